Source: an optimization exercise on an open RTL-to-GDS flow (aim: small area, a short achievable clock period and few clock cycles per item). Production flows keep margins and buffers that such runs may drop. Only simulation tests tie the RTL to the original design; equivalence was not proved. The runs stand in the order in which they began. Some may have run side by side, so a run need not build on the results above it, and the first need not be the original design. The series may have gaps, and a smaller design here may also do less where the tests do not look. No activity file was given, so power comes from the tool's default toggle rates.

[config.mk]
export PLATFORM = sky130hd
export DESIGN_NAME = os_sorter
export DESIGN_NICKNAME = os_sorter
export VERILOG_FILES = /design/flow/design.v
export SDC_FILE = /design/flow/constraint.sdc
export NUM_CORES = 4
export LEC_CHECK = 0
export CAP_MARGIN = 20
export CORE_MARGIN = 2
export CORE_UTILIZATION = 30
export PLACE_DENSITY = 0.45
export SLEW_MARGIN = 20
[constraint.sdc]
create_clock -name core_clock -period 9.0 [get_ports {clk}]
set_input_delay 1.8000 -clock core_clock [delete_from_list [all_inputs] [get_ports {clk}]]
set_output_delay 1.8000 -clock core_clock [all_outputs]
set_load 0.01 [all_outputs]
[design.v]
module os_sorter (
    input  wire        clk,
    input  wire        rst,         
    input  wire        kw_en,
    input  wire [3:0]  kw_idx,
    input  wire [63:0] kw_data,
    input  wire [3:0]  kr_idx,
    output wire [63:0] kr_data,
    input  wire        cmd_valid,
    input  wire [31:0] cmd_word,
    output wire [7:0]  status
);
    localparam KEY_CAP = 16;
    localparam [7:0] ST_BUSY    = 8'h01;
    localparam [7:0] ST_DONE    = 8'h02;
    localparam [7:0] ST_ILLEGAL = 8'h18;
    localparam [7:0] ST_BADARG  = 8'h28;
    localparam [1:0] S_IDLE   = 2'd0;
    localparam [1:0] S_DIRECT = 2'd1;   
    localparam [1:0] S_MERGE  = 2'd2;   
    localparam [1:0] S_R      = 2'd3;   
    reg [63:0] key [0:KEY_CAP-1];
    reg [7:0]  status_r;
    reg [1:0]  state;
    reg [4:0]  n;
    reg [4:0]  top;
    reg [4:0]  p;
    reg [4:0]  q;
    reg [4:0]  r;
    reg [4:0]  i;
    assign kr_data = key[kr_idx];
    assign status  = status_r;
    wire [3:0]  cmd_rsv = cmd_word[31:28];
    wire [23:0] cmd_arg = cmd_word[27:4];
    wire [3:0]  cmd_opc = cmd_word[3:0];
    wire cmd_illegal = (cmd_rsv != 4'd0) || (cmd_opc != 4'h3);
    wire cmd_badarg  = (cmd_arg > KEY_CAP);
    wire [4:0] cmd_n = cmd_arg[4:0];
    function [4:0] top_pow2;
        input [4:0] m;
        integer k;
        begin
            top_pow2 = 5'd1;
            for (k = 0; k < 4; k = k + 1)
                if ({1'b0, top_pow2} < ({1'b0, m} - {1'b0, top_pow2}))
                    top_pow2 = top_pow2 << 1;
        end
    endfunction
    reg        ce_en;
    reg [4:0]  ce_lo;
    reg [4:0]  ce_hi;
    always @(*) begin
        ce_en = 1'b0;
        ce_lo = i;
        ce_hi = i + p;
        case (state)
            S_DIRECT: begin
                ce_en = (i < n - p) && ((i & p) == 5'd0);
                ce_lo = i;
                ce_hi = i + p;
            end
            S_R: begin
                ce_en = 1'b1;
                ce_lo = i + p;
                ce_hi = i + r;
            end
            default: ;
        endcase
    end
    wire [63:0] ce_a    = key[ce_lo[3:0]];
    wire [63:0] ce_b    = key[ce_hi[3:0]];
    wire        ce_swap = ce_b < ce_a;
    wire [63:0] ce_min  = ce_swap ? ce_b : ce_a;
    wire [63:0] ce_max  = ce_swap ? ce_a : ce_b;
    always @(posedge clk) begin
        if (state == S_IDLE) begin
            if (kw_en)
                key[kw_idx] <= kw_data;
        end else if (ce_en) begin
            key[ce_lo[3:0]] <= ce_min;
            key[ce_hi[3:0]] <= ce_max;
        end
    end
    always @(posedge clk) begin
        if (rst) begin
            state    <= S_IDLE;
            status_r <= 8'h00;
            n   <= 5'd0;
            top <= 5'd0;
            p   <= 5'd0;
            q   <= 5'd0;
            r   <= 5'd0;
            i   <= 5'd0;
        end else begin
            case (state)
                S_IDLE: begin
                    if (cmd_valid) begin
                        if (cmd_illegal) begin
                            status_r <= ST_ILLEGAL;
                        end else if (cmd_badarg) begin
                            status_r <= ST_BADARG;
                        end else begin
                            status_r <= ST_BUSY;
                            n <= cmd_n;
                            i <= 5'd0;
                            if (cmd_n < 5'd2) begin
                                top   <= 5'd0;
                                p     <= 5'd0;
                                q     <= 5'd0;
                                state <= S_MERGE;
                            end else begin
                                top   <= top_pow2(cmd_n);
                                p     <= top_pow2(cmd_n);
                                state <= S_DIRECT;
                            end
                        end
                    end
                end
                S_DIRECT: begin
                    if (i < n - p) begin
                        i <= i + 5'd1;
                    end else begin
                        i     <= 5'd0;
                        q     <= top;
                        state <= S_MERGE;
                    end
                end
                S_MERGE: begin
                    if (q > p) begin
                        if (i < n - q) begin
                            if ((i & p) == 5'd0) begin
                                r     <= q;
                                state <= S_R;
                            end else begin
                                i <= i + 5'd1;
                            end
                        end else begin
                            q <= q >> 1;
                        end
                    end else begin
                        if (p <= 5'd1) begin
                            status_r <= ST_DONE;
                            state    <= S_IDLE;
                        end else begin
                            p     <= p >> 1;
                            i     <= 5'd0;
                            state <= S_DIRECT;
                        end
                    end
                end
                S_R: begin
                    if ((r >> 1) > p) begin
                        r <= r >> 1;
                    end else begin
                        i     <= i + 5'd1;
                        state <= S_MERGE;
                    end
                end
            endcase
        end
    end
endmodule
[run.sh]
#!/bin/bash
# synth_recipe.tcl (not shown) runs the flow's synth.tcl, then flattens the netlist and writes it again
# the make line also repeats each setting of config.mk as NAME=value (left out here)
make -C /OpenROAD-flow-scripts/flow DESIGN_CONFIG=/design/flow/config.mk WORK_HOME=/design/flow/orfs CLKGATE_MAP_FILE= SYNTH_SCRIPT=/design/flow/synth_recipe.tcl finish
==> results_dict.tcl, run 1 <==
set metrics [dict create \
    timing.critical_path.from_type "flip-flop" \
    cts.repair.resized 0 \
    yosys.cell_types.count 79 \
    fin_tns_setup_ns 0 \
    clk_root_buffer_cell "clkbuf_16" \
    max_slew_violation_total_from_the_final_report 0 \
    post_synth_edffs 1024 \
    placed_cells 12284 \
    seq_area_frac_synth_pct 38.0 \
    drv_cap 0 \
    ctsHoldBuffers 0 \
    drc 0 \
    postRouteAntennaNets 0 \
    final-setup-viol-count 0 \
    crit_family "compound AO/OA/AOI/OAI gates" \
    synth_cells 9235 \
    synth.cell_area_mm2 0.0828 \
    setup.reg_to_reg.worst_slack_ns 0.55 \
    cts.path.max_buffers 3 \
    path_clk_slew_ns 0.06 \
    tritoncts.num_buffers 139 \
    firstDrtPassIters 8 \
    worst_pin_slew_ns 1.25 \
    flow.area_growth_from_synthesis_pct 14.7 \
    post-cts-setup-buffers 0 \
    totalWireLength_um 466000 \
    ys_warns 1 \
    tritoncts "done" \
    cp_data_required_time_ns 9.54 \
    fp.dieArea_mm2 0.280 \
    ys_ff_latch 1061 \
    setup.worst_path.class "flip-flop to flip-flop" \
    syn_area_per_cell_um2 8.96 \
    status "timing/DRC/antenna clean" \
    layout_min_cycle_time_ns 8.45 \
    netlist_top_cells_count "2084 x nand2_1, 1024 x edfxtp_1, 914 x clkbuf_1" \
    pin_count_of_the_biggest_net_entering_global_routing 89 \
    place.port_buffers 176 \
    die-height_um 529 \
    crit_arrival_ns 8.99 \
    wl_per_cell_um 37.1 \
    synth.top_cells.by_area "edfxtp_1 37%, nand2_1 9.4%, mux4_2 8.8%" \
    timing.max_slew.rel_slack_pct 16.9 \
    clock_insertion_delay_worst_skew_ns 0.85 \
    cts_htree_levels 4 \
    global_route.overflow_total 0 \
    peak_supply_drop_mv 0.208 \
    via_count_of_the_first_global_routing_pass 81859 \
    post-synth-top-area-cell "edfxtp_1" \
    crit_share_post_route_pct 93.9 \
    p_leak_nw 32.3 \
    critPathMaxStageDelay_ns 0.74 \
    max_freq_mhz 118 \
    fraction_of_layout_instances_using_a_drive_strength_above_1_pct 14.5 \
    grt_pass1_wl_um 641000 \
    grt_antenna_before_repair 17 \
    final_hold_viol_count 0 \
    async_reset_ff_share_pct 0 \
    critPathBufInv 3 \
    critical_path.slowest_cell "a21o_4" \
    grt_setup_unrepaired "false" \
    timing.clock.skew_ns 0.0474 \
    gpl.final_weighted_congestion 0.892 \
    worstPathMaxFanout 55 \
    crit_path_cell_trace "ha_1 -> fa_1 -> nor2_2 -> a21o_4 -> buf_12 -> nand3_1 -> a311oi_1 -> a21o_1 -> inv_1 -> ha_1 -> nand4_1 -> nor3_1 -> nand3_1 -> o221a_2 -> o221a_2 -> a21oi_1 -> o21bai_4 -> buf_12 -> a221oi_1" \
    coreArea_mm2 0.274 \
    cts.sink_count 1061 \
    grt_usage_pct 31.9 \
    synth_top_cell_area_share_pct 37.1 \
    dr_total_vias 86923 \
    timing.hold.worst.class "flip-flop to flip-flop" \
    place_hpwl_um 262000 \
    cellPowerDensity_mw_per_mm2 134 \
    detail_route.vias_per_cell 6.92 \
    finalNetCount 8969 \
    synth.most_common_cell "nand2_1" \
    synthFlopType "edfxtp_1" \
    cp-end-kind "flip-flop" \
    start_util_pct 30.2 \
    violation_count_after_the_first_detailed_routing_iteration 13098 \
    num-fill-cells 27562 \
    die_x_um 529 \
    floorplan.rows 192 \
    floorplan.io_pins 180 \
    final_cells 12553 \
]
-- layer usage --
metal	GRT usage, %	up-vias	part of all wire, %
met4	18.0	16	6.4
met1	41.5	43026	38
met5	0	-	0.024
li1	-	34954	-
met3	8.84	1677	13
met2	47.6	7250	43
-- cell families after synthesis --
logic type               count (synthesis)  synth area share [%]
AO/OA/AOI/OAI                         2948                  26.1
AND/OR/NAND/NOR                       3327                  17.6
multiplexers                           367                  9.37
adder cells (fa/ha/maj)                121                  1.88
XOR/XNOR                                19                 0.210
other                                    1               0.00453
buffers and inverters                 1391                  6.83
flip-flops                            1061                  38.0
-- state kept, by name, indices dropped and copies added, names as in the netlist --
name      count
key        1024
i             5
n             5
p             5
q             5
r             5
status_r      5
top           5
state         2
-- layout make-up --
type                    instances  area, µm²  area share, %
repair buffers                647       6960           7.33
multi-input cells            6785      46700           49.2
clock inverters                92       1130           1.19
inverters                     106        398          0.419
diodes                         15       37.5         0.0395
clock buffers                 161       3650           3.84
well taps                    3686       4610           4.86
flip-flops and latches       1061      31500           33.2
-- worst register-to-register path: cells and delay by family, from the launching register on --
| family | cells | cell delay (ns) |
|---|---|---|
| AOI/OAI and AO/OA | 8 | 3.84 |
| and+or+nand+nor | 5 | 1.64 |
| buffers and inverters | 3 | 0.97 |
| DFF | 1 | 0.60 |
| adders and majority gates | 3 | 1.13 |
-- power breakdown --
group	internal, W	switching, W	leakage (nW)
registers	0.00549	0.0000479	9.55
clock network	0.00355	0.00252	2.31
logic	0.000514	0.000641	20.5
-- cells in the final DEF (no fill, tap or decap), types with 62 or more instances in the layout --
cell	instances
o21ai_0	669
a311o_1	62
nand2_1	2082
a21oi_1	465
mux4_2	324
a311oi_1	316
clkbuf_16	143
ha_1	114
a31oi_1	78
and3_1	261
nand3_1	663
inv_1	106
buf_4	341
a221oi_2	70
clkdlybuf4s50_1	172
o221ai_1	370
edfxtp_1	1024
buf_12	126
a221oi_1	560
a21o_1	90
-- stage by stage --
step / utilization (%) / hold slack (ns) / power, W / setup slack, ns / instance area [µm²]
finish: 34.6 / 0.460 / 0.0128 / 0.547 / 94900
global route: 34.6 / 0.474 / 0.0130 / 0.426 / 94900
CTS: 34.6 / 0.464 / 0.0128 / 0.754 / 94900
detailed placement: 32.9 / 0.457 / 0.00677 / 0.676 / 90100
global placement: 32.8 / 0.451 / 0.00677 / 0.388 / 90000
floorplan: - / 0.432 / 0.00634 / 0.314 / 82800
-- final timing paths --
| kind | start | endpoint | depth (start not counted) |
|---|---|---|---|
| worst max-delay path | i[0] | key[7][12] | 19 |
| worst min-delay path | status_r[0] | status_r[0] | 2 |
| worst min register to register | status_r[0] | status_r[0] | 2 |
| worst max register to register | i[0] | key[7][12] | 19 |
Testbench counts, summed over its fixed seeds: cycles 49,309, sorts 384.
==> run 2, diff against run 1 <==
==> design.v (replaced) <==
module os_sorter (
    input  wire        clk,
    input  wire        rst,         
    input  wire        kw_en,
    input  wire [3:0]  kw_idx,
    input  wire [63:0] kw_data,
    input  wire [3:0]  kr_idx,
    output wire [63:0] kr_data,
    input  wire        cmd_valid,
    input  wire [31:0] cmd_word,
    output wire [7:0]  status
);
    localparam KEY_CAP = 16;
    localparam [7:0] ST_DONE    = 8'h02;
    localparam [7:0] ST_ILLEGAL = 8'h18;
    localparam [7:0] ST_BADARG  = 8'h28;
    reg [63:0] key  [0:KEY_CAP-1];      
    reg [3:0]  lidx [0:KEY_CAP-1];      
    reg        prec [0:KEY_CAP-1][0:KEY_CAP-1];   
    reg [7:0]  status_r;
    assign status = status_r;
    integer s, t;
    reg [63:0] rd;
    always @(*) begin
        rd = 64'd0;
        for (s = 0; s < KEY_CAP; s = s + 1)
            rd = rd | ({64{lidx[s] == kr_idx}} & key[s]);
    end
    assign kr_data = rd;
    reg [KEY_CAP-1:0] wsel;
    reg [KEY_CAP-1:0] wle;              
    always @(*) begin
        for (s = 0; s < KEY_CAP; s = s + 1) begin
            wsel[s] = kw_en && (lidx[s] == kw_idx);
            wle[s]  = kw_data <= key[s];
        end
    end
    wire [3:0]  cmd_rsv = cmd_word[31:28];
    wire [23:0] cmd_arg = cmd_word[27:4];
    wire [3:0]  cmd_opc = cmd_word[3:0];
    wire cmd_illegal = (cmd_rsv != 4'd0) || (cmd_opc != 4'h3);
    wire cmd_badarg  = (cmd_arg > KEY_CAP);
    wire [4:0] cmd_n = cmd_arg[4:0];
    wire sort_go = cmd_valid && !cmd_illegal && !cmd_badarg;
    reg [KEY_CAP-1:0] act;
    reg [3:0]         rank [0:KEY_CAP-1];
    always @(*) begin
        for (s = 0; s < KEY_CAP; s = s + 1)
            act[s] = {1'b0, lidx[s]} < cmd_n;
        for (s = 0; s < KEY_CAP; s = s + 1) begin
            rank[s] = 4'd0;
            for (t = 0; t < KEY_CAP; t = t + 1)
                if (t < s)
                    rank[s] = rank[s] + {3'd0, act[t] & prec[t][s]};
                else if (t > s)
                    rank[s] = rank[s] + {3'd0, act[t] & ~prec[s][t]};
        end
    end
    always @(posedge clk) begin
        for (s = 0; s < KEY_CAP; s = s + 1)
            if (wsel[s])
                key[s] <= kw_data;
    end
    always @(posedge clk) begin
        for (s = 0; s < KEY_CAP; s = s + 1)
            for (t = s + 1; t < KEY_CAP; t = t + 1)
                if (wsel[s])
                    prec[s][t] <= wle[t];
                else if (wsel[t])
                    prec[s][t] <= ~wle[s];
    end
    always @(posedge clk) begin
        if (rst) begin
            status_r <= 8'h00;
            for (s = 0; s < KEY_CAP; s = s + 1)
                lidx[s] <= s[3:0];
        end else if (cmd_valid) begin
            if (cmd_illegal)
                status_r <= ST_ILLEGAL;
            else if (cmd_badarg)
                status_r <= ST_BADARG;
            else begin
                status_r <= ST_DONE;
                for (s = 0; s < KEY_CAP; s = s + 1)
                    if (act[s])
                        lidx[s] <= rank[s];
            end
        end
    end
endmodule
==> run 2 against run 1 <==
  * Still clean on timing, DRC and antenna
  * Final cell count is 13% lower
  * Sequential power is 14% higher
  * Combinational power is 110% higher
  * Synthesized area is 6.1% lower
  * Core utilization is 0.30 points higher
  * Worst setup slack better by 0.95 ns
  * Largest cell class unchanged
==> results_dict.tcl, run 2 <==
set metrics [dict create \
    status "timing/DRC/antenna clean" \
    cts.sink_count 1212 \
    crit_path_frequent_cell "buf_4" \
    cts_htree_levels 4 \
    post-synth-top-area-cell "edfxtp_1" \
    yosys.cell_types.count 80 \
    tritoncts.num_buffers 154 \
    grt_setup_unrepaired "false" \
    netlist_top_cells_count "1186 x inv_1, 1144 x edfxtp_1, 1104 x ha_1" \
    num-fill-cells 25656 \
    critPathMaxStageDelay_ns 0.82 \
    grt_pass1_wl_um 457000 \
    cts.path.max_buffers 3 \
    post-cts-setup-buffers 0 \
    largest_register_ffs 1024 \
    final_hold_viol_count 0 \
    seq_area_frac_synth_pct 45.9 \
    whs_ns 0.476 \
    critical_path.slowest_cell "nor4_4" \
    peak_supply_drop_mv 0.208 \
    registers_with_the_most_flip_flops "key: 1024 flops, prec: 120 flops, lidx: 64 flops" \
    floorplan.io_pins 180 \
    registers.top_by_ff_count "key" \
    final_design_area_no_fill_mm2 0.0899 \
    die-height_um 513 \
    pin_count_of_the_biggest_net_entering_global_routing 65 \
    finalPower_w 0.0148 \
    totalWireLength_um 326000 \
    sequential_cell_area_mm2 0.0357 \
    synthFlopType "edfxtp_1" \
    ys_warns 5 \
    cts.repair.resized 0 \
    clk_root_buffer_cell "clkbuf_16" \
    drv_cap 0 \
    most_common_cell_after_layout_fill_and_taps_aside "inv_1" \
    coreArea_mm2 0.257 \
    path_clk_slew_ns 0.05 \
    grt_antenna_before_repair 23 \
    p_leak_nw 38.9 \
    worstPathMaxFanout 14 \
    layout_min_cycle_time_ns 7.50 \
    crit_share_post_route_pct 83.3 \
    cellPowerDensity_mw_per_mm2 165 \
    detail_route.vias_per_cell 5.46 \
    syn_area_per_cell_um2 11.1 \
    crit_path_cell_trace "clkdlybuf4s50_1 -> buf_4 -> xor2_1 -> nor4_4 -> buf_4 -> buf_4 -> a22o_1 -> a221oi_1 -> nand4_1 -> clkdlybuf4s50_1" \
    fin_tns_setup_ns 0 \
    crit_arrival_ns 5.70 \
    fp.dieArea_mm2 0.263 \
    ys_ff_latch 1212 \
    tritoncts "done" \
    flow.area_growth_from_synthesis_pct 15.6 \
    most-common-layout-cells "1170 x inv_1, 1144 x edfxtp_1, 1104 x ha_1, 435 x nand2_1, 428 x a21oi_1" \
    place_hpwl_um 237000 \
    worst_pin_slew_ns 1.29 \
    timing.max_slew.rel_slack_pct 13.5 \
    firstDrtPassIters 6 \
    start_util_pct 30.2 \
    violation_count_after_the_first_detailed_routing_iteration 6940 \
    timing.clock.skew_ns 0.0336 \
    synth_top_cell_area_share_pct 44.2 \
    ctsHoldBuffers 0 \
    max_slew_violation_total_from_the_final_report 0 \
    post_synth_edffs 1144 \
    finalNetCount 8739 \
    async_reset_ff_share_pct 0 \
    timing.critical_path.from_type "primary input" \
    cp-end-kind "output pin" \
    cp_data_required_time_ns 7.20 \
    setup.worst_path.class "primary input to output pin" \
    synth_cells 7001 \
    synth.top_cells.by_area "edfxtp_1 44%, ha_1 18%, inv_1 5.7%" \
    clock_insertion_delay_worst_skew_ns 0.83 \
    postRouteAntennaNets 0 \
    grt_usage_pct 24.3 \
    multi_input_area_mm2 0.0370 \
    global_route.overflow_total 0 \
    die_x_um 513 \
    wl_per_cell_um 30.0 \
    drc 0 \
    max_freq_mhz 133 \
    dr_total_vias 59465 \
    gpl.final_weighted_congestion 0.942 \
    final-setup-viol-count 0 \
    floorplan.rows 186 \
    place.port_buffers 175 \
    timing.hold.worst.class "flip-flop to flip-flop" \
    fraction_of_layout_instances_using_a_drive_strength_above_1_pct 7.87 \
    synth.cell_area_mm2 0.0778 \
    place_area_mm2 0.0851 \
    via_count_of_the_first_global_routing_pass 58948 \
    synth.most_common_cell "inv_1" \
]
-- run 2: cell families after synthesis --
logic type / count (synthesis) / synth area share [%]
AOI/OAI and AO/OA: 1582 / 14.3
and+or+nand+nor: 1397 / 9.24
buffers and inverters: 1384 / 6.84
adders and majority gates: 1264 / 21.9
DFF: 1212 / 45.9
xor gates and xnor gates: 144 / 1.62
muxes: 17 / 0.235
other: 1 / 0.00482
-- run 2: final timing paths --
check               from          end  slack (ns)  cells after the start
max            kr_idx[3]  kr_data[45]        1.50                     10
min          status_r[5]  status_r[5]        0.48                      2
max reg2reg   lidx[0][1]   lidx[5][2]        3.54                     17
min reg2reg  status_r[5]  status_r[5]        0.48                      2
-- run 2: routing by layer --
metal / GRT usage [%] / share of wire, %
met3: 3.53 / 7.1
met4: 7.46 / 3.3
met5: 0 / 0.024
met2: 38.0 / 44
met1: 34.5 / 45
-- run 2: per-stage QoR --
stage | utilization (%) | cells | worst slack [ns]
global route | 34.9 | 10881 | 1.38
global placement | 33.1 | 10594 | 1.13
CTS | 34.9 | 10878 | 1.59
detailed placement | 33.1 | 10595 | 1.12
finish | 34.9 | 10883 | 1.50
floorplan | - | 7004 | 2.06
-- run 2: worst max-delay path, delay by kind of cell --
family | cells | cell delay, ns
buf+inv | 5 | 2.43
simple gates | 2 | 1.05
compound gates | 2 | 0.20
xor+xnor | 1 | 0.15
-- run 2: layout make-up --
class,instances,share of cell area [%]
diodes,5,0.0139
clock inverters,89,0.792
clock buffers,194,4.52
repair buffers,405,4.10
well taps,3384,4.71
multi-input cells,4408,41.2
flip-flops and latches,1212,39.7
inverters,1186,4.99
-- run 2: where the power goes --
group / switching, W / leakage, nW / internal, W
clock: 0.00268 / 2.32 / 0.00341
combinational: 0.00148 / 25.6 / 0.000917
sequential: 0.0000538 / 10.9 / 0.00626
Testbench counts for the RTL of run 2, summed over its fixed seeds: cycles 6,509, sorts 384.
==> run 3, diff against run 2 <==
--- a/design.v
+++ b/design.v
@@ -28,4 +28,20 @@
     end
     assign kr_data = rd;
+    function le64;
+        input [63:0] a;
+        input [63:0] b;
+        reg   [63:0] g, p;
+        integer w, j;
+        begin
+            g = ~a & b;
+            p = ~a | b;
+            for (w = 1; w < 64; w = w * 2)
+                for (j = 0; j + w < 64; j = j + 2 * w) begin
+                    g[j] = g[j + w] | (p[j + w] & g[j]);
+                    p[j] = p[j + w] & p[j];
+                end
+            le64 = g[0] | p[0];
+        end
+    endfunction
     reg [KEY_CAP-1:0] wsel;
     reg [KEY_CAP-1:0] wle;              
@@ -33,5 +49,5 @@
         for (s = 0; s < KEY_CAP; s = s + 1) begin
             wsel[s] = kw_en && (lidx[s] == kw_idx);
-            wle[s]  = kw_data <= key[s];
+            wle[s]  = le64(kw_data, key[s]);
         end
     end
--- a/config.mk
+++ b/config.mk
@@ -8,5 +8,6 @@
 export CAP_MARGIN = 20
 export CORE_MARGIN = 2
-export CORE_UTILIZATION = 30
-export PLACE_DENSITY = 0.45
+export CORE_UTILIZATION = 40
+export PLACE_DENSITY = 0.55
+export SETUP_SLACK_MARGIN = 4
 export SLEW_MARGIN = 20
==> run 3 against run 2 <==
  * Synthesized area shrank 12%
  * Core utilization grew 17 points
  * Still clean on timing, DRC and antenna
  * Largest power group unchanged
  * Clock skew grew 0.014 ns
==> results_dict.tcl, run 3 <==
set metrics [dict create \
    status "timing/DRC/antenna clean" \
    fraction_of_layout_instances_using_a_drive_strength_above_1_pct 24.8 \
    registers_with_the_most_flip_flops "key: 1024 flops, prec: 120 flops, lidx: 64 flops" \
    start_util_pct 40.2 \
    grt_antenna_before_repair 12 \
    fin_tns_setup_ns 0 \
    cts.path.max_buffers 3 \
    r2r-start "lidx[7][1]" \
    layout_min_cycle_time_ns 6.07 \
    critical_path.slowest_cell "fa_1" \
    dr_total_vias 62562 \
    yosys.cell_types.count 87 \
    grt_pass1_wl_um 473000 \
    ys_ff_latch 1212 \
    switching_share_pct 28.4 \
    registers.top_by_ff_count "key" \
    violation_count_after_the_first_detailed_routing_iteration 11777 \
    global_route.overflow_total 0 \
    critPathMaxStageDelay_ns 0.54 \
    p_int_w 0.0108 \
    timing.hold.worst.class "flip-flop to flip-flop" \
    fp.dieArea_mm2 0.175 \
    path_clk_slew_ns 0.06 \
    coreArea_mm2 0.171 \
    floorplan.rows 152 \
    synth_cells 6131 \
    ctsHoldBuffers 0 \
    synth.most_common_cell "edfxtp_1" \
    min_path_cells 2 \
    hold-path-endpoint "status_r[5]" \
    clk_root_buffer_cell "clkbuf_16" \
    detail_route.vias_per_cell 6.85 \
    final_cells 9130 \
    largest_register_ffs 1024 \
    firstDrtPassIters 13 \
    timing.critical_path.from_type "primary input" \
    synthFlopType "edfxtp_1" \
    crit_arrival_ns 6.72 \
    setup.worst_path.class "primary input to flip-flop" \
    synth.cell_area_mm2 0.0688 \
    max_slew_violation_total_from_the_final_report 0 \
    post-synth-top-area-cell "edfxtp_1" \
    worstPathMaxFanout 5 \
    via_count_of_the_first_global_routing_pass 57655 \
    crit_share_post_route_pct 67.5 \
    synth_top_cell_area_share_pct 50.0 \
    cp_data_required_time_ns 9.65 \
    syn_area_per_cell_um2 11.2 \
    flow.area_growth_from_synthesis_pct 29.7 \
    place_hpwl_um 210000 \
    place.port_buffers 175 \
    final_hold_viol_count 0 \
    grt_usage_pct 38.7 \
    hold_start "status_r[5]" \
    drc 0 \
    p_leak_nw 33.2 \
    max_freq_mhz 165 \
    tritoncts.num_buffers 144 \
    floorplan.io_pins 180 \
    async_reset_ff_share_pct 0 \
    totalWireLength_um 350000 \
    die-height_um 419 \
    netlist_top_cells_count "1144 x edfxtp_1, 529 x inv_1, 327 x a21oi_1" \
    seqPwrFrac_pct 42.2 \
    power.clock.fraction_pct 39.1 \
    cts.sink_count 1212 \
    setup.reg_to_reg.worst_slack_ns 3.75 \
    gpl.final_weighted_congestion 0.990 \
    timing.clock.skew_ns 0.0479 \
    wl_per_cell_um 38.3 \
    post_synth_edffs 1144 \
    grt_setup_unrepaired "true" \
    timing.max_slew.rel_slack_pct 17.0 \
    reg2reg_to "lidx[11][1]" \
    whs_ns 0.451 \
    worst_pin_slew_ns 1.24 \
    ys_warns 5 \
    postRouteAntennaNets 0 \
    most-common-layout-cells "1144 x edfxtp_1, 466 x inv_1, 385 x buf_4, 300 x nand2_1, 293 x a22o_1" \
    die_x_um 419 \
    cts_htree_levels 4 \
    num-fill-cells 14726 \
    peak_supply_drop_mv 0.217 \
    final-setup-viol-count 0 \
    placed_cells 8385 \
    tritoncts "done" \
    pin_count_of_the_biggest_net_entering_global_routing 69 \
    total_switching_power_w 0.00426 \
    comb_power_share_pct 18.7 \
    synth.top_cells.by_area "edfxtp_1 50%, fa_1 4.7%, a22o_1 4.0%" \
    cellPowerDensity_mw_per_mm2 168 \
    drv_cap 0 \
    cp-end-kind "flip-flop" \
    crit_path_frequent_cell "fa_1" \
    worst-r2r-cell-count 20 \
    most_common_cell_after_layout_fill_and_taps_aside "edfxtp_1" \
    seq_area_frac_synth_pct 51.9 \
    finalNetCount 7132 \
    clock_insertion_delay_worst_skew_ns 0.82 \
]
[run 3: changes by cell type after synthesis, moves of 99 or more]
cell      before  now
o22ai_1        2  160
nor2_1       164  296
ha_1        1104   80
inv_1       1186  529
nand4_1      278   82
maj3_1         0  130
nand2_1      435  321
clkbuf_1     133  324
a222oi_1       0   99
nand2b_1      48  163
a21oi_1      428  327
[run 3: critical path, delay by kind of cell]
kind / cells / cell delay (ns)
adder cells (fa/ha/maj): 7 / 2.87
buffers and inverters: 10 / 0.98
AND/OR/NAND/NOR: 4 / 0.52
AO/OA/AOI/OAI: 4 / 0.42
XOR/XNOR: 1 / 0.15
[run 3: repair_timing]
action | CTS | global route
pin swaps | 262 | 171
setup buffers | 283 | 140
gates cloned | 58 | 4
hold endpoints to repair | 0 | 0
gates resized for setup | 931 | 340
setup endpoints to repair | 248 | 247
[run 3: kinds of logic (layout without fill, tap and decap cells)]
family | Yosys count | in the layout | share of synthesized area, %
muxes | 61 | 61 | 0.888
and+or+nand+nor | 1326 | 1328 | 9.71
other | 1 | 15 | 0.00545
xor gates and xnor gates | 144 | 144 | 1.83
DFF | 1212 | 1212 | 51.9
adders and majority gates | 375 | 375 | 8.09
buffers and inverters | 937 | 1686 | 5.19
AOI/OAI and AO/OA | 2075 | 2076 | 22.4
[run 3: how the worst max path moves through the flow]
stage / startpoint / endpoint / slack, ns / cells past startpoint
final: cmd_word[5] / lidx[9][2] / 2.93 / 26
after global routing: cmd_word[5] / lidx[9][2] / 2.80 / 26
after CTS: cmd_word[5] / lidx[10][1] / 2.99 / 24
after detailed placement: cmd_word[5] / lidx[10][1] / 1.00 / 20
after global placement: cmd_word[5] / lidx[10][2] / 1.06 / 22
after floorplan: cmd_word[5] / lidx[15][2] / 2.35 / 20
[run 3: per-stage QoR]
stage	cell area [µm²]	utilization, %	total power [W]	setup slack (ns)
after global placement	74700	43.7	0.00867	1.06
after floorplan	70200	-	0.00778	2.35
final	89200	52.1	0.0150	2.93
after CTS	86400	50.5	0.0148	2.99
after global routing	89100	52.1	0.0154	2.80
after detailed placement	74700	43.7	0.00871	1.00
[run 3: final cells by class]
| class | instances | area, µm² | area share [%] |
|---|---|---|---|
| sequential | 1212 | 35700 | 40.1 |
| multi-input combinational | 3988 | 33700 | 37.8 |
| timing repair buffer | 880 | 10100 | 11.4 |
| clock buffer | 185 | 3940 | 4.41 |
| tap | 2233 | 2790 | 3.13 |
| inverter | 553 | 2200 | 2.47 |
| clock inverter | 63 | 618 | 0.693 |
| timing repair inverter | 5 | 32.5 | 0.0365 |
| antenna | 11 | 27.5 | 0.0309 |
[run 3: per-layer routing]
metal	GRT usage, %	up-vias	share of wire [%]
li1	-	25028	-
met1	51.2	31186	37
met2	54.3	5246	41
met3	12.7	1088	14
met4	24.4	14	7.8
met5	0	-	0.066
[run 3: power by group through the flow]
stage | sequential (W) | combinational [W] | clock, W
3_5_place_dp | 0.00644 | 0.00227 | 0
5_1_grt | 0.00633 | 0.00296 | 0.00609
2_1_floorplan | 0.00641 | 0.00137 | 0
4_1_cts | 0.00633 | 0.00261 | 0.00588
6_report | 0.00633 | 0.00280 | 0.00588
3_3_place_gp | 0.00644 | 0.00223 | 0
Testbench counts for the RTL of run 3, summed over its fixed seeds: cycles 6,509, sorts 384.
==> run 4, diff against run 3 <==
--- a/design.v
+++ b/design.v
@@ -12,4 +12,5 @@
 );
     localparam KEY_CAP = 16;
+    localparam [7:0] ST_BUSY    = 8'h01;
     localparam [7:0] ST_DONE    = 8'h02;
     localparam [7:0] ST_ILLEGAL = 8'h18;
@@ -18,14 +19,9 @@
     reg [3:0]  lidx [0:KEY_CAP-1];      
     reg        prec [0:KEY_CAP-1][0:KEY_CAP-1];   
+    reg        busy;                    
+    reg [4:0]  n_r;                     
     reg [7:0]  status_r;
     assign status = status_r;
     integer s, t;
-    reg [63:0] rd;
-    always @(*) begin
-        rd = 64'd0;
-        for (s = 0; s < KEY_CAP; s = s + 1)
-            rd = rd | ({64{lidx[s] == kr_idx}} & key[s]);
-    end
-    assign kr_data = rd;
     function le64;
         input [63:0] a;
@@ -44,9 +40,47 @@
         end
     endfunction
+    function [3:0] ones15;
+        input [14:0] x;
+        reg [1:0] a0, a1, a2, a3, a4;
+        reg [3:0] b0;
+        reg [2:0] b1;
+        begin
+            a0 = {1'b0, x[0]}  + {1'b0, x[1]}  + {1'b0, x[2]};
+            a1 = {1'b0, x[3]}  + {1'b0, x[4]}  + {1'b0, x[5]};
+            a2 = {1'b0, x[6]}  + {1'b0, x[7]}  + {1'b0, x[8]};
+            a3 = {1'b0, x[9]}  + {1'b0, x[10]} + {1'b0, x[11]};
+            a4 = {1'b0, x[12]} + {1'b0, x[13]} + {1'b0, x[14]};
+            b0 = {2'b0, a0} + {2'b0, a1} + {2'b0, a2};
+            b1 = {1'b0, a3} + {1'b0, a4};
+            ones15 = b0 + {1'b0, b1};
+        end
+    endfunction
+    reg [KEY_CAP-1:0] act;
+    reg [14:0] pri;
+    reg [3:0]  rank [0:KEY_CAP-1];
+    always @(*) begin
+        for (s = 0; s < KEY_CAP; s = s + 1)
+            act[s] = {1'b0, lidx[s]} < n_r;
+        for (s = 0; s < KEY_CAP; s = s + 1) begin
+            for (t = 0; t < KEY_CAP; t = t + 1)
+                if (t < s)
+                    pri[t] = act[t] & prec[t][s];
+                else if (t > s)
+                    pri[t - 1] = act[t] & ~prec[s][t];
+            rank[s] = ones15(pri);
+        end
+    end
+    reg [63:0] rd;
+    always @(*) begin
+        rd = 64'd0;
+        for (s = 0; s < KEY_CAP; s = s + 1)
+            rd = rd | ({64{lidx[s] == kr_idx}} & key[s]);
+    end
+    assign kr_data = rd;
     reg [KEY_CAP-1:0] wsel;
     reg [KEY_CAP-1:0] wle;              
     always @(*) begin
         for (s = 0; s < KEY_CAP; s = s + 1) begin
-            wsel[s] = kw_en && (lidx[s] == kw_idx);
+            wsel[s] = kw_en && !busy && (lidx[s] == kw_idx);
             wle[s]  = le64(kw_data, key[s]);
         end
@@ -58,19 +92,5 @@
     wire cmd_badarg  = (cmd_arg > KEY_CAP);
     wire [4:0] cmd_n = cmd_arg[4:0];
-    wire sort_go = cmd_valid && !cmd_illegal && !cmd_badarg;
-    reg [KEY_CAP-1:0] act;
-    reg [3:0]         rank [0:KEY_CAP-1];
-    always @(*) begin
-        for (s = 0; s < KEY_CAP; s = s + 1)
-            act[s] = {1'b0, lidx[s]} < cmd_n;
-        for (s = 0; s < KEY_CAP; s = s + 1) begin
-            rank[s] = 4'd0;
-            for (t = 0; t < KEY_CAP; t = t + 1)
-                if (t < s)
-                    rank[s] = rank[s] + {3'd0, act[t] & prec[t][s]};
-                else if (t > s)
-                    rank[s] = rank[s] + {3'd0, act[t] & ~prec[s][t]};
-        end
-    end
+    wire sort_go = cmd_valid && !busy && !cmd_illegal && !cmd_badarg;
     always @(posedge clk) begin
         for (s = 0; s < KEY_CAP; s = s + 1)
@@ -87,8 +107,19 @@
     end
     always @(posedge clk) begin
+        if (sort_go)
+            n_r <= cmd_n;
+    end
+    always @(posedge clk) begin
         if (rst) begin
             status_r <= 8'h00;
+            busy     <= 1'b0;
             for (s = 0; s < KEY_CAP; s = s + 1)
                 lidx[s] <= s[3:0];
+        end else if (busy) begin
+            for (s = 0; s < KEY_CAP; s = s + 1)
+                if (act[s])
+                    lidx[s] <= rank[s];
+            busy     <= 1'b0;
+            status_r <= ST_DONE;
         end else if (cmd_valid) begin
             if (cmd_illegal)
@@ -97,8 +128,6 @@
                 status_r <= ST_BADARG;
             else begin
-                status_r <= ST_DONE;
-                for (s = 0; s < KEY_CAP; s = s + 1)
-                    if (act[s])
-                        lidx[s] <= rank[s];
+                status_r <= ST_BUSY;
+                busy     <= 1'b1;
             end
         end
--- a/config.mk
+++ b/config.mk
@@ -10,4 +10,4 @@
 export CORE_UTILIZATION = 40
 export PLACE_DENSITY = 0.55
-export SETUP_SLACK_MARGIN = 4
+export SETUP_SLACK_MARGIN = 3.5
 export SLEW_MARGIN = 20
==> run 4 against run 3 <==
  * Non-clock buffer count is 196 lower
  * Highest routed layer unchanged
  * Worst hold slack improved by 0.048 ns
  * Die area up 1.3%
  * Flip-flop and latch count increased by 7
  * Still clean on timing, DRC and antenna
  * Combinational power decreased by 25%
  * Total power fell by 1.6%
  * Largest cell class unchanged
  * Maximum frequency rose by 3.8%
  * Sequential power about the same
  * Global-route usage fell by 1.9 points
  * Register-to-register slack worse by 0.21 ns
  * Clock skew decreased by 0.0089 ns
  * Worst setup slack better by 0.22 ns
==> results_dict.tcl, run 4 <==
set metrics [dict create \
    status "timing/DRC/antenna clean" \
    synthFlopType "edfxtp_1" \
    r2r-start "n_r[1]" \
    place_area_mm2 0.0749 \
    netlist_top_cells_count "1149 x edfxtp_1, 499 x inv_1, 351 x nand2_1" \
    comb_power_share_pct 14.2 \
    final_design_area_no_fill_mm2 0.0871 \
    clk_root_buffer_cell "clkbuf_16" \
    cts.path.max_buffers 3 \
    cellPowerDensity_mw_per_mm2 170 \
    dr_total_vias 61939 \
    violation_count_after_the_first_detailed_routing_iteration 11080 \
    synth_top_cell_area_share_pct 49.5 \
    grt_pass1_wl_um 462000 \
    cts.sink_count 1219 \
    global_route.overflow_total 0 \
    postRouteAntennaNets 0 \
    grt_setup_unrepaired "true" \
    pin_count_of_the_biggest_net_entering_global_routing 69 \
    timing.max_slew.rel_slack_pct 15.2 \
    placed_cells 8524 \
    floorplan.rows 153 \
    setup.worst_path.class "primary input to output pin" \
    wl_per_cell_um 38.1 \
    critPathBufInv 4 \
    cp_data_required_time_ns 7.20 \
    most_common_cell_after_layout_fill_and_taps_aside "edfxtp_1" \
    clock_insertion_delay_worst_skew_ns 0.82 \
    fp.dieArea_mm2 0.177 \
    post_synth_edffs 1149 \
    syn_area_per_cell_um2 11.3 \
    tritoncts "done" \
    critical_path.slowest_cell "nand4_1" \
    timing.hold.worst.class "flip-flop to flip-flop" \
    place_ws_ns 1.56 \
    gpl.final_weighted_congestion 0.983 \
    die-height_um 421 \
    crit_path_cell_trace "buf_16 -> buf_16 -> xor2_2 -> nor4_4 -> buf_12 -> a22o_1 -> a221oi_2 -> nand4_1 -> buf_2" \
    crit_arrival_ns 4.05 \
    p_leak_nw 32.2 \
    ys_ff_latch 1219 \
    via_count_of_the_first_global_routing_pass 57602 \
    max_slew_violation_total_from_the_final_report 0 \
    fraction_of_layout_instances_using_a_drive_strength_above_1_pct 20.7 \
    grt_antenna_before_repair 9 \
    final_hold_viol_count 0 \
    timing.critical_path.from_type "primary input" \
    num-fill-cells 15277 \
    finalNetCount 6985 \
    place_hpwl_um 209000 \
    cp-end-kind "output pin" \
    synth.most_common_cell "edfxtp_1" \
    registers.top_by_ff_count "key" \
    setup_slack_after_layout_ns 3.15 \
    switching_share_pct 27.3 \
    critPathMaxStageDelay_ns 0.45 \
    crit_path_frequent_cell "buf_16" \
    total_switching_power_w 0.00403 \
    worst_pin_slew_ns 1.27 \
    detail_route.vias_per_cell 6.81 \
    floorplan.io_pins 180 \
    crit_share_post_route_pct 65.0 \
    final-setup-viol-count 0 \
    registers_with_the_most_flip_flops "key: 1024 flops, prec: 120 flops, lidx: 64 flops" \
    place.port_buffers 176 \
    max_freq_mhz 171 \
    worstPathMaxFanout 32 \
    firstDrtPassIters 10 \
    start_util_pct 40.2 \
    final_cells 9093 \
    seq_area_frac_synth_pct 51.5 \
    flow.area_growth_from_synthesis_pct 25.0 \
    hold_start "status[1]" \
    seqPwrFrac_pct 43.1 \
    synth.cell_area_mm2 0.0697 \
    totalWireLength_um 346000 \
    cts_htree_levels 4 \
    yosys.cell_types.count 99 \
    timing.clock.skew_ns 0.0390 \
    most-common-layout-cells "1149 x edfxtp_1, 455 x inv_1, 346 x nand2_1, 309 x buf_4, 301 x a21oi_1" \
    timing.critical_path.from "kr_idx[3]" \
    p_int_w 0.0107 \
    crit_family "buffers and inverters" \
    synth_cells 6182 \
    grt_usage_pct 36.8 \
    power.clock.fraction_pct 42.7 \
    async_reset_ff_share_pct 0 \
    layout_min_cycle_time_ns 5.85 \
    tritoncts.num_buffers 146 \
    ctsHoldBuffers 0 \
    drv_cap 0 \
    largest_register_ffs 1024 \
    drc 0 \
    coreArea_mm2 0.173 \
    synth.top_cells.by_area "edfxtp_1 50%, fa_1 4.6%, a22o_1 3.8%" \
    path_clk_slew_ns 0.05 \
    peak_supply_drop_mv 0.229 \
    post-synth-top-area-cell "edfxtp_1" \
    die_x_um 421 \
    fin_tns_setup_ns 0 \
    ys_warns 5 \
]
[run 4: final timing paths]
| kind | endpoint | slack (ns) | cells after the start |
|---|---|---|---|
| max | kr_data[62] | 3.15 | 9 |
| min | status[1] | 0.50 | 2 |
| max reg2reg | lidx[7][2] | 3.54 | 20 |
| min reg2reg | status[1] | 0.50 | 2 |
[run 4: power groups by stage]
| stage | clock network [W] | logic [W] | registers [W] |
|---|---|---|---|
| 2_1_floorplan | 0 | 0.000946 | 0.00644 |
| 3_3_place_gp | 0 | 0.00177 | 0.00647 |
| 3_5_place_dp | 0 | 0.00178 | 0.00647 |
| 4_1_cts | 0.00633 | 0.00194 | 0.00635 |
| 5_1_grt | 0.00652 | 0.00217 | 0.00636 |
| 6_report | 0.00630 | 0.00210 | 0.00636 |
[run 4: through the flow]
stage	utilization, %	hold WS (ns)	total power, W
after floorplan	-	0.480	0.00739
after global placement	43.2	0.476	0.00824
after detailed placement	43.2	0.497	0.00825
after CTS	48.5	0.510	0.0146
after global routing	50.2	0.528	0.0150
final	50.2	0.499	0.0148
[run 4: cell families (layout without fill, tap and decap cells)]
family	Yosys count	after routing	synth area share, %
flops	1219	1219	51.5
other cells	1	14	0.00538
fa+ha+maj	385	385	8.13
compound gates	2023	2023	21.8
buf+inv	910	1481	5.10
xor+xnor	144	144	1.81
mux	82	82	1.18
simple gates	1418	1420	10.4
[run 4: routing by layer]
layer  routed length, µm  up-vias  global-route usage, %
li1                    -    24852                      -
met1              123000    30715                   47.2
met2              146000     5146                   53.6
met3               46000     1222                   10.2
met4               30600        4                   26.1
met5                  23        -                      0
[run 4: repair_timing]
item / in CTS / in global routing
pin swaps: 113 / 213
gates resized for setup: 667 / 325
setup endpoints to repair: 245 / 217
setup buffers: 113 / 110
gates cloned: 44 / 22
[run 4: cell type report]
cell class | instances | area [µm²] | share of cell area [%]
Sequential cell | 1219 | 35900 | 41.2
Multi-Input combinational cell | 4057 | 33400 | 38.3
Timing Repair Buffer | 684 | 7820 | 8.97
Clock buffer | 171 | 3910 | 4.49
Tap cell | 2325 | 2910 | 3.34
Inverter | 526 | 2060 | 2.36
Clock inverter | 97 | 1060 | 1.22
Antenna cell | 11 | 27.5 | 0.0316
Timing Repair inverter | 3 | 15.0 | 0.0172
[run 4: worst reg2reg max path, stage by stage (launching register included)]
cell        delay (ns)
edfxtp_1          0.37
clkinvlp_4        0.11
buf_12            0.16
buf_8             0.15
buf_4             0.13
ha_1              0.27
a21o_1            0.15
a21o_1            0.20
a21oi_4           0.27
nor2_4            0.15
or2_2             0.36
fa_2              0.52
fa_1              0.56
inv_1             0.05
fa_1              0.49
inv_2             0.04
fa_2              0.36
fa_2              0.44
xor2_4            0.22
nor2_1            0.06
a211o_1           0.28
Testbench counts for the RTL of run 4, summed over its fixed seeds: cycles 6,893, sorts 384.
==> run 5, diff against run 4 <==
--- a/config.mk
+++ b/config.mk
@@ -10,4 +10,4 @@
 export CORE_UTILIZATION = 40
 export PLACE_DENSITY = 0.55
-export SETUP_SLACK_MARGIN = 3.5
+export SETUP_SLACK_MARGIN = 2.8
 export SLEW_MARGIN = 20
==> run 5 against run 4 <==
  * Global-route usage is 2.6 points lower
  * Final area shrank 7.5%
  * Via count is 3.8% lower
  * Non-clock buffer count fell by 279
  * Highest routed layer unchanged
==> results_dict.tcl, run 5 <==
set metrics [dict create \
    fraction_of_layout_instances_using_a_drive_strength_above_1_pct 10.9 \
    crit_path_frequent_cell "bufbuf_16" \
    synth.cell_area_mm2 0.0697 \
    cp-end-kind "output pin" \
    setup.worst_path.class "primary input to output pin" \
    floorplan.rows 153 \
    final_hold_viol_count 0 \
    registers_with_the_most_flip_flops "key: 1024 flops, prec: 120 flops, lidx: 64 flops" \
    max_slew_violation_total_from_the_final_report 0 \
    netlist_top_cells_count "1149 x edfxtp_1, 499 x inv_1, 351 x nand2_1" \
    timing.critical_path.from "kr_idx[2]" \
    peak_supply_drop_mv 0.171 \
    worst_pin_slew_ns 1.24 \
    flow.area_growth_from_synthesis_pct 15.7 \
    max_freq_mhz 156 \
    grt_usage_pct 34.2 \
    most-common-layout-cells "1149 x edfxtp_1, 482 x inv_1, 351 x nand2_1, 320 x a21oi_1" \
    ys_ff_latch 1219 \
    registers.top_by_ff_count "key" \
    gpl.final_weighted_congestion 0.972 \
    timing.max_slew.rel_slack_pct 15.2 \
    via_count_of_the_first_global_routing_pass 56216 \
    coreArea_mm2 0.173 \
    syn_area_per_cell_um2 11.3 \
    grt_antenna_before_repair 8 \
    fin_tns_setup_ns 0 \
    detail_route.vias_per_cell 6.76 \
    critical_path.slowest_cell "clkdlybuf4s50_1" \
    post-synth-top-area-cell "edfxtp_1" \
    yosys.cell_types.count 99 \
    timing.hold.worst.class "flip-flop to flip-flop" \
    path_clk_slew_ns 0.06 \
    cellPowerDensity_mw_per_mm2 177 \
    grt_setup_unrepaired "true" \
    finalNetCount 6700 \
    synth.top_cells.by_area "edfxtp_1 50%, fa_1 4.6%, a22o_1 3.8%" \
    hold_start "status[1]" \
    synthFlopType "edfxtp_1" \
    crit_arrival_ns 4.61 \
    placed_cells 8495 \
    p_leak_nw 29.7 \
    postRouteAntennaNets 0 \
    r2r-start "n_r[1]" \
    drv_cap 0 \
    final_design_area_no_fill_mm2 0.0806 \
    synth_top_cell_area_share_pct 49.5 \
    place_hpwl_um 206000 \
    cts.path.max_buffers 3 \
    global_route.overflow_total 0 \
    largest_register_ffs 1024 \
    final-setup-viol-count 0 \
    crit_path_cell_trace "clkdlybuf4s15_2 -> bufbuf_16 -> xor2_1 -> nor4_2 -> bufbuf_16 -> a22o_1 -> a221oi_4 -> nand4_1 -> clkdlybuf4s50_1" \
    synth_cells 6182 \
    place.port_buffers 176 \
    clk_root_buffer_cell "clkbuf_16" \
    clock_insertion_delay_worst_skew_ns 0.84 \
    post_synth_edffs 1149 \
    pin_count_of_the_biggest_net_entering_global_routing 69 \
    num-fill-cells 15937 \
    wl_per_cell_um 35.9 \
    critPathBufInv 4 \
    ys_warns 5 \
    floorplan.io_pins 180 \
    grt_pass1_wl_um 436000 \
    firstDrtPassIters 8 \
    fp.dieArea_mm2 0.177 \
    async_reset_ff_share_pct 0 \
    critPathMaxStageDelay_ns 0.52 \
    layout_min_cycle_time_ns 6.41 \
    drc 0 \
    crit_family "buffers and inverters" \
    most_common_cell_after_layout_fill_and_taps_aside "edfxtp_1" \
    timing.critical_path.from_type "primary input" \
    crit_share_post_route_pct 71.2 \
    cts.sink_count 1219 \
    totalWireLength_um 316000 \
    synth.most_common_cell "edfxtp_1" \
    final_cells 8808 \
    cts_htree_levels 4 \
    violation_count_after_the_first_detailed_routing_iteration 10879 \
    timing.clock.skew_ns 0.0475 \
    tritoncts.num_buffers 145 \
    status "timing/DRC/antenna clean" \
    tritoncts "done" \
    die_x_um 421 \
    die-height_um 421 \
    start_util_pct 40.2 \
    worstPathMaxFanout 64 \
    cp_data_required_time_ns 7.20 \
    place_area_mm2 0.0746 \
    dr_total_vias 59577 \
    seq_area_frac_synth_pct 51.5 \
]
-- run 5: cell count changes in the layout (fill, tap and decap cells not counted), sizes merged, moves of 7 or more --
cell           before  now
clkinvlp           23   12
bufinv             20   13
bufbuf              4   11
buf               561  222
dlygate4sd2         5   31
clkdlybuf4s50      96  121
-- run 5: kinds of logic (layout without fill, tap and decap cells) --
kind of cell               after synthesis  after routing  synth area share, %
buffers and inverters                  910           1194                 5.10
AOI/OAI and AO/OA                     2023           2023                 21.8
muxes                                   82             82                 1.18
and+or+nand+nor                       1418           1418                 10.4
adders and majority gates              385            385                 8.13
xor gates and xnor gates               144            144                 1.81
DFF                                   1219           1219                 51.5
other                                    1             18              0.00538
-- run 5: repair_timing --
| action | CTS | global route |
|---|---|---|
| pin swaps | 40 | 16 |
| gates resized for setup | 144 | 39 |
| setup buffers | 13 | 8 |
| hold buffers | 0 | 0 |
| endpoints found under the setup margin | 92 | 104 |
| gates cloned | 10 | 3 |
-- run 5: cell type report --
type                    count  area (µm²)  share of cell area (%)
inverters                 526        2020                    2.51
clock buffers             173        3900                    4.84
multi-input cells        4055       30900                    38.3
well taps                2325        2910                    3.61
repair buffers            405        4070                    5.05
flip-flops and latches   1219       35900                    44.6
clock inverters            90         886                    1.10
diodes                     15        37.5                  0.0466
-- run 5: stage by stage --
step,hold WS (ns),setup WS (ns),util [%],power (W)
after detailed placement,0.494,1.70,43.0,0.00824
final,0.500,2.59,46.5,0.0143
after global routing,0.558,2.70,46.4,0.0146
after CTS,0.507,2.77,46.3,0.0143
after global placement,0.474,1.65,43.0,0.00823
after floorplan,0.480,3.15,-,0.00738
-- run 5: tightest hold or removal path: cells and delay by family (launching register included) --
kind | cells | cell delay, ns
DFF | 1 | 0.33
AOI/OAI and AO/OA | 1 | 0.06
and+or+nand+nor | 1 | 0.07
-- run 5: where the power goes --
part	internal (W)	switching, W
clock network	0.00348	0.00259
registers	0.00629	0.0000646
logic	0.000630	0.00123
-- run 5: final timing paths --
kind	to	slack, ns	cells after the start
worst max register to register	lidx[7][2]	3.09	18
worst min-delay path	status[1]	0.50	2
worst max-delay path	kr_data[39]	2.59	9
worst min register to register	status[1]	0.50	2
-- run 5: metal layers --
layer,global-route usage [%],part of all wire (%)
met1,45.3,38
met2,51.5,44
met3,8.37,12
met4,18.8,6.3
met5,0,0.0051
==> run 6, diff against run 5 <==
--- a/design.v
+++ b/design.v
@@ -20,5 +20,5 @@
     reg        prec [0:KEY_CAP-1][0:KEY_CAP-1];   
     reg        busy;                    
-    reg [4:0]  n_r;                     
+    reg [KEY_CAP-1:0] act_r;            
     reg [7:0]  status_r;
     assign status = status_r;
@@ -42,16 +42,23 @@
     function [3:0] ones15;
         input [14:0] x;
-        reg [1:0] a0, a1, a2, a3, a4;
-        reg [3:0] b0;
-        reg [2:0] b1;
+        reg s0, s1, s2, s3, s4, c0, c1, c2, c3, c4;
+        reg t0, t1, d0, d1, u0, u1, e0, e1;
+        reg f0, v0, g0, h0, k0, m0, m1;
         begin
-            a0 = {1'b0, x[0]}  + {1'b0, x[1]}  + {1'b0, x[2]};
-            a1 = {1'b0, x[3]}  + {1'b0, x[4]}  + {1'b0, x[5]};
-            a2 = {1'b0, x[6]}  + {1'b0, x[7]}  + {1'b0, x[8]};
-            a3 = {1'b0, x[9]}  + {1'b0, x[10]} + {1'b0, x[11]};
-            a4 = {1'b0, x[12]} + {1'b0, x[13]} + {1'b0, x[14]};
-            b0 = {2'b0, a0} + {2'b0, a1} + {2'b0, a2};
-            b1 = {1'b0, a3} + {1'b0, a4};
-            ones15 = b0 + {1'b0, b1};
+            {c0, s0} = {1'b0, x[0]}  + {1'b0, x[1]}  + {1'b0, x[2]};
+            {c1, s1} = {1'b0, x[3]}  + {1'b0, x[4]}  + {1'b0, x[5]};
+            {c2, s2} = {1'b0, x[6]}  + {1'b0, x[7]}  + {1'b0, x[8]};
+            {c3, s3} = {1'b0, x[9]}  + {1'b0, x[10]} + {1'b0, x[11]};
+            {c4, s4} = {1'b0, x[12]} + {1'b0, x[13]} + {1'b0, x[14]};
+            {d0, t0} = {1'b0, s0} + {1'b0, s1} + {1'b0, s2};
+            {d1, t1} = {1'b0, s3} + {1'b0, s4};
+            {e0, u0} = {1'b0, c0} + {1'b0, c1} + {1'b0, c2};
+            {e1, u1} = {1'b0, c3} + {1'b0, c4};
+            {f0, ones15[0]} = {1'b0, t0} + {1'b0, t1};
+            {g0, v0} = {1'b0, d0} + {1'b0, d1} + {1'b0, u0};
+            {h0, ones15[1]} = {1'b0, v0} + {1'b0, u1} + {1'b0, f0};
+            {m0, k0} = {1'b0, e0} + {1'b0, e1} + {1'b0, g0};
+            {m1, ones15[2]} = {1'b0, k0} + {1'b0, h0};
+            ones15[3] = m0 | m1;
         end
     endfunction
@@ -61,5 +68,5 @@
     always @(*) begin
         for (s = 0; s < KEY_CAP; s = s + 1)
-            act[s] = {1'b0, lidx[s]} < n_r;
+            act[s] = !busy || act_r[s];
         for (s = 0; s < KEY_CAP; s = s + 1) begin
             for (t = 0; t < KEY_CAP; t = t + 1)
@@ -92,5 +99,7 @@
     wire cmd_badarg  = (cmd_arg > KEY_CAP);
     wire [4:0] cmd_n = cmd_arg[4:0];
-    wire sort_go = cmd_valid && !busy && !cmd_illegal && !cmd_badarg;
+    wire sort_go   = cmd_valid && !busy && !cmd_illegal && !cmd_badarg;
+    wire sort_all  = cmd_n[4];                      
+    wire sort_part = (cmd_n[3:1] != 3'd0) && !cmd_n[4];   
     always @(posedge clk) begin
         for (s = 0; s < KEY_CAP; s = s + 1)
@@ -108,5 +117,6 @@
     always @(posedge clk) begin
         if (sort_go)
-            n_r <= cmd_n;
+            for (s = 0; s < KEY_CAP; s = s + 1)
+                act_r[s] <= {1'b0, lidx[s]} < cmd_n;
     end
     always @(posedge clk) begin
@@ -127,7 +137,12 @@
             else if (cmd_badarg)
                 status_r <= ST_BADARG;
-            else begin
+            else if (sort_part) begin
                 status_r <= ST_BUSY;
                 busy     <= 1'b1;
+            end else begin
+                status_r <= ST_DONE;
+                if (sort_all)
+                    for (s = 0; s < KEY_CAP; s = s + 1)
+                        lidx[s] <= rank[s];
             end
         end
--- a/config.mk
+++ b/config.mk
@@ -10,4 +10,4 @@
 export CORE_UTILIZATION = 40
 export PLACE_DENSITY = 0.55
-export SETUP_SLACK_MARGIN = 2.8
+export SETUP_SLACK_MARGIN = 3.5
 export SLEW_MARGIN = 20
==> run 6 against run 5 <==
  * Clock skew grew 0.0099 ns
  * Still clean
  * Worst setup slack gained 0.42 ns
  * Die area increased by 0.54%
  * Routed wire length is 12% higher
  * Largest cell class unchanged
  * Clock power grew 2%
  * Final area rose by 8.5%
  * Sequential power grew 1%
  * Total power grew 2.3%
  * Final cell count is 4.1% higher
==> results_dict.tcl, run 6 <==
set metrics [dict create \
    status "timing/DRC/antenna clean" \
    async_reset_ff_share_pct 0 \
    grt_usage_pct 37.9 \
    via_count_of_the_first_global_routing_pass 57297 \
    post-synth-top-area-cell "edfxtp_1" \
    timing.max_slew.rel_slack_pct 19.3 \
    tritoncts.num_buffers 144 \
    pin_count_of_the_biggest_net_entering_global_routing 68 \
    timing.critical_path.from_type "primary input" \
    netlist_top_cells_count "1160 x edfxtp_1, 571 x inv_1, 320 x clkbuf_1" \
    flow.area_growth_from_synthesis_pct 24.8 \
    final_cells 9169 \
    largest_register_ffs 1024 \
    floorplan.rows 153 \
    worstPathMaxFanout 7 \
    max_freq_mhz 167 \
    num-fill-cells 15185 \
    final-setup-viol-count 0 \
    place_hpwl_um 208000 \
    cts.sink_count 1230 \
    global_route.overflow_total 0 \
    die-height_um 422 \
    clock_insertion_delay_worst_skew_ns 0.84 \
    most-common-layout-cells "1160 x edfxtp_1, 547 x inv_1, 306 x nor2_1, 290 x a22o_1, 288 x a21oi_1" \
    seq_area_frac_synth_pct 51.7 \
    drc 0 \
    grt_pass1_wl_um 473000 \
    synth.most_common_cell "edfxtp_1" \
    floorplan.io_pins 180 \
    cellPowerDensity_mw_per_mm2 167 \
    crit_family "buffers and inverters" \
    post_synth_edffs 1160 \
    registers_with_the_most_flip_flops "key: 1024 flops, prec: 120 flops, lidx: 64 flops" \
    violation_count_after_the_first_detailed_routing_iteration 11168 \
    wl_per_cell_um 38.6 \
    most_common_cell_after_layout_fill_and_taps_aside "edfxtp_1" \
    dr_total_vias 62372 \
    cts.path.max_buffers 3 \
    ys_warns 5 \
    final_hold_viol_count 0 \
    synth.cell_area_mm2 0.0700 \
    start_util_pct 40.2 \
    timing.clock.skew_ns 0.0574 \
    clk_root_buffer_cell "clkbuf_16" \
    grt_antenna_before_repair 22 \
    cp-end-kind "output pin" \
    timing.hold.worst.class "flip-flop to flip-flop" \
    synthFlopType "edfxtp_1" \
    placed_cells 8572 \
    postRouteAntennaNets 0 \
    fp.dieArea_mm2 0.178 \
    die_x_um 422 \
    ys_ff_latch 1230 \
    firstDrtPassIters 10 \
    cp_data_required_time_ns 7.20 \
    totalWireLength_um 354000 \
    place_ws_ns 1.69 \
    cts_htree_levels 4 \
    synth_cells 6252 \
    place_area_mm2 0.0752 \
    drv_cap 0 \
    fin_tns_setup_ns 0 \
    peak_supply_drop_mv 0.200 \
    yosys.cell_types.count 88 \
    setup.worst_path.class "primary input to output pin" \
    synth.top_cells.by_area "edfxtp_1 50%, fa_1 4.6%, a22o_1 3.8%" \
    detail_route.vias_per_cell 6.80 \
    grt_setup_unrepaired "true" \
    layout_min_cycle_time_ns 5.98 \
    crit_arrival_ns 4.18 \
    p_leak_nw 32.5 \
    max_slew_violation_total_from_the_final_report 0 \
    coreArea_mm2 0.174 \
    place.port_buffers 176 \
    critPathMaxStageDelay_ns 0.54 \
    crit_path_frequent_cell "buf_16" \
    crit_share_post_route_pct 66.5 \
    gpl.final_weighted_congestion 0.981 \
    crit_path_cell_trace "buf_16 -> buf_16 -> buf_12 -> xor2_4 -> nor4_4 -> buf_12 -> buf_16 -> a22o_1 -> a221oi_1 -> nand4_1 -> buf_2" \
    path_clk_slew_ns 0.05 \
    worst_pin_slew_ns 1.20 \
    synth_top_cell_area_share_pct 49.7 \
    tritoncts "done" \
    setup_slack_after_layout_ns 3.02 \
    final_design_area_no_fill_mm2 0.0874 \
    fraction_of_layout_instances_using_a_drive_strength_above_1_pct 17.4 \
    finalNetCount 7092 \
    syn_area_per_cell_um2 11.2 \
    critPathBufInv 6 \
    registers.top_by_ff_count "key" \
    critical_path.slowest_cell "nand4_1" \
]
## run 6: logic make-up (layout without fill, tap and decap cells)
logic type / count (synthesis) / count (layout) / synth area share (%)
buffers and inverters: 978 / 1552 / 5.34
AND/OR/NAND/NOR: 1441 / 1441 / 10.7
other: 1 / 19 / 0.00535
flip-flops: 1230 / 1230 / 51.7
multiplexers: 38 / 38 / 0.543
AO/OA/AOI/OAI: 2018 / 2018 / 21.4
XOR/XNOR: 128 / 128 / 1.60
adder cells (fa/ha/maj): 418 / 418 / 8.67
## run 6: layout make-up
cell class | count | area (µm²) | area share, %
timing repair inverter | 2 | 10.0 | 0.0115
multi-input combinational | 4046 | 32700 | 37.4
clock buffer | 172 | 3770 | 4.32
tap | 2325 | 2910 | 3.33
timing repair buffer | 695 | 8390 | 9.59
sequential | 1230 | 36200 | 41.5
antenna | 16 | 40.0 | 0.0458
inverter | 593 | 2310 | 2.64
clock inverter | 90 | 1060 | 1.21
## run 6: worst min-delay path, stage by stage, from the launching register on
cell and delay (ns):
dfxtp_1 0.31, o21ai_0 0.07, nor2_1 0.08
## run 6: repair_timing
item                       in CTS  in global routing
cloned                         54                 10
resized for setup             668                161
hold buffers                    0                  0
setup endpoints to repair     182                172
setup buffers                 170                 85
pin swaps                     109                 99
## run 6: worst paths after layout
check | startpoint | end | slack, ns | cells after the start
setup / recovery | kr_idx[3] | kr_data[51] | 3.02 | 11
hold / removal | status[3] | status[3] | 0.50 | 2
setup reg to reg | busy | lidx[2][2] | 4.45 | 13
hold reg to reg | status[3] | status[3] | 0.50 | 2
## run 6: stage by stage
| step | hold WS, ns | power [W] | util (%) |
|---|---|---|---|
| 3_5_place_dp | 0.484 | 0.00821 | 43.2 |
| 6_report | 0.495 | 0.0146 | 50.2 |
| 5_1_grt | 0.522 | 0.0149 | 50.2 |
| 3_3_place_gp | 0.478 | 0.00820 | 43.2 |
| 2_1_floorplan | 0.480 | 0.00741 | - |
| 4_1_cts | 0.498 | 0.0145 | 49.1 |
## run 6: power by group
| part | switching [W] | total [W] | internal (W) |
|---|---|---|---|
| clock network | 0.00265 | 0.00619 | 0.00354 |
| logic | 0.00128 | 0.00200 | 0.000713 |
| registers | 0.0000700 | 0.00642 | 0.00635 |
## run 6: per-layer routing
layer  wire length (µm)  track usage, %  up-vias
li1                   -               -    24920
met5                 93               0        -
met3              48100            11.3     1337
met2             147000            54.8     5252
met1             126000            48.3    30849
met4              33100            26.8       14
Testbench counts for the RTL of run 6, summed over its fixed seeds: cycles 6,585, sorts 384.
==> run 7, diff against run 6 <==
--- a/config.mk
+++ b/config.mk
@@ -8,5 +8,6 @@
 export CAP_MARGIN = 20
 export CORE_MARGIN = 2
-export CORE_UTILIZATION = 40
+export CORE_UTILIZATION = 45
+export CTS_CLUSTER_SIZE = 25
 export PLACE_DENSITY = 0.55
 export SETUP_SLACK_MARGIN = 3.5
==> run 7 against run 6 <==
  * Still clean
  * Via count shrank 1.0%
  * Flip-flop and latch count did not move
  * Routed wire length down 2.9%
  * Non-clock buffer count fell by 45
  * Clock-buffer cell count is 13 higher
  * Critical path depth down 2
  * Maximum frequency is 0.15% higher
  * Highest routed layer unchanged
==> results_dict.tcl, run 7 <==
set metrics [dict create \
    synth_comb_area_leader "compound AO/OA/AOI/OAI gates" \
    timing.clock.skew_ns 0.0241 \
    clk_root_buffer_cell "clkbuf_16" \
    synth.most_common_cell "edfxtp_1" \
    drc 0 \
    whs_ns 0.496 \
    most_common_cell_after_layout_fill_and_taps_aside "edfxtp_1" \
    layout_min_cycle_time_ns 5.97 \
    seqPwrFrac_pct 44.6 \
    pin_count_of_the_biggest_net_entering_global_routing 68 \
    cellPowerDensity_mw_per_mm2 166 \
    synth.cell_area_mm2 0.0700 \
    coreArea_mm2 0.154 \
    synth_cells 6252 \
    muxShareOfSynthArea_pct 0.543 \
    via_count_of_the_first_global_routing_pass 57505 \
    detail_route.vias_per_cell 6.99 \
    registers.top_by_ff_count "key" \
    wl_per_cell_um 38.9 \
    grt_antenna_before_repair 17 \
    tritoncts "done" \
    totalWireLength_um 343000 \
    floorplan.rows 144 \
    cts.sink_count 1230 \
    cts.path.max_buffers 3 \
    setup.worst_path.class "primary input to output pin" \
    power.clock.fraction_pct 41.5 \
    most-common-layout-cells "1160 x edfxtp_1, 542 x inv_1, 304 x nor2_1, 287 x a21oi_1, 286 x a22o_1" \
    fin_tns_setup_ns 0 \
    gpl.final_weighted_congestion 0.962 \
    grt_setup_unrepaired "true" \
    grt_usage_pct 41.3 \
    status "timing/DRC/antenna clean" \
    busiest_layer "met2" \
    synth_top_cell_area_share_pct 49.7 \
    place.port_buffers 176 \
    seq_area_frac_synth_pct 51.7 \
    timing.hold.worst.class "flip-flop to flip-flop" \
    fp.dieArea_mm2 0.159 \
    final-setup-viol-count 0 \
    synthFlopType "edfxtp_1" \
    synth_simple_gate_area_share_pct 10.7 \
    crit_share_post_route_pct 66.4 \
    floorplan.io_pins 180 \
    async_reset_ff_share_pct 0 \
    compound_cell_area_share_of_the_yosys_netlist_pct 21.4 \
    final_design_area_no_fill_mm2 0.0864 \
    p_int_w 0.0105 \
    max_slew_violation_total_from_the_final_report 0 \
    place_hpwl_um 211000 \
    clock_insertion_delay_worst_skew_ns 0.81 \
    ys_warns 5 \
    use_met2_pct 60.7 \
    place_area_mm2 0.0749 \
    postRouteAntennaNets 0 \
    max_freq_mhz 167 \
    adder_cell_fraction_of_synth_area_pct 8.67 \
    met1_track_demand_over_resource_pct 52.6 \
    cp_data_required_time_ns 7.20 \
    total_switching_power_w 0.00391 \
    start_util_pct 45.4 \
    worst_pin_slew_ns 1.24 \
    violation_count_after_the_first_detailed_routing_iteration 11240 \
    cts_htree_levels 4 \
    timing.critical_path.from_type "primary input" \
    grtUsageMet3_pct 11.1 \
    syn_area_per_cell_um2 11.2 \
    final_hold_viol_count 0 \
    switching_share_pct 27.2 \
    finalNetCount 7049 \
    ys_ff_latch 1230 \
    fraction_of_layout_instances_using_a_drive_strength_above_1_pct 17.1 \
    die-height_um 399 \
    timing.max_slew.rel_slack_pct 16.4 \
    grt_pass1_wl_um 457000 \
    post-synth-top-area-cell "edfxtp_1" \
    p_leak_nw 32.2 \
    registers_with_the_most_flip_flops "key: 1024 flops, prec: 120 flops, lidx: 64 flops" \
    dr_total_vias 61735 \
    synth.top_cells.by_area "edfxtp_1 50%, fa_1 4.6%, a22o_1 3.8%" \
    global_route.overflow_total 0 \
    cp-end-kind "output pin" \
    die_x_um 399 \
    yosys.cell_types.count 88 \
    post_synth_edffs 1160 \
    peak_supply_drop_mv 0.216 \
    flow.area_growth_from_synthesis_pct 23.4 \
    drv_cap 0 \
    comb_power_share_pct 13.8 \
    largest_register_ffs 1024 \
    worstPathMaxFanout 32 \
    firstDrtPassIters 9 \
    netlist_top_cells_count "1160 x edfxtp_1, 571 x inv_1, 320 x clkbuf_1" \
    tritoncts.num_buffers 143 \
    synth-xor-area-share_pct 1.60 \
    path_clk_slew_ns 0.06 \
    crit_arrival_ns 4.17 \
]
-- run 7: per-stage QoR --
stage	worst slack (ns)	std cells	power, W	util, %
floorplan	3.50	6254	0.00741	-
global placement	1.27	8293	0.00822	48.6
detailed placement	1.63	8295	0.00824	48.6
CTS	3.32	8718	0.0142	54.4
global route	3.17	8832	0.0147	56.0
finish	3.03	8837	0.0144	56.0
-- run 7: worst max-delay path, stage by stage --
cell	delay, ns
bufbuf_16	0.25
xor2_2	0.24
nor4_4	0.09
buf_4	0.15
buf_12	0.16
a22o_1	0.33
a221oi_2	0.20
nand4_1	0.44
buf_2	0.31
-- run 7: kinds of logic after synthesis --
| kind of cell | count (synthesis) |
|---|---|
| other cells | 1 |
| fa+ha+maj | 418 |
| flops | 1230 |
| buf+inv | 978 |
| xor+xnor | 128 |
| mux | 38 |
| simple gates | 1441 |
| compound gates | 2018 |
-- run 7: power by group through the flow --
stage                     Combinational, W  Sequential (W)  Clock [W]
after floorplan                   0.000911         0.00650          0
after global placement             0.00169         0.00653          0
after detailed placement           0.00171         0.00653          0
after CTS                          0.00185         0.00641    0.00598
after global routing               0.00207         0.00642    0.00620
final                              0.00199         0.00642    0.00597
-- run 7: what timing repair did --
item | CTS | global route
setup buffers | 118 | 92
resized for setup | 642 | 207
gates cloned | 42 | 20
hold buffers | 0 | 0
pin swaps | 107 | 106
endpoints found under the setup margin | 184 | 174
-- run 7: layer usage --
| layer | wire, µm | part of all wire (%) |
|---|---|---|
| met3 | 45700 | 13 |
| met5 | 332 | 0.097 |
| met4 | 31600 | 9.2 |
| met1 | 120000 | 35 |
| met2 | 146000 | 42 |
-- run 7: final cells by class --
class,instances,area [µm²]
fillers,12962,67800
flip-flops and latches,1230,36200
multi-input cells,4046,32700
repair buffers,650,7870
clock buffers,185,3850
well taps,2044,2560
inverters,593,2330
clock inverters,78,803
repair inverters,5,27.5
diodes,6,15.0
-- run 7: worst paths after layout --
| check | startpoint | to | slack (ns) | cells past startpoint |
|---|---|---|---|---|
| worst min-delay path | status[0] | status[0] | 0.50 | 1 |
| worst min register to register | status[0] | status[0] | 0.50 | 1 |
| worst max-delay path | kr_idx[0] | kr_data[50] | 3.03 | 9 |
| worst max register to register | busy | lidx[8][3] | 3.89 | 10 |

==> re-timing with driven ports <==
The results above use ideal ports. As a check the final layouts listed here were re-extracted and re-timed, cells and wires unchanged.
Step 1 sets driving cells, clkbuf_16 on the clock port and buf_2 on the other inputs (assumed; they add their load-dependent delay and slew).
Step 2 also shifts input and output timing later by t, the mid clock arrival at the registers, as if the neighbouring blocks saw the same clock.
Slacks: ideal / step 1 / step 2; pairs: ideal / step 1.
| run | t, ns | setup WS [ns] | worst data-port slew with drivers (ns) |
|---|---|---|---|
| run 1 | 0.921 | 0.547 / 0.547 / 0.547 | 0.06 |
| run 2 | 0.909 | 1.501 / 1.471 / 1.141 | 0.15 |
| run 3 | 0.893 | 2.929 / 2.908 / 2.072 | 0.15 |
| run 4 | 0.894 | 3.149 / 3.055 / 2.550 | 0.19 |
| run 5 | 0.901 | 2.595 / 2.566 / 1.901 | 0.11 |
| run 6 | 0.898 | 3.016 / 2.873 / 2.487 | 0.21 |
| run 7 | 0.898 | 3.025 / 2.883 / 2.523 | 0.16 |
After both steps every run listed still meets setup and hold. For run 3, which loses most, drivers alone change the setup slack by -0.021 ns; drivers and shift together by -0.857 ns.
